What follows belongs to an exercise in optimizing a design on an open flow for a short achievable clock period; a production flow would make more cautious choices.
In this exercise RTL edits were held to simulation tests only and were not proved equivalent to the original.
The runs stand in the order in which they began. Some may have run side by side, so a run need not build on the results above it, and the first need not be the original design.
Not every run is shown, and edits may drop behaviour that the tests do not exercise.
Power is estimated from default activity; no workload was simulated.

--- flow/run.sh ---
#!/bin/bash
# synth_recipe.tcl (not shown) runs the flow's synth.tcl, then flattens the netlist and writes it again
# the make line also repeats each setting of config.mk as NAME=value (left out here)
make -C /OpenROAD-flow-scripts/flow DESIGN_CONFIG=/design/flow/config.mk WORK_HOME=/design/flow/orfs CLKGATE_MAP_FILE= SYNTH_SCRIPT=/design/flow/synth_recipe.tcl finish
--- flow/config.mk ---
export PLATFORM = sky130hd
export DESIGN_NAME = tinybasu_core
export DESIGN_NICKNAME = tinybasu_core
export VERILOG_FILES = /design/flow/design.v
export SDC_FILE = /design/flow/constraint.sdc
export NUM_CORES = 4
export LEC_CHECK = 0
export CAP_MARGIN = 20
export CORE_MARGIN = 2
export CORE_UTILIZATION = 40
export SLEW_MARGIN = 20
--- flow/constraint.sdc ---
create_clock -name core_clock -period 55.0 [get_ports {clk}]
set_input_delay 11.0000 -clock core_clock [delete_from_list [all_inputs] [get_ports {clk}]]
set_output_delay 11.0000 -clock core_clock [all_outputs]
set_load 0.01 [all_outputs]
--- flow/design.v ---
module tinybasu_core (
    input  wire        clk,
    input  wire        rst,           
    input  wire [15:0] budget,
    input  wire [2:0]  strategy,
    output reg         mem_en,
    output reg         mem_we,
    output reg  [8:0]  mem_addr,
    output reg  [15:0] mem_wdata,
    input  wire [15:0] mem_rdata,
    output wire        done,
    output reg  [1:0]  run_state,
    output reg  [2:0]  fault_cause,
    output reg  [15:0] fault_pc,
    output reg  [15:0] fault_info,
    output wire [15:0] pc_out,
    output reg  [16:0] cycles,
    output reg  [16:0] executed,
    output reg  [16:0] stalls,
    output reg  [16:0] flushes,
    input  wire [2:0]  dbg_sel,
    output wire [15:0] dbg_reg
);
    localparam RS_RUN   = 2'd0;
    localparam RS_HALT  = 2'd1;
    localparam RS_TOUT  = 2'd2;
    localparam RS_FAULT = 2'd3;
    localparam F_NONE  = 3'd0;
    localparam F_MEM   = 3'd1;
    localparam F_FETCH = 3'd2;
    localparam F_ILL   = 3'd3;
    localparam F_DIV0  = 3'd4;
    localparam F_SHIFT = 3'd5;
    localparam OP_R    = 4'd0;
    localparam OP_ADDI = 4'd1;
    localparam OP_LI   = 4'd2;
    localparam OP_LUI  = 4'd3;
    localparam OP_LW   = 4'd4;
    localparam OP_SW   = 4'd5;
    localparam OP_BEQ  = 4'd6;
    localparam OP_BNE  = 4'd7;
    localparam OP_SLL  = 4'd8;
    localparam OP_SRL  = 4'd9;
    localparam OP_SRA  = 4'd10;
    localparam OP_JMP  = 4'd11;
    localparam OP_JAL  = 4'd12;
    localparam ST_AT = 3'd0;
    localparam ST_AN = 3'd1;
    localparam ST_1B = 3'd2;
    localparam ST_2B = 3'd3;
    localparam ST_8S = 3'd4;
    localparam S_FETCH = 2'd0;
    localparam S_EXEC  = 2'd1;
    localparam S_LOAD  = 2'd2;
    localparam S_DONE  = 2'd3;
    reg [1:0]  state;
    reg [15:0] pc;
    reg [15:0] regs [0:7];
    reg [15:0] budget_q;
    reg [2:0]  strat_q;
    reg [2:0]  load_rd;
    reg        bpt_valid [0:127];
    reg [2:0]  bpt_state [0:127];
    assign done    = (state == S_DONE);
    assign pc_out  = pc;
    assign dbg_reg = regs[dbg_sel];
    wire [15:0] w      = mem_rdata;
    wire [3:0]  opcode = w[15:12];
    wire [2:0]  rd     = w[11:9];
    wire [2:0]  rs     = w[8:6];
    wire [2:0]  rt     = w[5:3];
    wire [2:0]  func   = w[2:0];
    wire [5:0]  immI   = w[5:0];
    wire [11:0] immJ   = w[11:0];
    wire signed [15:0] simm6  = {{10{immI[5]}}, immI};
    wire signed [15:0] simm12 = {{4{immJ[11]}}, immJ};
    wire [15:0] xd = regs[rd];
    wire [15:0] xs = regs[rs];
    wire [15:0] xt = regs[rt];
    wire [15:0] npc = pc + 16'd1;
    wire signed [16:0] ea = $signed({xs[15], xs}) + $signed({simm6[15], simm6});
    wire ea_ok = (ea >= 17'sd0) && (ea <= 17'sd511);
    function [15:0] shl;
        input [15:0] v;
        input [15:0] n;    
        begin
            shl = (n >= 16) ? 16'd0 : (v << n[3:0]);
        end
    endfunction
    function [15:0] shr;
        input [15:0] v;
        input [15:0] n;
        begin
            shr = (n >= 16) ? 16'd0 : (v >> n[3:0]);
        end
    endfunction
    function [15:0] sar;
        input [15:0] v;
        input [15:0] n;
        reg signed [15:0] sv;
        begin
            sv = v;
            if (n >= 16)
                sar = {16{v[15]}};
            else
                sar = sv >>> n[3:0];
        end
    endfunction
    wire [15:0] div_q = $signed(xs) / $signed(xt);
    wire [15:0] mul_p = xs * xt;
    wire [6:0] bkey = {opcode[0], rd, rs};    
    reg [2:0] init_state;
    always @(*) begin
        case (strat_q)
            ST_1B:   init_state = 3'd1;
            ST_2B:   init_state = 3'd2;
            ST_8S:   init_state = 3'd4;
            default: init_state = 3'd0;
        endcase
    end
    wire [2:0] cur_state = bpt_valid[bkey] ? bpt_state[bkey] : init_state;
    reg pred;
    always @(*) begin
        case (strat_q)
            ST_AT:   pred = 1'b1;
            ST_AN:   pred = 1'b0;
            ST_1B:   pred = cur_state[0];
            ST_2B:   pred = (cur_state >= 3'd2);
            default: pred = (cur_state >= 3'd4);
        endcase
    end
    wire br_taken = (opcode == OP_BEQ) ? (xd == xs) : (xd != xs);
    reg [2:0] next_bstate;
    always @(*) begin
        case (strat_q)
            ST_1B:   next_bstate = {2'b00, br_taken};
            ST_2B:   next_bstate = br_taken ? ((cur_state == 3'd3) ? 3'd3 : cur_state + 3'd1)
                                            : ((cur_state == 3'd0) ? 3'd0 : cur_state - 3'd1);
            default: next_bstate = br_taken ? ((cur_state == 3'd7) ? 3'd7 : cur_state + 3'd1)
                                            : ((cur_state == 3'd0) ? 3'd0 : cur_state - 3'd1);
        endcase
    end
    wire bpt_dynamic = (strat_q == ST_1B) || (strat_q == ST_2B) || (strat_q == ST_8S);
    reg        x_halt;         
    reg        x_fault;
    reg [2:0]  x_cause;
    reg [15:0] x_info;
    reg        x_wr;           
    reg [2:0]  x_wr_idx;
    reg [15:0] x_wr_val;
    reg [15:0] x_pc;           
    reg [1:0]  x_cost;
    reg        x_branch;       
    reg        x_mispred;
    reg        x_load;
    reg        x_store;
    always @(*) begin
        x_halt    = 1'b0;
        x_fault   = 1'b0;
        x_cause   = F_NONE;
        x_info    = w;
        x_wr      = 1'b0;
        x_wr_idx  = rd;
        x_wr_val  = 16'd0;
        x_pc      = npc;
        x_cost    = 2'd1;
        x_branch  = 1'b0;
        x_mispred = 1'b0;
        x_load    = 1'b0;
        x_store   = 1'b0;
        if (w == 16'd0) begin
            x_halt = 1'b1;
        end else begin
            case (opcode)
                OP_R: begin
                    x_wr = 1'b1;
                    case (func)
                        3'd0: x_wr_val = xs + xt;
                        3'd1: x_wr_val = xs - xt;
                        3'd2: x_wr_val = ($signed(xs) < $signed(xt)) ? 16'd1 : 16'd0;
                        3'd3: x_wr_val = mul_p;
                        3'd4: begin
                            if (xt == 16'd0) begin
                                x_fault = 1'b1;
                                x_cause = F_DIV0;
                            end else begin
                                x_wr_val = div_q;
                            end
                        end
                        3'd5, 3'd6: begin
                            if (xt[15]) begin
                                x_fault = 1'b1;
                                x_cause = F_SHIFT;
                            end else if (func == 3'd5) begin
                                x_wr_val = shl(xs, xt);
                            end else begin
                                x_wr_val = shr(xs, xt);
                            end
                        end
                        default: begin
                            x_fault = 1'b1;
                            x_cause = F_ILL;
                        end
                    endcase
                end
                OP_ADDI: begin
                    x_wr     = 1'b1;
                    x_wr_val = xs + simm6;
                end
                OP_LI: begin
                    x_wr     = 1'b1;
                    x_wr_val = simm6;
                end
                OP_LUI: begin
                    x_wr     = 1'b1;
                    x_wr_val = {immI, 10'd0};
                end
                OP_LW: begin
                    if (!ea_ok) begin
                        x_fault = 1'b1;
                        x_cause = F_MEM;
                        x_info  = ea[15:0];
                    end else begin
                        x_load = 1'b1;
                    end
                end
                OP_SW: begin
                    if (!ea_ok) begin
                        x_fault = 1'b1;
                        x_cause = F_MEM;
                        x_info  = ea[15:0];
                    end else begin
                        x_store = 1'b1;
                    end
                end
                OP_BEQ, OP_BNE: begin
                    x_branch  = 1'b1;
                    x_mispred = (pred != br_taken);
                    if (br_taken) begin
                        x_pc   = npc + simm6;
                        x_cost = 2'd3;
                    end
                end
                OP_SLL, OP_SRL, OP_SRA: begin
                    if (immI[5]) begin
                        x_fault = 1'b1;
                        x_cause = F_SHIFT;
                    end else begin
                        x_wr = 1'b1;
                        case (opcode)
                            OP_SLL:  x_wr_val = shl(xs, simm6);
                            OP_SRL:  x_wr_val = shr(xs, simm6);
                            default: x_wr_val = sar(xs, simm6);
                        endcase
                    end
                end
                OP_JMP: begin
                    x_pc = npc + simm12;
                end
                OP_JAL: begin
                    x_pc     = npc + simm12;
                    x_wr     = 1'b1;
                    x_wr_idx = 3'd7;
                    x_wr_val = npc + simm12;
                end
                default: begin
                    x_fault = 1'b1;
                    x_cause = F_ILL;
                end
            endcase
        end
    end
    wire timeout   = ({1'b0, budget_q} < cycles);
    wire pc_bad    = pc[15] || (pc > 16'd511);
    always @(*) begin
        mem_en    = 1'b0;
        mem_we    = 1'b0;
        mem_addr  = pc[8:0];
        mem_wdata = xd;
        if (state == S_FETCH && !rst) begin
            mem_en = !timeout && !pc_bad;
        end else if (state == S_EXEC && !rst) begin
            mem_addr = ea[8:0];
            if (!x_halt && !x_fault && (x_load || x_store)) begin
                mem_en = 1'b1;
                mem_we = x_store;
            end
        end
    end
    integer i;
    always @(posedge clk) begin
        if (rst) begin
            state       <= S_FETCH;
            pc          <= 16'd0;
            run_state   <= RS_RUN;
            fault_cause <= F_NONE;
            fault_pc    <= 16'd0;
            fault_info  <= 16'd0;
            cycles      <= 17'd0;
            executed    <= 17'd0;
            stalls      <= 17'd0;
            flushes     <= 17'd0;
            budget_q    <= budget;
            strat_q     <= strategy;
            load_rd     <= 3'd0;
            for (i = 0; i < 8; i = i + 1)
                regs[i] <= 16'd0;
            for (i = 0; i < 128; i = i + 1)
                bpt_valid[i] <= 1'b0;
        end else begin
            case (state)
                S_FETCH: begin
                    if (timeout) begin
                        run_state <= RS_TOUT;
                        state     <= S_DONE;
                    end else if (pc_bad) begin
                        run_state   <= RS_FAULT;
                        fault_cause <= F_FETCH;
                        fault_pc    <= pc;
                        fault_info  <= pc;
                        state       <= S_DONE;
                    end else begin
                        state <= S_EXEC;
                    end
                end
                S_EXEC: begin
                    if (x_halt) begin
                        run_state <= RS_HALT;
                        state     <= S_DONE;
                    end else if (x_fault) begin
                        run_state   <= RS_FAULT;
                        fault_cause <= x_cause;
                        fault_pc    <= pc;
                        fault_info  <= x_info;
                        state       <= S_DONE;
                    end else begin
                        pc       <= x_pc;
                        executed <= executed + 17'd1;
                        cycles   <= cycles + {15'd0, x_cost};
                        if (x_mispred) begin
                            stalls  <= stalls + 17'd1;
                            flushes <= flushes + 17'd1;
                        end
                        if (x_wr)
                            regs[x_wr_idx] <= x_wr_val;
                        if (x_branch && bpt_dynamic) begin
                            bpt_valid[bkey] <= 1'b1;
                            bpt_state[bkey] <= next_bstate;
                        end
                        if (x_load) begin
                            load_rd <= rd;
                            state   <= S_LOAD;
                        end else begin
                            state   <= S_FETCH;
                        end
                    end
                end
                S_LOAD: begin
                    regs[load_rd] <= mem_rdata;
                    state         <= S_FETCH;
                end
                default: begin
                    state <= S_DONE;
                end
            endcase
        end
    end
endmodule
==> flow_summary.toml, run 1 <==
[status]
status = "timing/DRC/antenna clean"

[drt]
wl_um = 210500
route.detailed.drc = 0
drt-pass1-iter-count = 6
antenna_left = 0
vias = 48670
post_drt_wl_per_cell_um = 27.17
drt_iter0_drc = 5191
via_per_inst = 6.281

[floorplan]
initial_core_util_pct = 40.29
die_width_um = 375.9
die_y_um = 375.9
core_mm2 = 0.1373
die_area_mm2 = 0.1413
ios = 205
num_rows = 136

[synth]
syn-num-nets = 6245
ys_async_sr_fraction_pct = 0
ys_seq_area_share_pct = 38.01
synth_common_cells = "nor2_1, edfxtp_1, nand2_1, inv_1, a21oi_1"
yosys-top-cells-area = "edfxtp_1, dfxtp_1, ha_1, mux4_2, nor2_1"
synth_area_mm2 = 0.05533
yosysTopAreaCellShare_pct = 28.82
synth_cell_types = 108
yosysMostFrequentCell = "nor2_1"
synthFlopType = "edfxtp_1"
ys_ff_latch = 785
yosys.area.top_type = "edfxtp_1"
ys_warn_count = 1
netlist_instances = 5834
synth_edf_count = 531
avgSynthCellArea_um2 = 9.485

[timing]
clock_skew_ns = 0.05931
rsz0062_at_grt = "no"
whs_ns = 0.4541
final.min_clock_period_ns = 51.85
slew_violations = 0
final_hold_viol_count = 0
fin_crit_sh_pct = 94.27
setup_viol = 0
worstMarginPinSlew_ns = 1.192
relSlewSlack_pct = 19.52
fmax_mhz = 19.29
totalNegativeSetupSlack_ns = 0

[run]
maxCapViolCount = 0

[finish]
area_growth_pct = 12.27
nNetsFinal = 6296
drive_above_1_share_pct = 10.80

[power]
finalPower_w = 0.002450
ir_drop_mv = 0.03094
power.density_mw_per_mm2 = 39.43
leakagePower_nw = 22.25

[hold_path]
hold_path_class = "register to register"
min_path_cells = 2

[worst_setup_path]
ff2ff_setup_slack_ns = 14.06
crit_family = "compound AO/OA/AOI/OAI gates"
end_kind = "register"
cp.arrival_ns = 52.39
crit_top_cell = "o21a_1"
crit_fanout = 27
crit_cells = 144
crit_type = "input pin to register"
required_ns = 55.54
cp_num_buf_inv = 10
startpoint_type = "input pin"
max_stage_delay_ns = 0.72
slowest_stage = "or4bb_1"
rr_worst_depth = 142

[grt]
grt_pass1_vias = 46970
grt.total_usage_pct = 28.95
grt_first_pass_wirelength_um = 309400
grt_max_degree = 107
antenna_found_initial = 13
gr-total-overflow = 0

[placed_design]
numPortBuffers = 204
gp_congestion = 1.015
hpwlAfterDp_um = 147600

[clock_network]
clkTransAtPathRegs_ns = 0.06
clkSinkCount = 785
numCtsBuffers = 80
clkLatencyLatePin_ns = 0.70
h-tree-depth = 3
cts_tree = "done"
cts_root_buf = "clkbuf_16"
clock_path_buffers = 3
==> placed cells by master, fill, tap and decap left out, types with 21 or more instances in the layout <==
| cell type | n |
|---|---|
| buf_4 | 156 |
| fa_1 | 85 |
| nand2_1 | 474 |
| edfxtp_1 | 531 |
| xnor2_1 | 175 |
| a221oi_1 | 69 |
| mux2_2 | 103 |
| nor2b_1 | 43 |
| a211oi_1 | 60 |
| a41oi_1 | 22 |
| nand2b_1 | 51 |
| or2_2 | 30 |
| a31oi_1 | 57 |
| ha_1 | 286 |
| xor2_1 | 68 |
| and3_1 | 53 |
| and2_1 | 37 |
| dfxtp_1 | 254 |
| o21ai_0 | 208 |
| inv_1 | 379 |
| a22o_1 | 21 |
| or3_1 | 39 |
| nand3_1 | 116 |
| o22ai_1 | 157 |
| mux2i_1 | 77 |
| mux4_2 | 131 |
| a21oi_1 | 313 |
| a21o_1 | 54 |
| o211ai_1 | 57 |
| nor3_1 | 149 |
| o31ai_1 | 24 |
| nor4_1 | 34 |
| nor2_1 | 635 |
| a22oi_1 | 161 |
| and4_1 | 21 |
| nand4_1 | 69 |
| clkdlybuf4s50_1 | 189 |
| o21a_1 | 53 |
| clkbuf_16 | 80 |
==> worst paths after layout <==
kind,from,end
hold / removal,fault_info[8],fault_info[8]
setup reg to reg,regs[7][6],regs[2][12]
hold reg to reg,fault_info[8],fault_info[8]
setup / recovery,mem_rdata[4],regs[2][12]
==> power by group <==
group | internal, W | switching, W
Clock | 0.000326 | 0.000245
Sequential | 0.000656 | 0.0000144
Combinational | 0.000466 | 0.000742
Total | 0.00145 | 0.00100
==> tightest hold or removal path: stages, from the launching register on <==
cell and delay (ns):
dfxtp_1 0.31, nand2_1 0.05, a21oi_1 0.05
==> sequential cells by signal, indices dropped and copies added, names as in the netlist <==
signal and count:
bpt_state 384, bpt_valid 128, budget_q 16, cycles 17
executed 17, fault_cause 3, fault_info 16, fault_pc 16
flushes 17, load_rd 3, pc 16, regs 128
run_state 2, stalls 17, state 2, strat_q 3
==> cell type report <==
| cell class | instances | area (um2) |
|---|---|---|
| clock inverters | 50 | 609.3 |
| clock buffers | 100 | 2127 |
| inverters | 395 | 1485 |
| well taps | 1794 | 2245 |
| repair buffers | 355 | 3129 |
| flip-flops and latches | 785 | 21030 |
| diodes | 1 | 2.502 |
| fillers | 13060 | 75200 |
| multi-input cells | 4268 | 31490 |
==> timing repair <==
| action | in CTS | in global routing |
|---|---|---|
| endpoints found under the setup margin | 0 | 116 |
| hold buffers | 0 | 0 |
| setup buffers | 0 | 0 |
| gates resized for setup | 0 | 5 |
==> kinds of logic (layout without fill, tap and decap cells) <==
kind of cell | count (synthesis) | after routing | share of synthesized area [%]
and+or+nand+nor | 1837 | 1837 | 15.57
adders and majority gates | 371 | 371 | 9.542
xor gates and xnor gates | 249 | 249 | 3.980
other | 0 | 1 | 0
muxes | 328 | 328 | 9.339
DFF | 785 | 785 | 38.01
buffers and inverters | 781 | 900 | 5.429
AOI/OAI and AO/OA | 1483 | 1483 | 18.13
==> per-stage QoR <==
| step | utilization [%] | setup WS [ns] | cells | cell area, um2 |
|---|---|---|---|---|
| after global routing | 45.24 | 0.2091 | 7748 | 62120 |
| after CTS | 45.22 | 2.516 | 7746 | 62090 |
| after floorplan | - | 9.050 | 5834 | 55330 |
| after detailed placement | 43.22 | 1.910 | 7596 | 59350 |
| final | 45.24 | 3.152 | 7748 | 62120 |
| after global placement | 43.21 | 3.298 | 7596 | 59340 |
==> metal layers <==
layer | global-route usage [%] | up-vias | part of all wire [%]
li1 | - | 21760 | -
met1 | 36.17 | 23760 | 38
met2 | 47.67 | 2549 | 47
met3 | 5.084 | 584 | 8.5
met4 | 15.60 | 14 | 6.0
met5 | 0 | - | 0.048
Testbench counts, summed over its fixed seeds: clk cycles 572,533.
==> inputs of run 2 (changes only) <==
==> flow/design.v (replaced) <==
module tinybasu_core (
    input  wire        clk,
    input  wire        rst,           
    input  wire [15:0] budget,
    input  wire [2:0]  strategy,
    output reg         mem_en,
    output reg         mem_we,
    output reg  [8:0]  mem_addr,
    output reg  [15:0] mem_wdata,
    input  wire [15:0] mem_rdata,
    output wire        done,
    output reg  [1:0]  run_state,
    output reg  [2:0]  fault_cause,
    output reg  [15:0] fault_pc,
    output reg  [15:0] fault_info,
    output wire [15:0] pc_out,
    output reg  [16:0] cycles,
    output reg  [16:0] executed,
    output reg  [16:0] stalls,
    output reg  [16:0] flushes,
    input  wire [2:0]  dbg_sel,
    output wire [15:0] dbg_reg
);
    localparam RS_RUN   = 2'd0;
    localparam RS_HALT  = 2'd1;
    localparam RS_TOUT  = 2'd2;
    localparam RS_FAULT = 2'd3;
    localparam F_NONE  = 3'd0;
    localparam F_MEM   = 3'd1;
    localparam F_FETCH = 3'd2;
    localparam F_ILL   = 3'd3;
    localparam F_DIV0  = 3'd4;
    localparam F_SHIFT = 3'd5;
    localparam OP_R    = 4'd0;
    localparam OP_ADDI = 4'd1;
    localparam OP_LI   = 4'd2;
    localparam OP_LUI  = 4'd3;
    localparam OP_LW   = 4'd4;
    localparam OP_SW   = 4'd5;
    localparam OP_BEQ  = 4'd6;
    localparam OP_BNE  = 4'd7;
    localparam OP_SLL  = 4'd8;
    localparam OP_SRL  = 4'd9;
    localparam OP_SRA  = 4'd10;
    localparam OP_JMP  = 4'd11;
    localparam OP_JAL  = 4'd12;
    localparam ST_AT = 3'd0;
    localparam ST_AN = 3'd1;
    localparam ST_1B = 3'd2;
    localparam ST_2B = 3'd3;
    localparam ST_8S = 3'd4;
    localparam S_RUN   = 2'd0;
    localparam S_DRAIN = 2'd1;    
    localparam S_DONE  = 2'd2;
    localparam CB = 5;            
    localparam CN = 1 << CB;      
    localparam TB = 9 - CB;       
    reg [1:0]  state;
    reg [15:0] pc;
    reg [15:0] regs [0:7];
    reg [15:0] budget_q;
    reg [2:0]  strat_q;
    reg        ir_v;
    reg [15:0] ir;
    reg        mf_v;
    reg        fill_v;
    reg [8:0]  fill_a;
    reg        pa_v;
    reg        pa_we;
    reg [8:0]  pa_addr;
    reg [15:0] pa_wdata;
    reg [2:0]  pa_rd;
    reg        lw_v;
    reg [2:0]  lw_rd;
    reg        dv_busy;
    reg        dv_last;
    reg        dv_neg;
    reg [2:0]  dv_rd;
    reg [15:0] dv_q;        
    reg [15:0] dv_r;        
    reg [15:0] dv_b;        
    reg          c_v   [0:CN-1];
    reg [TB-1:0] c_tag [0:CN-1];
    reg [15:0]   c_dat [0:CN-1];
    reg        bpt_valid [0:127];
    reg [2:0]  bpt_state [0:127];
    assign done    = (state == S_DONE);
    assign pc_out  = pc;
    assign dbg_reg = regs[dbg_sel];
    wire        inst_v = ir_v | mf_v;
    wire [15:0] w      = ir_v ? ir : mem_rdata;
    wire [3:0]  opcode = w[15:12];
    wire [2:0]  rd     = w[11:9];
    wire [2:0]  rs     = w[8:6];
    wire [2:0]  rt     = w[5:3];
    wire [2:0]  func   = w[2:0];
    wire [5:0]  immI   = w[5:0];
    wire [11:0] immJ   = w[11:0];
    wire signed [15:0] simm6  = {{10{immI[5]}}, immI};
    wire signed [15:0] simm12 = {{4{immJ[11]}}, immJ};
    wire [15:0] xd = regs[rd];
    wire [15:0] xs = regs[rs];
    wire [15:0] xt = regs[rt];
    wire [15:0] npc = pc + 16'd1;
    wire signed [16:0] ea = $signed({xs[15], xs}) + $signed({simm6[15], simm6});
    wire ea_ok = (ea >= 17'sd0) && (ea <= 17'sd511);
    function [15:0] shl;
        input [15:0] v;
        input [15:0] n;    
        begin
            shl = (n >= 16) ? 16'd0 : (v << n[3:0]);
        end
    endfunction
    function [15:0] shr;
        input [15:0] v;
        input [15:0] n;
        begin
            shr = (n >= 16) ? 16'd0 : (v >> n[3:0]);
        end
    endfunction
    function [15:0] sar;
        input [15:0] v;
        input [15:0] n;
        reg signed [15:0] sv;
        begin
            sv = v;
            if (n >= 16)
                sar = {16{v[15]}};
            else
                sar = sv >>> n[3:0];
        end
    endfunction
    wire [15:0] mul_p = xs * xt;
    wire [6:0] bkey = {opcode[0], rd, rs};    
    reg [2:0] init_state;
    always @(*) begin
        case (strat_q)
            ST_1B:   init_state = 3'd1;
            ST_2B:   init_state = 3'd2;
            ST_8S:   init_state = 3'd4;
            default: init_state = 3'd0;
        endcase
    end
    wire [2:0] cur_state = bpt_valid[bkey] ? bpt_state[bkey] : init_state;
    reg pred;
    always @(*) begin
        case (strat_q)
            ST_AT:   pred = 1'b1;
            ST_AN:   pred = 1'b0;
            ST_1B:   pred = cur_state[0];
            ST_2B:   pred = (cur_state >= 3'd2);
            default: pred = (cur_state >= 3'd4);
        endcase
    end
    wire br_taken = (opcode == OP_BEQ) ? (xd == xs) : (xd != xs);
    reg [2:0] next_bstate;
    always @(*) begin
        case (strat_q)
            ST_1B:   next_bstate = {2'b00, br_taken};
            ST_2B:   next_bstate = br_taken ? ((cur_state == 3'd3) ? 3'd3 : cur_state + 3'd1)
                                            : ((cur_state == 3'd0) ? 3'd0 : cur_state - 3'd1);
            default: next_bstate = br_taken ? ((cur_state == 3'd7) ? 3'd7 : cur_state + 3'd1)
                                            : ((cur_state == 3'd0) ? 3'd0 : cur_state - 3'd1);
        endcase
    end
    wire bpt_dynamic = (strat_q == ST_1B) || (strat_q == ST_2B) || (strat_q == ST_8S);
    reg        x_fault;
    reg [2:0]  x_cause;
    reg [15:0] x_info;
    reg        x_wr;           
    reg [2:0]  x_wr_idx;
    reg [15:0] x_wr_val;
    reg [15:0] x_pc;           
    reg [1:0]  x_cost;
    reg        x_branch;       
    reg        x_mispred;
    reg        x_load;
    reg        x_store;
    reg        x_div;
    always @(*) begin
        x_fault   = 1'b0;
        x_cause   = F_NONE;
        x_info    = w;
        x_wr      = 1'b0;
        x_wr_idx  = rd;
        x_wr_val  = 16'd0;
        x_pc      = npc;
        x_cost    = 2'd1;
        x_branch  = 1'b0;
        x_mispred = 1'b0;
        x_load    = 1'b0;
        x_store   = 1'b0;
        x_div     = 1'b0;
        case (opcode)
            OP_R: begin
                x_wr = 1'b1;
                case (func)
                    3'd0: x_wr_val = xs + xt;
                    3'd1: x_wr_val = xs - xt;
                    3'd2: x_wr_val = ($signed(xs) < $signed(xt)) ? 16'd1 : 16'd0;
                    3'd3: x_wr_val = mul_p;
                    3'd4: begin
                        x_wr = 1'b0;
                        if (xt == 16'd0) begin
                            x_fault = 1'b1;
                            x_cause = F_DIV0;
                        end else begin
                            x_div = 1'b1;
                        end
                    end
                    3'd5, 3'd6: begin
                        if (xt[15]) begin
                            x_fault = 1'b1;
                            x_cause = F_SHIFT;
                        end else if (func == 3'd5) begin
                            x_wr_val = shl(xs, xt);
                        end else begin
                            x_wr_val = shr(xs, xt);
                        end
                    end
                    default: begin
                        x_fault = 1'b1;
                        x_cause = F_ILL;
                    end
                endcase
            end
            OP_ADDI: begin
                x_wr     = 1'b1;
                x_wr_val = xs + simm6;
            end
            OP_LI: begin
                x_wr     = 1'b1;
                x_wr_val = simm6;
            end
            OP_LUI: begin
                x_wr     = 1'b1;
                x_wr_val = {immI, 10'd0};
            end
            OP_LW: begin
                if (!ea_ok) begin
                    x_fault = 1'b1;
                    x_cause = F_MEM;
                    x_info  = ea[15:0];
                end else begin
                    x_load = 1'b1;
                end
            end
            OP_SW: begin
                if (!ea_ok) begin
                    x_fault = 1'b1;
                    x_cause = F_MEM;
                    x_info  = ea[15:0];
                end else begin
                    x_store = 1'b1;
                end
            end
            OP_BEQ, OP_BNE: begin
                x_branch  = 1'b1;
                x_mispred = (pred != br_taken);
                if (br_taken) begin
                    x_pc   = npc + simm6;
                    x_cost = 2'd3;
                end
            end
            OP_SLL, OP_SRL, OP_SRA: begin
                if (immI[5]) begin
                    x_fault = 1'b1;
                    x_cause = F_SHIFT;
                end else begin
                    x_wr = 1'b1;
                    case (opcode)
                        OP_SLL:  x_wr_val = shl(xs, simm6);
                        OP_SRL:  x_wr_val = shr(xs, simm6);
                        default: x_wr_val = sar(xs, simm6);
                    endcase
                end
            end
            OP_JMP: begin
                x_pc = npc + simm12;
            end
            OP_JAL: begin
                x_pc     = npc + simm12;
                x_wr     = 1'b1;
                x_wr_idx = 3'd7;
                x_wr_val = npc + simm12;
            end
            default: begin
                x_fault = 1'b1;
                x_cause = F_ILL;
            end
        endcase
    end
    wire use_rd = (opcode <= OP_SRA);
    wire use_rs = (opcode <= OP_SRA) && (opcode != OP_LI) && (opcode != OP_LUI);
    wire use_rt = (opcode == OP_R);
    wire use_r7 = (opcode == OP_JAL);
    function busy_reg;
        input [2:0] r;
        begin
            busy_reg = (lw_v && lw_rd == r) || (pa_v && !pa_we && pa_rd == r) ||
                       (dv_busy && dv_rd == r);
        end
    endfunction
    wire hz_reg = (use_rd && busy_reg(rd)) || (use_rs && busy_reg(rs)) ||
                  (use_rt && busy_reg(rt)) || (use_r7 && busy_reg(3'd7));
    wire hz_div = dv_busy && (opcode == OP_R) && (func == 3'd4);
    wire hz_port = ir_v && pa_v && ((opcode == OP_LW) || (opcode == OP_SW));
    wire hz = hz_reg || hz_div || hz_port;
    wire running = (state == S_RUN);
    wire timeout = ({1'b0, budget_q} < cycles);
    wire pc_bad  = pc[15] || (pc > 16'd511);
    wire chk_ok  = running && !timeout && !pc_bad;
    wire halt    = chk_ok && inst_v && (w == 16'd0);
    wire go      = chk_ok && inst_v && (w != 16'd0) && !hz;
    wire commit  = go && !x_fault;
    wire fault   = go && x_fault;
    wire stop    = running && (timeout || pc_bad || halt || fault);
    wire hold    = chk_ok && inst_v && (w != 16'd0) && hz;    
    wire [3:0]  i_op  = ir[15:12];
    wire [2:0]  i_rd  = ir[11:9];
    wire [2:0]  i_rs  = ir[8:6];
    wire [15:0] i_s6  = {{10{ir[5]}}, ir[5:0]};
    wire [15:0] i_s12 = {{4{ir[11]}}, ir[11:0]};
    wire [15:0] i_xd  = regs[i_rd];
    wire [15:0] i_xs  = regs[i_rs];
    wire signed [16:0] i_ea = $signed({i_xs[15], i_xs}) + $signed({i_s6[15], i_s6});
    wire i_ea_ok = (i_ea >= 17'sd0) && (i_ea <= 17'sd511);
    wire i_ldst  = (i_op == OP_LW) || (i_op == OP_SW);
    wire i_taken = (i_op == OP_BEQ) ? (i_xd == i_xs) : (i_xd != i_xs);
    wire [15:0] i_x_pc = ((i_op == OP_JMP) || (i_op == OP_JAL)) ? npc + i_s12 :
                         (((i_op == OP_BEQ) || (i_op == OP_BNE)) && i_taken) ? npc + i_s6 :
                         npc;
    wire x_acc   = chk_ok && ir_v && i_ldst && i_ea_ok && !pa_v &&
                   !busy_reg(i_rd) && !busy_reg(i_rs);
    wire x_acc_st = x_acc && (i_op == OP_SW);
    wire pa_set  = commit && !ir_v && (x_load || x_store);
    wire [15:0]   nxt_pc = commit ? x_pc : pc;
    wire [CB-1:0] l_idx  = nxt_pc[CB-1:0];
    wire          l_hit  = c_v[l_idx] && (c_tag[l_idx] == nxt_pc[8:CB]);
    wire       st_now   = (pa_v && pa_we) || x_acc_st;
    wire [8:0] st_now_a = pa_v ? pa_addr : i_ea[8:0];
    wire       st_nxt   = pa_set && x_store;
    wire l_clash = (st_now && st_now_a == nxt_pc[8:0]) ||
                   (st_nxt && ea[8:0] == nxt_pc[8:0]);
    wire        fetch = running && !pa_v && !x_acc;
    wire [15:0] fa    = ir_v ? i_x_pc : (mf_v ? npc : pc);
    wire        f_ok  = fetch && (fa == nxt_pc) && !(st_nxt && ea[8:0] == fa[8:0]);
    always @(*) begin
        mem_en    = 1'b0;
        mem_we    = 1'b0;
        mem_addr  = fa[8:0];
        mem_wdata = i_xd;
        if (pa_v) begin
            mem_en    = 1'b1;
            mem_we    = pa_we;
            mem_addr  = pa_addr;
            mem_wdata = pa_wdata;
        end else if (x_acc) begin
            mem_en    = 1'b1;
            mem_we    = x_acc_st;
            mem_addr  = i_ea[8:0];
        end else if (fetch) begin
            mem_en    = 1'b1;
        end
    end
    wire [15:0] abs_s = xs[15] ? (16'd0 - xs) : xs;
    wire [15:0] abs_t = xt[15] ? (16'd0 - xt) : xt;
    reg [15:0] dn_q, dn_r;
    reg [16:0] dn_t;
    integer k;
    always @(*) begin
        dn_q = dv_q;
        dn_r = dv_r;
        for (k = 0; k < 8; k = k + 1) begin
            dn_t = {dn_r, dn_q[15]} - {1'b0, dv_b};
            if (!dn_t[16]) begin
                dn_r = dn_t[15:0];
                dn_q = {dn_q[14:0], 1'b1};
            end else begin
                dn_r = {dn_r[14:0], dn_q[15]};
                dn_q = {dn_q[14:0], 1'b0};
            end
        end
    end
    wire [15:0] dv_res = dv_neg ? (16'd0 - dn_q) : dn_q;
    wire pend_nxt = (pa_set) || (x_acc && !x_acc_st) || (pa_v && !pa_we) ||
                    (dv_busy && !dv_last) || (commit && x_div);
    integer i;
    always @(posedge clk) begin
        if (rst) begin
            state       <= S_RUN;
            pc          <= 16'd0;
            run_state   <= RS_RUN;
            fault_cause <= F_NONE;
            fault_pc    <= 16'd0;
            fault_info  <= 16'd0;
            cycles      <= 17'd0;
            executed    <= 17'd0;
            stalls      <= 17'd0;
            flushes     <= 17'd0;
            budget_q    <= budget;
            strat_q     <= strategy;
            ir_v        <= 1'b0;
            mf_v        <= 1'b0;
            fill_v      <= 1'b0;
            pa_v        <= 1'b0;
            lw_v        <= 1'b0;
            dv_busy     <= 1'b0;
            for (i = 0; i < 8; i = i + 1)
                regs[i] <= 16'd0;
            for (i = 0; i < 128; i = i + 1)
                bpt_valid[i] <= 1'b0;
            for (i = 0; i < CN; i = i + 1)
                c_v[i] <= 1'b0;
        end else begin
            if (running) begin
                if (timeout) begin
                    run_state <= RS_TOUT;
                end else if (pc_bad) begin
                    run_state   <= RS_FAULT;
                    fault_cause <= F_FETCH;
                    fault_pc    <= pc;
                    fault_info  <= pc;
                end else if (halt) begin
                    run_state <= RS_HALT;
                end else if (fault) begin
                    run_state   <= RS_FAULT;
                    fault_cause <= x_cause;
                    fault_pc    <= pc;
                    fault_info  <= x_info;
                end
                if (stop)
                    state <= pend_nxt ? S_DRAIN : S_DONE;
            end else if (state == S_DRAIN) begin
                if (!pend_nxt)
                    state <= S_DONE;
            end
            if (commit) begin
                pc       <= x_pc;
                executed <= executed + 17'd1;
                cycles   <= cycles + {15'd0, x_cost};
                if (x_mispred) begin
                    stalls  <= stalls + 17'd1;
                    flushes <= flushes + 17'd1;
                end
                if (x_branch && bpt_dynamic) begin
                    bpt_valid[bkey] <= 1'b1;
                    bpt_state[bkey] <= next_bstate;
                end
            end
            if (dv_busy && dv_last)
                regs[dv_rd] <= dv_res;
            if (lw_v)
                regs[lw_rd] <= mem_rdata;
            if (commit && x_wr)
                regs[x_wr_idx] <= x_wr_val;
            if (hold) begin
                ir_v <= 1'b1;
                ir   <= w;
            end else begin
                ir_v <= running && !stop && l_hit && !l_clash;
                ir   <= c_dat[l_idx];
            end
            mf_v   <= running && !stop && !hold && f_ok;
            fill_v <= fetch;
            fill_a <= fa[8:0];
            pa_v     <= pa_set;
            pa_we    <= x_store;
            pa_addr  <= ea[8:0];
            pa_wdata <= xd;
            pa_rd    <= rd;
            lw_v  <= (x_acc && !x_acc_st) || (pa_v && !pa_we);
            lw_rd <= pa_v ? pa_rd : i_rd;
            if (commit && x_div) begin
                dv_busy <= 1'b1;
                dv_last <= 1'b0;
                dv_neg  <= xs[15] ^ xt[15];
                dv_rd   <= rd;
                dv_q    <= abs_s;
                dv_r    <= 16'd0;
                dv_b    <= abs_t;
            end else if (dv_busy) begin
                dv_q    <= dn_q;
                dv_r    <= dn_r;
                dv_last <= 1'b1;
                if (dv_last)
                    dv_busy <= 1'b0;
            end
            for (i = 0; i < CN; i = i + 1) begin
                if (st_now && st_now_a[CB-1:0] == i) begin
                    c_v[i]   <= 1'b1;
                    c_tag[i] <= st_now_a[8:CB];
                    c_dat[i] <= pa_v ? pa_wdata : i_xd;
                end else if (fill_v && fill_a[CB-1:0] == i) begin
                    c_v[i]   <= 1'b1;
                    c_tag[i] <= fill_a[8:CB];
                    c_dat[i] <= mem_rdata;
                end
            end
        end
    end
endmodule
==> flow_summary.toml, run 2 <==
[timing]
worstMarginPinSlew_ns = 1.364
setup_viol = 0
final.min_clock_period_ns = 29.86
fmax_mhz = 33.49
whs_ns = 0.4485
totalNegativeSetupSlack_ns = 0
relSlewSlack_pct = 8.392
slew_violations = 0
rsz0062_at_grt = "no"
clock_skew_ns = 0.1147
fin_crit_sh_pct = 54.29
final_hold_viol_count = 0

[floorplan]
ios = 205
die_width_um = 503.1
num_rows = 183
die_y_um = 503.1
core_mm2 = 0.2482
die_area_mm2 = 0.2531
initial_core_util_pct = 40.14

[synth]
yosys-top-cells-area = "edfxtp_1, dfxtp_1, nand2_1, o21ai_0, ha_1"
netlist_instances = 10500
ys_ff_latch = 1576
avgSynthCellArea_um2 = 9.488
ys_warn_count = 4
synth_cell_types = 116
synthFlopType = "edfxtp_1"
yosysMostFrequentCell = "nand2_1"
ys_seq_area_share_pct = 44.53
ys_async_sr_fraction_pct = 0
synth_common_cells = "nand2_1, edfxtp_1, o21ai_0, nor2_1, clkbuf_1"
synth_edf_count = 1281
yosys.area.top_type = "edfxtp_1"
yosysTopAreaCellShare_pct = 38.61
syn-num-nets = 10950
synth_area_mm2 = 0.09964

[grt]
grt_pass1_vias = 86580
grt_first_pass_wirelength_um = 657400
grt_max_degree = 91
grt.total_usage_pct = 36.28
antenna_found_initial = 33
gr-total-overflow = 0

[power]
ir_drop_mv = 0.1172
leakagePower_nw = 41.77
power.density_mw_per_mm2 = 38.47

[clock_network]
clkSinkCount = 1576
hold_buffers = 0
clkLatencyLatePin_ns = 0.92
cts_resized = 0
cts_root_buf = "clkbuf_16"
numCtsBuffers = 172
clkTransAtPathRegs_ns = 0.06
cts_tree = "done"
h-tree-depth = 4
cts_setup_buffers = 0
clock_path_buffers = 3

[placed_design]
gp_congestion = 1.055
numPortBuffers = 204
hpwlAfterDp_um = 312800
placed_area_mm2 = 0.1062

[worst_setup_path]
crit_family = "compound AO/OA/AOI/OAI gates"
startpoint_type = "register"
cp.arrival_ns = 30.40
slowest_stage = "a21oi_1"
cp_num_buf_inv = 6
end_kind = "register"
max_stage_delay_ns = 0.71
crit_fanout = 31
crit_top_cell = "o21ai_0"
required_ns = 55.54
crit_type = "register to register"

[drt]
post_drt_wl_per_cell_um = 33.95
route.detailed.drc = 0
wl_um = 472700
drt_iter0_drc = 15870
antenna_left = 0
drt-pass1-iter-count = 7
via_per_inst = 6.691
vias = 93160

[finish]
layout_commonest_cell = "nand2_1"
top_regs = "c_dat: 512 flops, bpt_state: 384 flops"
drive_above_1_share_pct = 10.77
fin_area_mm2 = 0.1122
final_cell_mix = "nand2_1, edfxtp_1, o21ai_0"
largest_register_ffs = 512
nNetsFinal = 10880
regMostFlops = "c_dat"
utilization_pct = 45.19
area_growth_pct = 12.58

[status]
status = "timing/DRC/antenna clean"

[hold_path]
hold_path_class = "register to register"

[run]
maxCapViolCount = 0
## run 2: through the flow
stage	cells	power, W	setup slack (ns)
4_1_cts	13890	0.004230	25.42
6_report	13920	0.004315	25.14
2_1_floorplan	10500	0.002411	28.83
5_1_grt	13900	0.004453	22.66
3_3_place_gp	13580	0.003045	25.89
3_5_place_dp	13580	0.003068	25.57
## run 2: worst paths after layout
check / start / to / slack, ns / cells after the start
setup / recovery: dv_b[1] / regs[5][12] / 25.14 / 105
hold / removal: c_v[29] / c_v[29] / 0.45 / 2
setup reg to reg: dv_b[1] / regs[5][12] / 25.14 / 105
hold reg to reg: c_v[29] / c_v[29] / 0.45 / 2
## run 2: per-layer routing
layer  up-vias  track usage (%)  share of wire (%)
li1      38830                -                  -
met1     45080            45.71                 36
met2      7377            52.70                 42
met3      1840            12.41                 14
met4        26            23.72                8.0
met5         -           0.4378              0.058
## run 2: cell type report
| cell class | count | area (um2) |
|---|---|---|
| fillers | 23540 | 136000 |
| clock inverters | 84 | 967.2 |
| repair buffers | 579 | 4861 |
| multi-input cells | 7659 | 51360 |
| inverters | 444 | 1679 |
| flip-flops and latches | 1576 | 44380 |
| diodes | 23 | 57.56 |
| well taps | 3330 | 4167 |
| clock buffers | 229 | 4690 |
## run 2: cell families after synthesis
kind of cell | Yosys count | synth area share (%)
buffers and inverters | 1267 | 4.956
muxes | 416 | 5.716
and+or+nand+nor | 3170 | 14.11
AOI/OAI and AO/OA | 3266 | 21.31
DFF | 1576 | 44.53
xor gates and xnor gates | 394 | 3.471
adders and majority gates | 413 | 5.899
## run 2: worst reg2reg max path, delay by kind of cell (launching register included)
family / cells / cell delay (ns)
muxes: 5 / 1.92
AOI/OAI and AO/OA: 62 / 15.99
DFF: 1 / 0.66
and+or+nand+nor: 20 / 4.76
adders and majority gates: 9 / 3.32
xor gates and xnor gates: 3 / 0.93
buffers and inverters: 6 / 2.01
## run 2: report_power, final
part | leakage, nW | internal, W | switching [W]
clock network | 2.72 | 0.000645 | 0.000533
registers | 14.2 | 0.00135 | 0.0000324
logic | 24.9 | 0.000567 | 0.00119
total | 41.8 | 0.00256 | 0.00176
Testbench counts for the RTL of run 2, summed over its fixed seeds: clk cycles 302,612.
==> inputs of run 3 (changes only) <==
--- a/flow/design.v
+++ b/flow/design.v
@@ -72,13 +72,17 @@
     reg [2:0]  pa_rd;
     reg        lw_v;
     reg [2:0]  lw_rd;
+    localparam DV_S = 8;         
+    localparam DV_N = 16 / DV_S;  
     reg        dv_busy;
-    reg        dv_last;
+    reg [4:0]  dv_cnt;
+    wire       dv_last = (dv_cnt == DV_N - 1);
     reg        dv_neg;
     reg [2:0]  dv_rd;
     reg [15:0] dv_q;        
     reg [15:0] dv_r;        
     reg [15:0] dv_b;        
+    reg [17:0] dv_b3;       
     reg          c_v   [0:CN-1];
     reg [TB-1:0] c_tag [0:CN-1];
     reg [15:0]   c_dat [0:CN-1];
@@ -366,19 +370,29 @@
     wire [15:0] abs_s = xs[15] ? (16'd0 - xs) : xs;
     wire [15:0] abs_t = xt[15] ? (16'd0 - xt) : xt;
     reg [15:0] dn_q, dn_r;
-    reg [16:0] dn_t;
+    reg [17:0] dn_t;
+    reg [18:0] dn_d1, dn_d2, dn_d3;
     integer k;
     always @(*) begin
         dn_q = dv_q;
         dn_r = dv_r;
-        for (k = 0; k < 8; k = k + 1) begin
-            dn_t = {dn_r, dn_q[15]} - {1'b0, dv_b};
-            if (!dn_t[16]) begin
-                dn_r = dn_t[15:0];
-                dn_q = {dn_q[14:0], 1'b1};
+        for (k = 0; k < DV_S / 2; k = k + 1) begin
+            dn_t  = {dn_r, dn_q[15:14]};
+            dn_d1 = {1'b0, dn_t} - {3'b000, dv_b};
+            dn_d2 = {1'b0, dn_t} - {2'b00, dv_b, 1'b0};
+            dn_d3 = {1'b0, dn_t} - {1'b0, dv_b3};
+            if (!dn_d3[18]) begin
+                dn_r = dn_d3[15:0];
+                dn_q = {dn_q[13:0], 2'd3};
+            end else if (!dn_d2[18]) begin
+                dn_r = dn_d2[15:0];
+                dn_q = {dn_q[13:0], 2'd2};
+            end else if (!dn_d1[18]) begin
+                dn_r = dn_d1[15:0];
+                dn_q = {dn_q[13:0], 2'd1};
             end else begin
-                dn_r = {dn_r[14:0], dn_q[15]};
-                dn_q = {dn_q[14:0], 1'b0};
+                dn_r = dn_t[15:0];
+                dn_q = {dn_q[13:0], 2'd0};
             end
         end
     end
@@ -473,16 +487,17 @@
             lw_rd <= pa_v ? pa_rd : i_rd;
             if (commit && x_div) begin
                 dv_busy <= 1'b1;
-                dv_last <= 1'b0;
+                dv_cnt  <= 5'd0;
                 dv_neg  <= xs[15] ^ xt[15];
                 dv_rd   <= rd;
                 dv_q    <= abs_s;
                 dv_r    <= 16'd0;
                 dv_b    <= abs_t;
+                dv_b3   <= {2'b00, abs_t} + {1'b0, abs_t, 1'b0};
             end else if (dv_busy) begin
                 dv_q    <= dn_q;
                 dv_r    <= dn_r;
-                dv_last <= 1'b1;
+                dv_cnt  <= dv_cnt + 5'd1;
                 if (dv_last)
                     dv_busy <= 1'b0;
             end
==> flow_summary.toml, run 3 <==
[grt]
use_met3_pct = 9.534
gr-total-overflow = 0
grt.total_usage_pct = 33.74
globalRoute.busiestLayer = "met2"
gr-usage-met2_pct = 48.50
grt_first_pass_wirelength_um = 630600
grt_pass1_vias = 86070
antenna_found_initial = 20
grt_max_degree = 97
use_met1_pct = 45.24

[clock_network]
clock_path_buffers = 3
clkTransAtPathRegs_ns = 0.06
cts_resized = 0
numCtsBuffers = 178
cts_setup_buffers = 0
clkLatencyLatePin_ns = 0.89
clkSinkCount = 1597
cts_tree = "done"
hold_buffers = 0
cts_root_buf = "clkbuf_16"
h-tree-depth = 4

[drt]
drt-pass1-iter-count = 9
drt_iter0_drc = 15280
route.detailed.drc = 0
wl_um = 448700
vias = 91950
via_per_inst = 6.593
antenna_left = 0
post_drt_wl_per_cell_um = 32.17

[synth]
ys_ff_latch = 1597
yosysMostFrequentCell = "nand2_1"
ys_warn_count = 4
netlist_instances = 10440
yosysTopAreaCellShare_pct = 38.49
ys_async_sr_fraction_pct = 0
synth_cell_types = 109
synthFlopType = "edfxtp_1"
synth_common_cells = "nand2_1, edfxtp_1, o21ai_0, nor2_1, clkbuf_1"
yosys.area.top_type = "edfxtp_1"
synth_edf_count = 1302
avgSynthCellArea_um2 = 9.733
ys_seq_area_share_pct = 44.30
yosys-top-cells-area = "edfxtp_1, dfxtp_1, o21ai_0, nand2_1, ha_1"
synth_area_mm2 = 0.1016
syn-num-nets = 10980

[finish]
final_cell_mix = "nand2_1, edfxtp_1, o21ai_0"
top_regs = "c_dat: 512 flops, bpt_state: 384 flops"
area_growth_pct = 12.87
fin_area_mm2 = 0.1147
layout_commonest_cell = "nand2_1"
regMostFlops = "c_dat"
nNetsFinal = 10960
stdcell_count = 13950
nFillCells = 23730
largest_register_ffs = 512
drive_above_1_share_pct = 10.90

[timing]
totalNegativeSetupSlack_ns = 0
worstMarginPinSlew_ns = 1.247
setup_ws_ns = 30.69
final.min_clock_period_ns = 24.31
setup_viol = 0
fmax_mhz = 41.14
slew_violations = 0
relSlewSlack_pct = 16.89
rsz0062_at_grt = "no"
clock_skew_ns = 0.06866
fin_crit_sh_pct = 44.19
final_hold_viol_count = 0

[worst_setup_path]
cp.arrival_ns = 13.31
reg2reg_to = "regs[4][10]"
crit_fanout = 16
rr_worst_depth = 65
ff2ff_setup_slack_ns = 36.50
rr_startpoint = "dv_b[0]"
end_kind = "output port"
required_ns = 44.00
startpoint_type = "input pin"
crit_type = "input pin to output port"

[placed_design]
placed_area_mm2 = 0.1086
post-place-ws_ns = 30.78
placed_cells = 13590
numPortBuffers = 204
gp_congestion = 1.006
hpwlAfterDp_um = 300800

[hold_path]
hold_path_class = "register to register"
min_from = "c_v[0]"
hold_end = "c_v[0]"
min_path_cells = 1

[floorplan]
die_width_um = 507.9
die_y_um = 507.9
ios = 205
die_area_mm2 = 0.2580
initial_core_util_pct = 40.12
num_rows = 185
core_mm2 = 0.2532

[power]
power.density_mw_per_mm2 = 32.95
finalPower_w = 0.003778
ir_drop_mv = 0.03190
leakagePower_nw = 43.12

[status]
status = "timing/DRC/antenna clean"

[run]
maxCapViolCount = 0
[run 3: how the worst max path moves through the flow]
stage | slack [ns] | depth (start not counted) | from | endpoint
floorplan | 31.39 | 4 | dbg_sel[0] | dbg_reg[0]
global placement | 30.81 | 3 | dbg_sel[2] | dbg_reg[1]
detailed placement | 30.78 | 3 | dbg_sel[2] | dbg_reg[1]
CTS | 30.80 | 3 | dbg_sel[2] | dbg_reg[1]
global route | 30.74 | 3 | dbg_sel[2] | dbg_reg[1]
finish | 30.69 | 3 | dbg_sel[2] | dbg_reg[1]
[run 3: area by class of cell]
type | instances | area (um2) | share of cell area [%]
clock buffers | 249 | 4964 | 4.329
flip-flops and latches | 1597 | 45010 | 39.26
diodes | 17 | 42.54 | 0.03710
multi-input cells | 7624 | 53050 | 46.26
well taps | 3366 | 4212 | 3.673
repair buffers | 560 | 4738 | 4.132
clock inverters | 84 | 945.9 | 0.8250
inverters | 451 | 1700 | 1.483
[run 3: where the power goes]
| part | switching, W | total, W | internal, W |
|---|---|---|---|
| Sequential | 0.0000273 | 0.00138 | 0.00135 |
| Clock | 0.000530 | 0.00123 | 0.000696 |
| Combinational | 0.000795 | 0.00117 | 0.000377 |
[run 3: metal layers]
layer	part of all wire, %	wire (um)
met1	38	170700
met2	41	184900
met3	14	61860
met4	6.9	31100
met5	0.021	93
[run 3: kinds of logic after synthesis]
| family | Yosys count | synth area share (%) |
|---|---|---|
| AOI/OAI and AO/OA | 3203 | 20.80 |
| and+or+nand+nor | 3010 | 13.16 |
| DFF | 1597 | 44.30 |
| buffers and inverters | 1216 | 4.664 |
| adders and majority gates | 505 | 6.957 |
| muxes | 459 | 6.258 |
| xor gates and xnor gates | 447 | 3.854 |
[run 3: through the flow]
step           hold slack [ns]  util [%]
2_1_floorplan           0.4200         -
3_3_place_gp            0.4262     42.83
3_5_place_dp            0.4354     42.87
4_1_cts                 0.4517     45.21
5_1_grt                 0.4627     45.26
6_report                0.4505     45.28
[run 3: critical path, stage by stage]
cell,delay (ns)
clkdlybuf4s50_1,1.23
mux2_2,0.47
clkdlybuf4s50_1,0.59
Testbench counts for the RTL of run 3, summed over its fixed seeds: clk cycles 302,612.
==> inputs of run 4 (changes only) <==
--- a/flow/design.v
+++ b/flow/design.v
@@ -65,6 +65,8 @@
     reg        mf_v;
     reg        fill_v;
     reg [8:0]  fill_a;
+    localparam PF_W = 9'd16;
+    reg [8:0]  pf_a;
     reg        pa_v;
     reg        pa_we;
     reg [8:0]  pa_addr;
@@ -75,6 +77,7 @@
     localparam DV_S = 8;         
     localparam DV_N = 16 / DV_S;  
     reg        dv_busy;
+    reg        dv_kill;      
     reg [4:0]  dv_cnt;
     wire       dv_last = (dv_cnt == DV_N - 1);
     reg        dv_neg;
@@ -103,8 +106,8 @@
     wire signed [15:0] simm6  = {{10{immI[5]}}, immI};
     wire signed [15:0] simm12 = {{4{immJ[11]}}, immJ};
     wire [15:0] xd = regs[rd];
-    wire [15:0] xs = regs[rs];
-    wire [15:0] xt = regs[rt];
+    wire [15:0] xs = (lw_v && lw_rd == rs) ? mem_rdata : regs[rs];
+    wire [15:0] xt = (lw_v && lw_rd == rt) ? mem_rdata : regs[rt];
     wire [15:0] npc = pc + 16'd1;
     wire signed [16:0] ea = $signed({xs[15], xs}) + $signed({simm6[15], simm6});
     wire ea_ok = (ea >= 17'sd0) && (ea <= 17'sd511);
@@ -305,8 +308,27 @@
                        (dv_busy && dv_rd == r);
         end
     endfunction
-    wire hz_reg = (use_rd && busy_reg(rd)) || (use_rs && busy_reg(rs)) ||
-                  (use_rt && busy_reg(rt)) || (use_r7 && busy_reg(3'd7));
+    wire fwd_ok = !((opcode == OP_LW) || (opcode == OP_SW) ||
+                    (opcode == OP_BEQ) || (opcode == OP_BNE));
+    function busy_x;
+        input [2:0] r;
+        begin
+            busy_x = (lw_v && lw_rd == r && !fwd_ok) || (pa_v && !pa_we && pa_rd == r) ||
+                     (dv_busy && dv_rd == r);
+        end
+    endfunction
+    function busy_w;
+        input [2:0] r;
+        begin
+            busy_w = (pa_v && !pa_we && pa_rd == r);
+        end
+    endfunction
+    wire rd_read = (opcode == OP_SW) || (opcode == OP_BEQ) || (opcode == OP_BNE);
+    wire rd_wr   = use_rd && !rd_read;
+    wire hz_reg = (rd_read && busy_x(rd)) || (rd_wr && busy_w(rd)) ||
+                  (use_rs && busy_x(rs)) || (use_rt && busy_x(rt)) ||
+                  (use_r7 && busy_w(3'd7));
+    wire dv_kill_set = dv_busy && ((rd_wr && rd == dv_rd) || (use_r7 && dv_rd == 3'd7));
     wire hz_div = dv_busy && (opcode == OP_R) && (func == 3'd4);
     wire hz_port = ir_v && pa_v && ((opcode == OP_LW) || (opcode == OP_SW));
     wire hz = hz_reg || hz_div || hz_port;
@@ -335,7 +357,7 @@
                          (((i_op == OP_BEQ) || (i_op == OP_BNE)) && i_taken) ? npc + i_s6 :
                          npc;
     wire x_acc   = chk_ok && ir_v && i_ldst && i_ea_ok && !pa_v &&
-                   !busy_reg(i_rd) && !busy_reg(i_rs);
+                   ((i_op == OP_SW) ? !busy_reg(i_rd) : !busy_w(i_rd)) && !busy_reg(i_rs);
     wire x_acc_st = x_acc && (i_op == OP_SW);
     wire pa_set  = commit && !ir_v && (x_load || x_store);
     wire [15:0]   nxt_pc = commit ? x_pc : pc;
@@ -344,10 +366,31 @@
     wire       st_now   = (pa_v && pa_we) || x_acc_st;
     wire [8:0] st_now_a = pa_v ? pa_addr : i_ea[8:0];
     wire       st_nxt   = pa_set && x_store;
-    wire l_clash = (st_now && st_now_a == nxt_pc[8:0]) ||
-                   (st_nxt && ea[8:0] == nxt_pc[8:0]);
+    reg        n_v;
+    reg [15:0] n_w;
+    always @(*) begin
+        if (st_nxt && ea[8:0] == nxt_pc[8:0]) begin
+            n_v = 1'b1;
+            n_w = xd;
+        end else if (st_now && st_now_a == nxt_pc[8:0]) begin
+            n_v = 1'b1;
+            n_w = pa_v ? pa_wdata : i_xd;
+        end else begin
+            n_v = l_hit;
+            n_w = c_dat[l_idx];
+        end
+    end
+    wire [16:0] cycles_n = cycles + {15'd0, x_cost};
+    wire early_halt = commit && n_v && (n_w == 16'd0) &&
+                      !({1'b0, budget_q} < cycles_n) &&
+                      !(x_pc[15] || (x_pc > 16'd511));
     wire        fetch = running && !pa_v && !x_acc;
-    wire [15:0] fa    = ir_v ? i_x_pc : (mf_v ? npc : pc);
+    wire [15:0] fd    = ir_v ? i_x_pc : (mf_v ? npc : pc);
+    wire [CB-1:0] fd_idx = fd[CB-1:0];
+    wire        fd_hit = c_v[fd_idx] && (c_tag[fd_idx] == fd[8:CB]) && (fd[15:9] == 7'd0);
+    wire [8:0]  pf_dist = pf_a - pc[8:0];
+    wire        pf_go = fd_hit && (pf_dist != 9'd0) && (pf_dist <= PF_W);
+    wire [15:0] fa    = pf_go ? {7'd0, pf_a} : fd;
     wire        f_ok  = fetch && (fa == nxt_pc) && !(st_nxt && ea[8:0] == fa[8:0]);
     always @(*) begin
         mem_en    = 1'b0;
@@ -369,33 +412,50 @@
     end
     wire [15:0] abs_s = xs[15] ? (16'd0 - xs) : xs;
     wire [15:0] abs_t = xt[15] ? (16'd0 - xt) : xt;
-    reg [15:0] dn_q, dn_r;
-    reg [17:0] dn_t;
-    reg [18:0] dn_d1, dn_d2, dn_d3;
-    integer k;
-    always @(*) begin
-        dn_q = dv_q;
-        dn_r = dv_r;
-        for (k = 0; k < DV_S / 2; k = k + 1) begin
-            dn_t  = {dn_r, dn_q[15:14]};
-            dn_d1 = {1'b0, dn_t} - {3'b000, dv_b};
-            dn_d2 = {1'b0, dn_t} - {2'b00, dv_b, 1'b0};
-            dn_d3 = {1'b0, dn_t} - {1'b0, dv_b3};
-            if (!dn_d3[18]) begin
-                dn_r = dn_d3[15:0];
-                dn_q = {dn_q[13:0], 2'd3};
-            end else if (!dn_d2[18]) begin
-                dn_r = dn_d2[15:0];
-                dn_q = {dn_q[13:0], 2'd2};
-            end else if (!dn_d1[18]) begin
-                dn_r = dn_d1[15:0];
-                dn_q = {dn_q[13:0], 2'd1};
-            end else begin
-                dn_r = dn_t[15:0];
-                dn_q = {dn_q[13:0], 2'd0};
+    function [31:0] div8;
+        input [15:0] q;
+        input [15:0] r;
+        input [15:0] b;
+        input [17:0] b3;
+        reg [15:0] qq, rr;
+        reg [17:0] t;
+        reg [18:0] d1, d2, d3;
+        integer k;
+        begin
+            qq = q;
+            rr = r;
+            for (k = 0; k < 4; k = k + 1) begin
+                t  = {rr, qq[15:14]};
+                d1 = {1'b0, t} - {3'b000, b};
+                d2 = {1'b0, t} - {2'b00, b, 1'b0};
+                d3 = {1'b0, t} - {1'b0, b3};
+                if (!d3[18]) begin
+                    rr = d3[15:0];
+                    qq = {qq[13:0], 2'd3};
+                end else if (!d2[18]) begin
+                    rr = d2[15:0];
+                    qq = {qq[13:0], 2'd2};
+                end else if (!d1[18]) begin
+                    rr = d1[15:0];
+                    qq = {qq[13:0], 2'd1};
+                end else begin
+                    rr = t[15:0];
+                    qq = {qq[13:0], 2'd0};
+                end
             end
+            div8 = {qq, rr};
         end
-    end
+    endfunction
+    wire [31:0] dn = div8(dv_q, dv_r, dv_b, dv_b3);
+    wire [15:0] dn_q = dn[31:16];
+    wire [15:0] dn_r = dn[15:0];
+    wire [2:0]  i_rt     = ir[5:3];
+    wire [15:0] i_xt     = regs[i_rt];
+    wire [15:0] i_abs_s  = i_xs[15] ? (16'd0 - i_xs) : i_xs;
+    wire [15:0] i_abs_t  = i_xt[15] ? (16'd0 - i_xt) : i_xt;
+    wire [17:0] i_b3     = {2'b00, i_abs_t} + {1'b0, i_abs_t, 1'b0};
+    wire [31:0] i_dn     = div8(i_abs_s, 16'd0, i_abs_t, i_b3);
+    wire        dv_early = ir_v && !(lw_v && (lw_rd == i_rs || lw_rd == i_rt));
     wire [15:0] dv_res = dv_neg ? (16'd0 - dn_q) : dn_q;
     wire pend_nxt = (pa_set) || (x_acc && !x_acc_st) || (pa_v && !pa_we) ||
                     (dv_busy && !dv_last) || (commit && x_div);
@@ -417,6 +477,7 @@
             ir_v        <= 1'b0;
             mf_v        <= 1'b0;
             fill_v      <= 1'b0;
+            pf_a        <= 9'd1;
             pa_v        <= 1'b0;
             lw_v        <= 1'b0;
             dv_busy     <= 1'b0;
@@ -443,7 +504,9 @@
                     fault_pc    <= pc;
                     fault_info  <= x_info;
                 end
-                if (stop)
+                if (early_halt)
+                    run_state <= RS_HALT;
+                if (stop || early_halt)
                     state <= pend_nxt ? S_DRAIN : S_DONE;
             end else if (state == S_DRAIN) begin
                 if (!pend_nxt)
@@ -452,7 +515,7 @@
             if (commit) begin
                 pc       <= x_pc;
                 executed <= executed + 17'd1;
-                cycles   <= cycles + {15'd0, x_cost};
+                cycles   <= cycles_n;
                 if (x_mispred) begin
                     stalls  <= stalls + 17'd1;
                     flushes <= flushes + 17'd1;
@@ -462,7 +525,7 @@
                     bpt_state[bkey] <= next_bstate;
                 end
             end
-            if (dv_busy && dv_last)
+            if (dv_busy && dv_last && !dv_kill)
                 regs[dv_rd] <= dv_res;
             if (lw_v)
                 regs[lw_rd] <= mem_rdata;
@@ -472,12 +535,14 @@
                 ir_v <= 1'b1;
                 ir   <= w;
             end else begin
-                ir_v <= running && !stop && l_hit && !l_clash;
-                ir   <= c_dat[l_idx];
+                ir_v <= running && !stop && n_v;
+                ir   <= n_w;
             end
             mf_v   <= running && !stop && !hold && f_ok;
             fill_v <= fetch;
             fill_a <= fa[8:0];
+            if (fetch && (pf_go || !fd_hit))
+                pf_a <= fa[8:0] + 9'd1;
             pa_v     <= pa_set;
             pa_we    <= x_store;
             pa_addr  <= ea[8:0];
@@ -487,14 +552,23 @@
             lw_rd <= pa_v ? pa_rd : i_rd;
             if (commit && x_div) begin
                 dv_busy <= 1'b1;
-                dv_cnt  <= 5'd0;
+                dv_kill <= 1'b0;
                 dv_neg  <= xs[15] ^ xt[15];
                 dv_rd   <= rd;
-                dv_q    <= abs_s;
-                dv_r    <= 16'd0;
+                if (dv_early) begin
+                    dv_cnt  <= 5'd1;
+                    dv_q    <= i_dn[31:16];
+                    dv_r    <= i_dn[15:0];
+                end else begin
+                    dv_cnt  <= 5'd0;
+                    dv_q    <= abs_s;
+                    dv_r    <= 16'd0;
+                end
                 dv_b    <= abs_t;
                 dv_b3   <= {2'b00, abs_t} + {1'b0, abs_t, 1'b0};
             end else if (dv_busy) begin
+                if (commit && dv_kill_set)
+                    dv_kill <= 1'b1;
                 dv_q    <= dn_q;
                 dv_r    <= dn_r;
                 dv_cnt  <= dv_cnt + 5'd1;
@@ -502,11 +576,12 @@
                     dv_busy <= 1'b0;
             end
             for (i = 0; i < CN; i = i + 1) begin
-                if (st_now && st_now_a[CB-1:0] == i) begin
+                if (st_now && st_now_a[CB-1:0] == i &&
+                    (c_tag[i] == st_now_a[8:CB] || (fill_v && fill_a == st_now_a))) begin
                     c_v[i]   <= 1'b1;
                     c_tag[i] <= st_now_a[8:CB];
                     c_dat[i] <= pa_v ? pa_wdata : i_xd;
-                end else if (fill_v && fill_a[CB-1:0] == i) begin
+                end else if (fill_v && fill_a[CB-1:0] == i && !(st_now && fill_a == st_now_a)) begin
                     c_v[i]   <= 1'b1;
                     c_tag[i] <= fill_a[8:CB];
                     c_dat[i] <= mem_rdata;
==> flow/flow/run.sh (new file) <==
#!/bin/bash
# The standard layout (standard.sh: ORFS synthesis to final layout),
# with the port buffers that the standard flow inserts made sky130 buf_8
# cells instead of the default choice, so that the port paths are fast.
set -euo pipefail
export BUFFER_PORTS_ARGS="-buffer_cell sky130_fd_sc_hd__buf_8"
bash standard.sh finish > standard_finish.log 2>&1
==> flow/standard.sh (new file) <==
#!/bin/bash
# synth_recipe.tcl (not shown) runs the flow's synth.tcl, then flattens the netlist and writes it again
# the make line also repeats each setting of config.mk as NAME=value (left out here)
make -C /OpenROAD-flow-scripts/flow DESIGN_CONFIG=/design/flow/config.mk WORK_HOME=/design/flow/orfs CLKGATE_MAP_FILE= SYNTH_SCRIPT=/design/flow/synth_recipe.tcl "${@:-finish}"
removed: flow/run.sh
==> flow_summary.toml, run 4 <==
[status]
status = "timing/DRC/antenna clean"

[clock_network]
clkLatencyLatePin_ns = 0.93
cts_setup_buffers = 0
clkSinkCount = 1610
cts_tree = "done"
h-tree-depth = 4
numCtsBuffers = 184
clkTransAtPathRegs_ns = 0.06
cts_resized = 0
hold_buffers = 0
clock_path_buffers = 4
cts_root_buf = "clkbuf_16"

[finish]
largest_register_ffs = 512
area_growth_pct = 13.03
regMostFlops = "c_dat"
layout_commonest_cell = "nand2_1"
drive_above_1_share_pct = 13.66
top_regs = "c_dat: 512 flops, bpt_state: 384 flops"
nNetsFinal = 13150
final_cell_mix = "nand2_1, edfxtp_1, nor2_1"

[timing]
whs_ns = 0.4531
final.min_clock_period_ns = 23.42
fin_crit_sh_pct = 42.58
rsz0062_at_grt = "no"
fmax_mhz = 42.70
clock_skew_ns = 0.1094
totalNegativeSetupSlack_ns = 0
slew_violations = 0
setup_viol = 0
worstMarginPinSlew_ns = 1.294
final_hold_viol_count = 0
relSlewSlack_pct = 13.74

[synth]
yosys-top-cells-area = "edfxtp_1, ha_1, dfxtp_1, xnor2_1, nand2_1"
ys_async_sr_fraction_pct = 0
synth_cell_types = 122
yosysTopAreaCellShare_pct = 33.43
synth_area_mm2 = 0.1170
avgSynthCellArea_um2 = 9.402
yosysMostFrequentCell = "nand2_1"
synth_edf_count = 1303
synthFlopType = "edfxtp_1"
synth_common_cells = "nand2_1, edfxtp_1, nor2_1, a21oi_1, o21ai_0"
netlist_instances = 12450
ys_seq_area_share_pct = 38.68
ys_ff_latch = 1610
syn-num-nets = 13190
yosys.area.top_type = "edfxtp_1"
ys_warn_count = 4

[grt]
grt_pass1_vias = 101400
grt.total_usage_pct = 35.37
grt_first_pass_wirelength_um = 759600
antenna_found_initial = 19
grt_max_degree = 127
gr-total-overflow = 0

[floorplan]
die_y_um = 544.9
num_rows = 198
die_area_mm2 = 0.2969
initial_core_util_pct = 40.21
die_width_um = 544.9
core_mm2 = 0.2911
ios = 205

[drt]
wl_um = 543200
antenna_left = 0
post_drt_wl_per_cell_um = 32.97
vias = 108300
drt-pass1-iter-count = 7
route.detailed.drc = 0
via_per_inst = 6.573
drt_iter0_drc = 15820

[worst_setup_path]
crit_type = "input pin to output port"
end_kind = "output port"
required_ns = 44.00
cp.arrival_ns = 12.42
startpoint_type = "input pin"
crit_fanout = 32

[run]
maxCapViolCount = 0

[placed_design]
numPortBuffers = 204
hpwlAfterDp_um = 389300
gp_congestion = 1.032

[power]
power.density_mw_per_mm2 = 51.24
ir_drop_mv = 0.07953
leakagePower_nw = 50.51

[hold_path]
hold_path_class = "register to register"
## run 4: worst paths after layout
path	startpoint	end	slack (ns)	depth (start not counted)
worst max-delay path	dbg_sel[0]	dbg_reg[14]	31.58	4
worst min-delay path	bpt_valid[17]	bpt_valid[17]	0.45	1
worst max register to register	dv_b[0]	regs[3][12]	32.38	99
worst min register to register	bpt_valid[17]	bpt_valid[17]	0.45	1
## run 4: worst max-delay path, stage by stage
cell,delay [ns]
buf_8,0.30
mux4_2,0.55
mux2_2,0.38
buf_8,0.16
## run 4: area by class of cell
cell class / count / area, um2
fillers: 27490 / 158800
inverters: 551 / 2081
diodes: 12 / 30.03
clock inverters: 84 / 999.7
multi-input cells: 9446 / 67620
flip-flops and latches: 1610 / 45290
well taps: 3900 / 4880
clock buffers: 254 / 5196
repair buffers: 618 / 6201
## run 4: metrics by stage
step	instance area, um2	worst slack (ns)	utilization (%)	total power, W	cells
final	132300	31.58	45.45	0.006778	16480
after global routing	132300	30.82	45.44	0.007139	16460
after CTS	132200	31.58	45.41	0.006705	16460
after detailed placement	126000	31.38	43.28	0.005409	16120
after global placement	125900	31.46	43.26	0.005344	16120
after floorplan	117000	31.39	-	0.004196	12450
## run 4: cell families (layout without fill, tap and decap cells)
group	Yosys count	after routing	synth area share [%]
buf+inv	1392	1507	4.524
compound gates	3695	3695	20.64
simple gates	3496	3496	13.34
flops	1610	1610	38.68
mux	735	735	8.425
xor+xnor	804	804	6.047
other cells	0	12	0
fa+ha+maj	716	716	8.348
## run 4: power by group
part           total, W  internal [W]  switching (W)
combinational   0.00407       0.00149        0.00258
sequential      0.00141       0.00137      0.0000422
clock           0.00129      0.000740       0.000554
total           0.00678       0.00360        0.00318
## run 4: layer usage
layer  GRT usage, %  routed length, um  vias to the layer above
met5              0                174                        -
met4          14.96              26070                        8
met3          11.24              74560                     1290
met2          49.82             220600                     7648
met1          49.48             221700                    53310
li1               -                  -                    46040
Testbench counts for the RTL of run 4, summed over its fixed seeds: clk cycles 284,315.
==> inputs of run 5 (changes only) <==
--- a/flow/design.v
+++ b/flow/design.v
@@ -381,7 +381,7 @@
         end
     end
     wire [16:0] cycles_n = cycles + {15'd0, x_cost};
-    wire early_halt = commit && n_v && (n_w == 16'd0) &&
+    wire early_halt = commit && ir_v && n_v && (n_w == 16'd0) &&
                       !({1'b0, budget_q} < cycles_n) &&
                       !(x_pc[15] || (x_pc > 16'd511));
     wire        fetch = running && !pa_v && !x_acc;
==> flow/flow/run.sh (replaced) <==
#!/bin/bash
# The standard layout (standard.sh: ORFS synthesis to final layout,
# at the design's clock period and constraints), with two changes to how it
# optimises:
#  - the port buffers that the standard flow inserts are sky130 buf_8 cells
#    instead of the default choice, so that the port paths are fast;
#  - ORFS's repair_timing aims for a larger setup slack (SETUP_SLACK_MARGIN),
#    so that it also works on the longest paths that already meet 55 ns.
set -euo pipefail
export BUFFER_PORTS_ARGS="-buffer_cell sky130_fd_sc_hd__buf_8"
export SETUP_SLACK_MARGIN=33
bash standard.sh finish > standard_finish.log 2>&1
==> flow_summary.toml, run 5 <==
[status]
status = "timing/DRC/antenna clean"

[worst_setup_path]
reg2reg_to = "dv_r[13]"
crit_fanout = 8
ff2ff_setup_slack_ns = 34.31
cp_num_buf_inv = 2
path_cells = "buf_16 -> mux4_2 -> mux2_4 -> buf_8"
required_ns = 44.00
crit_family = "multiplexers"
startpoint_type = "input pin"
max_stage_delay_ns = 0.50
crit_type = "input pin to output port"
cp.arrival_ns = 12.14
end_kind = "output port"
slowest_stage = "mux4_2"
rr_worst_depth = 77

[hold_path]
min_path_cells = 1
hold_path_class = "register to register"
min_from = "bpt_valid[75]"
hold_end = "bpt_valid[75]"

[clock_network]
numCtsBuffers = 183
clkTransAtPathRegs_ns = 0.06
clkLatencyLatePin_ns = 0.95
cts_tree = "done"
clkSinkCount = 1610
h-tree-depth = 4
cts_root_buf = "clkbuf_16"
clock_path_buffers = 4

[synth]
synth_area_mm2 = 0.1211
yosysTopAreaCellShare_pct = 32.31
avgSynthCellArea_um2 = 9.340
ys_seq_area_share_pct = 37.38
syn-num-nets = 13710
ys_async_sr_fraction_pct = 0
synthFlopType = "edfxtp_1"
yosys-top-cells-area = "edfxtp_1, ha_1, mux2_2, dfxtp_1, xnor2_1"
netlist_instances = 12970
yosysMostFrequentCell = "edfxtp_1"
yosys.area.top_type = "edfxtp_1"
synth_common_cells = "edfxtp_1, nand2_1, nor2_1, a21oi_1, clkbuf_1"
synth_edf_count = 1303
ys_warn_count = 4
ys_ff_latch = 1610
synth_cell_types = 128

[finish]
drive_above_1_share_pct = 14.86
regMostFlops = "c_dat"
final_cell_mix = "edfxtp_1, nand2_1, nor2_1"
nNetsFinal = 13590
stdcell_count = 16990
largest_register_ffs = 512
area_growth_pct = 13.03
top_regs = "c_dat: 512 flops, bpt_state: 384 flops"
layout_commonest_cell = "edfxtp_1"

[floorplan]
die_width_um = 554.2
ios = 205
die_area_mm2 = 0.3072
core_mm2 = 0.3020
die_y_um = 554.2
num_rows = 202
initial_core_util_pct = 40.10

[grt]
grt.total_usage_pct = 34.22
grt_max_degree = 207
grt_pass1_vias = 102700
grt_first_pass_wirelength_um = 770600
antenna_found_initial = 32
gr-total-overflow = 0

[placed_design]
placed_cells = 16620
gp_congestion = 1.076
numPortBuffers = 204
hpwlAfterDp_um = 377500

[timing]
rsz0062_at_grt = "yes"
final.min_clock_period_ns = 23.14
final_hold_viol_count = 0
setup_viol = 0
clock_skew_ns = 0.1271
worstMarginPinSlew_ns = 1.289
fin_crit_sh_pct = 42.08
totalNegativeSetupSlack_ns = 0
fmax_mhz = 43.21
slew_violations = 0
relSlewSlack_pct = 14.09

[run]
maxCapViolCount = 0

[power]
power.density_mw_per_mm2 = 50.58
leakagePower_nw = 52.11
ir_drop_mv = 0.08065

[drt]
via_per_inst = 6.639
post_drt_wl_per_cell_um = 32.26
drt-pass1-iter-count = 7
vias = 112800
drt_iter0_drc = 17310
antenna_left = 0
wl_um = 548000
route.detailed.drc = 0
run 5: cell count changes after synthesis, moves of 116 or more:
cell     previous run  this run
nand3_1           225       392
mux2_2            386       573
o21ai_0           750       574
a21oi_1           924       808
a22oi_1           373       151
nand4_1           147       592
run 5: power by group:
group / internal [W] / switching, W / leakage (nW)
Sequential: 0.00137 / 0.0000479 / 14.5
Clock: 0.000709 / 0.000555 / 2.91
Combinational: 0.00154 / 0.00271 / 34.7
run 5: how the worst max path moves through the flow:
stage / from / to / slack (ns) / cells past startpoint
after floorplan: dbg_sel[0] / dbg_reg[10] / 31.96 / 4
after global routing: dbg_sel[0] / dbg_reg[4] / 31.86 / 4
final: dbg_sel[0] / dbg_reg[15] / 31.86 / 4
after CTS: dbg_sel[0] / dbg_reg[15] / 31.89 / 4
after detailed placement: mem_rdata[7] / state[0] / 30.40 / 41
after global placement: mem_rdata[8] / run_state[0] / 30.64 / 42
run 5: routing by layer:
| metal | vias to the layer above | track usage [%] | share of wire, % |
|---|---|---|---|
| li1 | 48240 | - | - |
| met2 | 7931 | 46.96 | 40 |
| met1 | 54930 | 47.58 | 40 |
| met5 | - | 0 | 0.086 |
| met3 | 1652 | 11.01 | 14 |
| met4 | 26 | 17.62 | 6.2 |
run 5: kinds of logic (layout without fill, tap and decap cells):
kind of cell / count (synthesis) / in the layout / share of synthesized area [%]
adder cells (fa/ha/maj): 716 / 716 / 8.068
other: 0 / 11 / 0
AND/OR/NAND/NOR: 4053 / 4053 / 15.89
buffers and inverters: 1536 / 1565 / 4.868
multiplexers: 954 / 955 / 9.823
XOR/XNOR: 794 / 794 / 5.742
AO/OA/AOI/OAI: 3304 / 3304 / 18.22
flip-flops: 1610 / 1610 / 37.38
run 5: worst reg2reg max path, delay by kind of cell, from the launching register on:
kind | cells | cell delay (ns)
compound gates | 43 | 9.71
fa+ha+maj | 5 | 1.86
xor+xnor | 1 | 0.18
buf+inv | 4 | 0.81
mux | 5 | 2.95
simple gates | 19 | 3.99
flops | 1 | 0.98
run 5: repair_timing:
action	in CTS	in global routing
hold buffers	0	0
gates resized for setup	22	36
setup buffers	2	6
pin swaps	0	1
cloned	4	0
endpoints found under the setup margin	48	164
run 5: per-stage QoR:
stage	hold slack, ns	cell area [um2]	worst slack (ns)	total power, W	utilization (%)
after floorplan	0.4211	121200	31.96	0.004333	-
after global placement	0.4337	130300	30.64	0.005545	43.14
after detailed placement	0.4401	130400	30.40	0.005553	43.16
after CTS	0.4539	136600	31.89	0.006837	45.23
after global routing	0.4649	136900	31.86	0.007303	45.32
final	0.4537	136900	31.86	0.006924	45.32
run 5: layout make-up:
| type | count | area (um2) |
|---|---|---|
| clock buffers | 239 | 5037 |
| flip-flops and latches | 1610 | 45290 |
| clock inverters | 100 | 999.7 |
| multi-input cells | 9822 | 71700 |
| fillers | 28700 | 165100 |
| well taps | 3978 | 4977 |
| diodes | 11 | 27.53 |
| repair buffers | 650 | 6676 |
| inverters | 576 | 2188 |
Testbench counts for the RTL of run 5, summed over its fixed seeds: clk cycles 284,315.
==> inputs of run 6 (changes only) <==
--- a/flow/design.v
+++ b/flow/design.v
@@ -456,9 +456,50 @@
     wire [17:0] i_b3     = {2'b00, i_abs_t} + {1'b0, i_abs_t, 1'b0};
     wire [31:0] i_dn     = div8(i_abs_s, 16'd0, i_abs_t, i_b3);
     wire        dv_early = ir_v && !(lw_v && (lw_rd == i_rs || lw_rd == i_rt));
+    function [15:0] divsm;
+        input [15:0] q;
+        input [5:0]  b;
+        input [7:0]  b3;
+        reg [15:0] qq;
+        reg [5:0]  rr;
+        reg [7:0]  t;
+        reg [8:0]  d1, d2, d3;
+        integer k;
+        begin
+            qq = q;
+            rr = 6'd0;
+            for (k = 0; k < 8; k = k + 1) begin
+                t  = {rr, qq[15:14]};
+                d1 = {1'b0, t} - {3'b000, b};
+                d2 = {1'b0, t} - {2'b00, b, 1'b0};
+                d3 = {1'b0, t} - {1'b0, b3};
+                if (!d3[8]) begin
+                    rr = d3[5:0];
+                    qq = {qq[13:0], 2'd3};
+                end else if (!d2[8]) begin
+                    rr = d2[5:0];
+                    qq = {qq[13:0], 2'd2};
+                end else if (!d1[8]) begin
+                    rr = d1[5:0];
+                    qq = {qq[13:0], 2'd1};
+                end else begin
+                    rr = t[5:0];
+                    qq = {qq[13:0], 2'd0};
+                end
+            end
+            divsm = qq;
+        end
+    endfunction
+    wire        i_small = (i_xt[15:6] == 10'd0) ||
+                          ((i_xt[15:6] == 10'h3ff) && (i_xt[5:0] != 6'd0));
+    wire [5:0]  i_b6    = i_xt[15] ? (6'd0 - i_xt[5:0]) : i_xt[5:0];
+    wire [7:0]  i_b6x3  = {2'b00, i_b6} + {1'b0, i_b6, 1'b0};
+    wire        dv_fast = dv_early && i_small;
+    wire [15:0] i_fq    = divsm(i_abs_s, i_b6, i_b6x3);
+    wire [15:0] i_fres  = (i_xs[15] ^ i_xt[15]) ? (16'd0 - i_fq) : i_fq;
     wire [15:0] dv_res = dv_neg ? (16'd0 - dn_q) : dn_q;
     wire pend_nxt = (pa_set) || (x_acc && !x_acc_st) || (pa_v && !pa_we) ||
-                    (dv_busy && !dv_last) || (commit && x_div);
+                    (dv_busy && !dv_last) || (commit && x_div && !dv_fast);
     integer i;
     always @(posedge clk) begin
         if (rst) begin
@@ -531,6 +572,8 @@
                 regs[lw_rd] <= mem_rdata;
             if (commit && x_wr)
                 regs[x_wr_idx] <= x_wr_val;
+            if (commit && x_div && dv_fast)
+                regs[rd] <= i_fres;
             if (hold) begin
                 ir_v <= 1'b1;
                 ir   <= w;
@@ -550,7 +593,7 @@
             pa_rd    <= rd;
             lw_v  <= (x_acc && !x_acc_st) || (pa_v && !pa_we);
             lw_rd <= pa_v ? pa_rd : i_rd;
-            if (commit && x_div) begin
+            if (commit && x_div && !dv_fast) begin
                 dv_busy <= 1'b1;
                 dv_kill <= 1'b0;
                 dv_neg  <= xs[15] ^ xt[15];
==> flow_summary.toml, run 6 <==
[timing]
relSlewSlack_pct = 13.92
setup_ws_ns = 31.75
final.min_clock_period_ns = 23.25
totalNegativeSetupSlack_ns = 0
slew_violations = 0
final_hold_viol_count = 0
fin_crit_sh_pct = 42.27
rsz0062_at_grt = "yes"
clock_skew_ns = 0.1161
setup_viol = 0
fmax_mhz = 43.01
worstMarginPinSlew_ns = 1.286

[synth]
synthFlopType = "edfxtp_1"
ys_seq_area_share_pct = 36.85
netlist_instances = 13370
ys_warn_count = 4
avgSynthCellArea_um2 = 9.190
synth_common_cells = "nand2_1, edfxtp_1, o21ai_0, nor2_1, a21oi_1"
synth_edf_count = 1303
yosysTopAreaCellShare_pct = 31.85
yosysMostFrequentCell = "nand2_1"
ys_async_sr_fraction_pct = 0
syn-num-nets = 14260
yosys-top-cells-area = "edfxtp_1, ha_1, dfxtp_1, nand2_1, o21ai_0"
synth_cell_types = 109
ys_ff_latch = 1610
synth_area_mm2 = 0.1229
yosys.area.top_type = "edfxtp_1"

[drt]
post_drt_wl_per_cell_um = 30.25
antenna_left = 0
wl_um = 533300
drt-pass1-iter-count = 8
drt_iter0_drc = 16090
route.detailed.drc = 0
vias = 113400
via_per_inst = 6.434

[finish]
area_growth_pct = 14.04
final_cell_mix = "nand2_1, edfxtp_1, o21ai_0"
layout_commonest_cell = "nand2_1"
nNetsFinal = 14270
top_regs = "c_dat: 512 flops, bpt_state: 384 flops"
largest_register_ffs = 512
regMostFlops = "c_dat"
drive_above_1_share_pct = 13.00

[grt]
grt_first_pass_wirelength_um = 756500
grt_max_degree = 136
gr-total-overflow = 0
grt_pass1_vias = 105000
grt.total_usage_pct = 33.00
antenna_found_initial = 17

[run]
maxCapViolCount = 0

[placed_design]
hpwlAfterDp_um = 376000
numPortBuffers = 204
gp_congestion = 1.018
post-place-ws_ns = 28.91

[floorplan]
die_area_mm2 = 0.3116
die_width_um = 558.2
initial_core_util_pct = 40.18
ios = 205
core_mm2 = 0.3058
die_y_um = 558.2
num_rows = 203

[worst_setup_path]
startpoint_type = "input pin"
path_cells = "buf_16 -> mux4_2 -> mux2_4 -> buf_8"
max_stage_delay_ns = 0.51
cp.arrival_ns = 12.25
end_kind = "output port"
required_ns = 44.00
crit_fanout = 8
crit_type = "input pin to output port"
slowest_stage = "mux4_2"

[status]
status = "timing/DRC/antenna clean"

[clock_network]
h-tree-depth = 4
numCtsBuffers = 186
clkLatencyLatePin_ns = 0.93
cts_root_buf = "clkbuf_16"
clkTransAtPathRegs_ns = 0.06
clock_path_buffers = 4
clkSinkCount = 1610
hold_buffers = 0
cts_tree = "done"

[hold_path]
hold_path_class = "register to register"
-- run 6: changes by cell type in the layout (fill, tap and decap cells not counted), moves of 133 or more --
cell | previous run | this run
a22oi_1 | 151 | 444
ha_1 | 591 | 724
mux2_2 | 556 | 194
nand2_1 | 1283 | 1618
nand3_1 | 391 | 206
nand4_1 | 592 | 119
o21ai_0 | 546 | 1039
-- run 6: repair_timing --
item,4_1_cts,5_1_grt
resized for setup,84,106
setup buffers,13,40
endpoints found under the setup margin,167,170
pin swaps,5,10
gates cloned,3,3
-- run 6: kinds of logic after synthesis --
group / after synthesis / share of synthesized area [%]
AO/OA/AOI/OAI: 4077 / 21.70
flip-flops: 1610 / 36.85
adder cells (fa/ha/maj): 850 / 9.414
AND/OR/NAND/NOR: 3828 / 14.13
multiplexers: 635 / 7.081
buffers and inverters: 1501 / 4.630
XOR/XNOR: 868 / 6.200
-- run 6: metrics by stage --
stage	area [um2]	hold slack [ns]	utilization, %	instances
2_1_floorplan	123000	0.4197	-	13370
3_3_place_gp	132400	0.4327	43.30	17220
3_5_place_dp	132500	0.4401	43.32	17230
4_1_cts	139200	0.4536	45.51	17580
5_1_grt	140100	0.4610	45.81	17630
6_report	140100	0.4524	45.82	17630
-- run 6: path summary, 6_finish.rpt --
path	startpoint	endpoint	slack, ns	cells past startpoint
max	dbg_sel[0]	dbg_reg[2]	31.75	4
min	bpt_valid[31]	bpt_valid[31]	0.45	1
max reg2reg	register	regs[7][14]	34.15	93
min reg2reg	bpt_valid[31]	bpt_valid[31]	0.45	1
-- run 6: area by class of cell --
| type | count | area [um2] |
|---|---|---|
| clock buffers | 236 | 5049 |
| clock inverters | 98 | 1045 |
| diodes | 6 | 15.01 |
| multi-input cells | 10260 | 74000 |
| inverters | 584 | 2208 |
| fillers | 29300 | 165700 |
| repair buffers | 736 | 7382 |
| flip-flops and latches | 1610 | 45290 |
| well taps | 4100 | 5130 |
-- run 6: worst max-delay path, delay by kind of cell --
family	cells	cell delay, ns
multiplexers	2	0.91
buffers and inverters	2	0.30
-- run 6: routing by layer --
layer	part of all wire [%]	track usage (%)
met1	40	44.99
met2	41	47.11
met3	14	10.48
met4	5.3	15.51
met5	0.053	0.2779
Testbench counts for the RTL of run 6, summed over its fixed seeds: clk cycles 282,436.
Power of run 6 is not shown: default switching activity piles up to over one toggle a cycle in this logic, so the estimate is an artifact.
==> inputs of run 7 (changes only) <==
==> flow/flow/run.sh (replaced) <==
#!/bin/bash
# The standard layout (standard.sh: ORFS synthesis to final layout),
# with the port buffers that the standard flow inserts made sky130 buf_8
# cells instead of the default choice, so that the port paths are fast.
set -euo pipefail
export BUFFER_PORTS_ARGS="-buffer_cell sky130_fd_sc_hd__buf_8"
bash standard.sh finish > standard_finish.log 2>&1
==> flow_summary.toml, run 7 <==
[finish]
final_cell_mix = "nand2_1, edfxtp_1, o21ai_0"
drive_above_1_share_pct = 11.78
layout_commonest_cell = "nand2_1"
largest_register_ffs = 512
regMostFlops = "c_dat"
area_growth_pct = 12.75
top_regs = "c_dat: 512 flops, bpt_state: 384 flops"
fin_area_mm2 = 0.1385
nNetsFinal = 14190

[floorplan]
core_mm2 = 0.3058
initial_core_util_pct = 40.18
die_width_um = 558.2
ios = 205
die_area_mm2 = 0.3116
num_rows = 203
die_y_um = 558.2

[drt]
wl_um = 526400
drt_iter0_drc = 16830
route.detailed.drc = 0
post_drt_wl_per_cell_um = 29.98
drt-pass1-iter-count = 7
via_per_inst = 6.442
vias = 113100
antenna_left = 0

[grt]
grt_max_degree = 109
antenna_found_initial = 18
grt_first_pass_wirelength_um = 750600
grt.total_usage_pct = 32.62
gr-total-overflow = 0
grt_pass1_vias = 104700

[timing]
worstMarginPinSlew_ns = 1.289
totalNegativeSetupSlack_ns = 0
slew_violations = 0
final.min_clock_period_ns = 26.68
rsz0062_at_grt = "no"
whs_ns = 0.4533
fmax_mhz = 37.48
fin_crit_sh_pct = 48.52
relSlewSlack_pct = 13.30
setup_viol = 0
final_hold_viol_count = 0
clock_skew_ns = 0.09687

[clock_network]
hold_buffers = 0
cts_tree = "done"
cts_root_buf = "clkbuf_16"
clock_path_buffers = 4
clkSinkCount = 1610
cts_setup_buffers = 0
h-tree-depth = 4
clkLatencyLatePin_ns = 0.93
clkTransAtPathRegs_ns = 0.07
cts_resized = 0
numCtsBuffers = 184

[placed_design]
placed_area_mm2 = 0.1322
hpwlAfterDp_um = 373500
gp_congestion = 1.033
numPortBuffers = 204

[worst_setup_path]
required_ns = 55.55
slowest_stage = "a311oi_1"
rr_worst_depth = 98
max_stage_delay_ns = 0.76
cp.arrival_ns = 27.24
crit_fanout = 15
end_kind = "register"
cp_num_buf_inv = 6
crit_family = "compound AO/OA/AOI/OAI gates"
startpoint_type = "register"
crit_top_cell = "a21o_1"
crit_type = "register to register"
crit_cells = 98

[synth]
synth_edf_count = 1303
synth_common_cells = "nand2_1, edfxtp_1, o21ai_0, nor2_1, a21oi_1"
synthSimpleGateAreaFrac_pct = 14.13
yosysTopAreaCellShare_pct = 31.85
synthFlopType = "edfxtp_1"
avgSynthCellArea_um2 = 9.190
ys_ff_latch = 1610
ys_warn_count = 4
netlist_instances = 13370
synth_cell_types = 109
synth_adder_area_share_pct = 9.414
syn-num-nets = 14260
ys_seq_area_share_pct = 36.85
synth_area_mm2 = 0.1229
synth_compound_area_share_pct = 21.70
ys_async_sr_fraction_pct = 0
yosysMostFrequentCell = "nand2_1"
yosys.area.top_type = "edfxtp_1"
yosys-top-cells-area = "edfxtp_1, ha_1, dfxtp_1, nand2_1, o21ai_0"
synth_xor_area_share_pct = 6.200
synth_comb_area_leader = "compound AO/OA/AOI/OAI gates"
synthMuxAreaShare_pct = 7.081

[status]
status = "timing/DRC/antenna clean"

[hold_path]
hold_path_class = "register to register"
min_path_cells = 1

[run]
maxCapViolCount = 0
[run 7: worst reg2reg max path: cells and delay by family, from the launching register on]
family	cells	cell delay, ns
compound gates	43	10.58
xor+xnor	2	0.55
fa+ha+maj	10	3.59
buf+inv	6	1.02
flops	1	0.69
mux	7	4.03
simple gates	30	5.84
[run 7: metal layers]
layer  part of all wire (%)  GRT usage, %
met5                  0.079        0.6947
met4                    5.5         14.95
met2                     41         46.38
met1                     40         44.98
met3                     14         9.995
[run 7: layout make-up]
type / instances / area, um2
timing repair buffer: 657 / 6550
inverter: 584 / 2201
fill: 29480 / 167300
sequential: 1610 / 45280
multi-input combinational: 10260 / 73230
clock buffer: 239 / 5069
antenna: 11 / 27.53
clock inverter: 99 / 1035
tap: 4100 / 5130
[run 7: final timing paths]
| check | to | slack [ns] | start |
|---|---|---|---|
| worst max-delay path | regs[4][12] | 28.32 | register |
| worst min-delay path | bpt_valid[82] | 0.45 | bpt_valid[82] |
| worst max register to register | regs[4][12] | 28.32 | register |
| worst min register to register | bpt_valid[82] | 0.45 | bpt_valid[82] |
[run 7: logic make-up after synthesis]
family | count (synthesis)
mux | 635
simple gates | 3828
flops | 1610
fa+ha+maj | 850
xor+xnor | 868
compound gates | 4077
buf+inv | 1501
[run 7: metrics by stage]
step	utilization, %	setup slack (ns)	std cells
5_1_grt	45.29	26.36	17550
6_report	45.30	28.32	17560
3_3_place_gp	43.22	28.96	17200
3_5_place_dp	43.23	28.77	17200
4_1_cts	45.23	28.61	17540
2_1_floorplan	-	31.39	13370
Power of run 7 is left out for the same reason.

static timing again, ports no longer ideal:
No port has a modelled driver above. Below, the same layouts with a new extraction and two added sets of constraints.
Step 1 sets driving cells, clkbuf_16 on the clock port and buf_2 on the other inputs (assumed; they add their load-dependent delay and slew).
Step 2 adds t to the input delays and takes it off the output delays; t is the mean of the earliest and latest rising clock arrival at the registers after step 1. Input paths then give back, and output paths get back, about the clock's delay inside the block.
a / b / c = ideal / step 1 / step 2; a / b = the first two.
run | t, ns | slack for setup (ns) | worst hold slack (ns) | worst setup path at the end
run 1 | 0.740 | 3.152 / 3.131 / 2.391 | 0.454 / 0.454 / 0.454 | input to register
run 2 | 0.968 | 25.138 / 25.138 / 25.138 | 0.448 / 0.448 / 0.448 | register to register
run 3 | 0.950 | 30.694 / 30.595 / 30.595 | 0.450 / 0.450 / 0.450 | input to output
run 4 | 0.970 | 31.579 / 31.427 / 30.738 | 0.453 / 0.453 / 0.453 | input to register
run 5 | 0.994 | 31.856 / 31.477 / 31.477 | 0.454 / 0.454 / 0.454 | input to output
run 6 | 0.982 | 31.752 / 31.286 / 31.286 | 0.452 / 0.452 / 0.452 | input to output
run 7 | 0.988 | 28.316 / 28.316 / 28.316 | 0.453 / 0.453 / 0.453 | register to register
After both steps every run listed still meets setup and hold. The setup slack of run 4, which loses most, moves by -0.152 ns with the drivers and by -0.841 ns with both steps.
